Context: an optimization exercise on an open-source flow, tuned for small area, a short achievable clock period and few clock cycles. The choices shown serve that exercise and are no tape-out recipe.
The RTL was checked by simulation tests, not by an equivalence proof against the original design.
Order is by start time. A run may have started before the one above it ended, and the first run may already hold edits.
Some runs may be left out. An edit can pass the tests and still lose a function that they never use.
No activity file was given, so power comes from the tool's default toggle rates.

$ cat flow/run.sh
#!/bin/bash
# synth_recipe.tcl (not shown) runs the flow's synth.tcl, then flattens the netlist and writes it again
# the make line also repeats each setting of config.mk as NAME=value (left out here)
make -C /OpenROAD-flow-scripts/flow DESIGN_CONFIG=/design/flow/config.mk WORK_HOME=/design/flow/orfs CLKGATE_MAP_FILE= SYNTH_SCRIPT=/design/flow/synth_recipe.tcl finish
$ cat flow/constraint.sdc
create_clock -name core_clock -period 20.0 [get_ports {clk}]
set_input_delay 4.0000 -clock core_clock [delete_from_list [all_inputs] [get_ports {clk}]]
set_output_delay 4.0000 -clock core_clock [all_outputs]
set_load 0.01 [all_outputs]
$ cat flow/config.mk
export PLATFORM = sky130hd
export DESIGN_NAME = sdft_cau
export DESIGN_NICKNAME = sdft_cau
export VERILOG_FILES = /design/flow/design.v
export SDC_FILE = /design/flow/constraint.sdc
export NUM_CORES = 4
export LEC_CHECK = 0
export CAP_MARGIN = 20
export CORE_MARGIN = 2
export CORE_UTILIZATION = 30
export SLEW_MARGIN = 20
$ cat flow/design.v
module fp_mul (
    input  wire        clk,
    input  wire        rst,
    input  wire        start,
    input  wire [63:0] a_in,
    input  wire [63:0] b_in,
    output reg         done,
    output reg  [63:0] y
);
    reg  [63:0] a, b;            
    reg         busy;
    reg  [5:0]  cnt;
    reg  [52:0] acc;             
    reg  [52:0] mq;              
    wire        sa = a[63];
    wire        sb = b[63];
    wire [10:0] ea = a[62:52];
    wire [10:0] eb = b[62:52];
    wire [51:0] fa = a[51:0];
    wire [51:0] fb = b[51:0];
    wire a_nan  = (ea == 11'h7ff) && (fa != 52'd0);
    wire b_nan  = (eb == 11'h7ff) && (fb != 52'd0);
    wire a_inf  = (ea == 11'h7ff) && (fa == 52'd0);
    wire b_inf  = (eb == 11'h7ff) && (fb == 52'd0);
    wire a_zero = (ea == 11'd0) && (fa == 52'd0);
    wire b_zero = (eb == 11'd0) && (fb == 52'd0);
    wire sy     = sa ^ sb;
    wire [52:0] ma = {ea != 11'd0, fa};
    wire [52:0] mb = {eb != 11'd0, fb};
    wire [12:0] ea1 = (ea == 11'd0) ? 13'd1 : {2'b00, ea};
    wire [12:0] eb1 = (eb == 11'd0) ? 13'd1 : {2'b00, eb};
    wire [53:0]  step_sum = {1'b0, acc} + (mq[0] ? {1'b0, ma} : 54'd0);
    wire [105:0] p = {acc, mq};
    always @(posedge clk) begin
        if (rst) begin
            busy <= 1'b0;
            done <= 1'b0;
        end else begin
            done <= 1'b0;
            if (start) begin
                a    <= a_in;
                b    <= b_in;
                acc  <= 53'd0;
                mq   <= {b_in[62:52] != 11'd0, b_in[51:0]};
                cnt  <= 6'd0;
                busy <= 1'b1;
            end else if (busy) begin
                if (cnt == 6'd53) begin
                    busy <= 1'b0;
                    done <= 1'b1;
                    y    <= y_c;
                end else begin
                    {acc, mq} <= {step_sum, mq[52:1]};
                    cnt <= cnt + 6'd1;
                end
            end
        end
    end
    reg [6:0] lz;
    integer i;
    always @* begin
        lz = 7'd106;
        for (i = 0; i < 106; i = i + 1)
            if (p[i]) lz = 7'd105 - i[6:0];
    end
    wire [105:0] pn = p << lz;
    wire signed [14:0] er = $signed({2'b00, ea1}) + $signed({2'b00, eb1})
                          - 15'sd1022 - $signed({8'd0, lz});
    reg  [6:0]   shamt;
    reg  [225:0] wide;
    reg  [105:0] sh;
    reg          lost;
    reg  [10:0]  efield;
    reg  [52:0]  m53;
    reg          g, st;
    reg  [62:0]  pk;
    reg  [63:0]  y_c;
    always @* begin
        if (er >= 15'sd1) begin
            shamt  = 7'd0;
            efield = er[10:0];
        end else begin
            shamt  = (er < -15'sd118) ? 7'd120 : (7'd1 - er[6:0]);
            efield = 11'd0;
        end
        wide   = {pn, 120'd0} >> shamt;
        sh     = wide[225:120];
        lost   = |wide[119:0];
        m53    = sh[105:53];
        g      = sh[52];
        st     = (|sh[51:0]) | lost;
        pk = {efield, m53[51:0]} + {62'd0, g & (st | m53[0])};
        if (a_nan || b_nan || (a_inf && b_zero) || (a_zero && b_inf))
            y_c = 64'h7ff8_0000_0000_0000;
        else if (a_inf || b_inf)
            y_c = {sy, 11'h7ff, 52'd0};
        else if (a_zero || b_zero)
            y_c = {sy, 63'd0};
        else if (er >= 15'sd2047)
            y_c = {sy, 11'h7ff, 52'd0};
        else
            y_c = {sy, pk};
    end
endmodule
module fp_add (
    input  wire [63:0] a,
    input  wire [63:0] b,
    input  wire        sub,
    output reg  [63:0] y
);
    wire [63:0] bb = {b[63] ^ sub, b[62:0]};
    wire a_nan = (a[62:52] == 11'h7ff) && (a[51:0] != 52'd0);
    wire b_nan = (b[62:52] == 11'h7ff) && (b[51:0] != 52'd0);
    wire a_inf = (a[62:52] == 11'h7ff) && (a[51:0] == 52'd0);
    wire b_inf = (b[62:52] == 11'h7ff) && (b[51:0] == 52'd0);
    wire        swap = a[62:0] < bb[62:0];
    wire [63:0] x    = swap ? bb : a;
    wire [63:0] w    = swap ? a : bb;
    wire [11:0] ex1 = (x[62:52] == 11'd0) ? 12'd1 : {1'b0, x[62:52]};
    wire [11:0] ew1 = (w[62:52] == 11'd0) ? 12'd1 : {1'b0, w[62:52]};
    wire [55:0] mx  = {x[62:52] != 11'd0, x[51:0], 3'b000};
    wire [55:0] mw  = {w[62:52] != 11'd0, w[51:0], 3'b000};
    wire [11:0] d   = ex1 - ew1;
    wire        eff_sub = x[63] ^ w[63];
    reg  [111:0] wide;
    reg  [55:0]  mw_sh;
    reg  [56:0]  sum;
    reg  [55:0]  s56;
    reg  [11:0]  e;
    reg  [5:0]   lz;
    reg  [11:0]  shl;
    reg  [10:0]  efield;
    reg          g, st;
    reg  [62:0]  pk;
    integer i;
    always @* begin
        if (d >= 12'd56) begin
            wide  = 112'd0;
            mw_sh = {55'd0, mw != 56'd0};
        end else begin
            wide  = {mw, 56'd0} >> d[5:0];
            mw_sh = wide[111:56] | {55'd0, |wide[55:0]};
        end
        if (eff_sub)
            sum = {1'b0, mx} - {1'b0, mw_sh};
        else
            sum = {1'b0, mx} + {1'b0, mw_sh};
        lz = 6'd56;
        for (i = 0; i < 56; i = i + 1)
            if (sum[i]) lz = 6'd55 - i[5:0];
        if (sum[56]) begin
            s56 = {sum[56:2], sum[1] | sum[0]};
            e   = ex1 + 12'd1;
            shl = 12'd0;
        end else begin
            shl = ({6'd0, lz} < ex1 - 12'd1) ? {6'd0, lz} : (ex1 - 12'd1);
            s56 = sum[55:0] << shl;
            e   = ex1 - shl;
        end
        efield = s56[55] ? e[10:0] : 11'd0;
        g      = s56[2];
        st     = s56[1] | s56[0];
        pk = {efield, s56[54:3]} + {62'd0, g & (st | s56[3])};
        if (a_nan || b_nan || (a_inf && b_inf && (a[63] != bb[63])))
            y = 64'h7ff8_0000_0000_0000;
        else if (a_inf)
            y = a;
        else if (b_inf)
            y = bb;
        else if (sum == 57'd0)
            y = eff_sub ? 64'd0 : {x[63], 63'd0};
        else if (e >= 12'd2047)
            y = {x[63], 11'h7ff, 52'd0};
        else
            y = {x[63], pk};
    end
endmodule
module fp_sqrt (
    input  wire        clk,
    input  wire        rst,
    input  wire        start,
    input  wire [63:0] a,
    output reg         done,
    output reg  [63:0] y
);
    wire [10:0] ea = a[62:52];
    wire [51:0] fa = a[51:0];
    reg [5:0] lz;
    integer i;
    always @* begin
        lz = 6'd53;
        for (i = 0; i < 52; i = i + 1)
            if (fa[i]) lz = 6'd52 - i[5:0];
        if (ea != 11'd0) lz = 6'd0;
    end
    wire [52:0] m_norm = {ea != 11'd0, fa} << lz;
    wire signed [12:0] e_unb = (ea == 11'd0) ? (-13'sd1022 - $signed({7'd0, lz}))
                                             : ($signed({2'b00, ea}) - 13'sd1023);
    wire        odd   = e_unb[0];
    wire [53:0] rad   = odd ? {m_norm, 1'b0} : {1'b0, m_norm};
    wire signed [12:0] e_even = odd ? (e_unb - 13'sd1) : e_unb;
    wire signed [12:0] e_res  = (e_even >>> 1) + 13'sd1023;
    reg         busy;
    reg  [5:0]  cnt;
    reg  [53:0] xr;       
    reg  [57:0] rem;
    reg  [53:0] q;
    reg  [10:0] eres;
    wire [57:0] rem_sh = {rem[55:0], xr[53:52]};
    wire [57:0] trial  = {2'b00, q[53:0], 2'b01};
    wire        fits   = rem_sh >= trial;
    wire        rnd    = q[0] & ((rem != 58'd0) | q[1]);
    wire [62:0] pk = {eres, q[52:1]} + {62'd0, rnd};
    always @(posedge clk) begin
        if (rst) begin
            busy <= 1'b0;
            done <= 1'b0;
        end else begin
            done <= 1'b0;
            if (start) begin
                if (ea == 11'h7ff && fa != 52'd0) begin
                    y    <= 64'h7ff8_0000_0000_0000;
                    done <= 1'b1;
                end else if (ea == 11'd0 && fa == 52'd0) begin
                    y    <= a;                        
                    done <= 1'b1;
                end else if (a[63]) begin
                    y    <= 64'h7ff8_0000_0000_0000;
                    done <= 1'b1;
                end else if (ea == 11'h7ff) begin
                    y    <= a;                        
                    done <= 1'b1;
                end else begin
                    busy <= 1'b1;
                    cnt  <= 6'd0;
                    xr   <= rad;
                    rem  <= 58'd0;
                    q    <= 54'd0;
                    eres <= e_res[10:0];
                end
            end else if (busy) begin
                if (cnt == 6'd54) begin
                    busy <= 1'b0;
                    done <= 1'b1;
                    y    <= {1'b0, pk};
                end else begin
                    cnt <= cnt + 6'd1;
                    xr  <= {xr[51:0], 2'b00};
                    if (fits) begin
                        rem <= rem_sh - trial;
                        q   <= {q[52:0], 1'b1};
                    end else begin
                        rem <= rem_sh;
                        q   <= {q[52:0], 1'b0};
                    end
                end
            end
        end
    end
endmodule
module sdft_cau (
    input  wire        clk,
    input  wire        rst,
    input  wire        in_valid,
    output wire        in_ready,
    input  wire [1:0]  in_op,       
    input  wire [63:0] in_a_re,
    input  wire [63:0] in_a_im,
    input  wire [63:0] in_b_re,
    input  wire [63:0] in_b_im,
    output reg         out_valid,
    output reg  [63:0] out_re,
    output reg  [63:0] out_im
);
    localparam OP_CADD = 2'd0, OP_CSUB = 2'd1, OP_CMUL = 2'd2, OP_CMAG = 2'd3;
    reg        busy;
    reg [1:0]  op;
    reg [2:0]  step;
    reg [63:0] a_re, a_im, b_re, b_im;
    reg [63:0] t0, t1, t2, t3;
    reg        mul_wait;    
    assign in_ready = !busy;
    reg [63:0] mul_a, mul_b;
    always @* begin
        case (step)
            3'd0:    begin mul_a = a_re; mul_b = (op == OP_CMAG) ? a_re : b_re; end
            3'd1:    begin mul_a = a_im; mul_b = (op == OP_CMAG) ? a_im : b_im; end
            3'd2:    begin mul_a = a_re; mul_b = b_im; end
            default: begin mul_a = a_im; mul_b = b_re; end
        endcase
    end
    reg [63:0] add_a, add_b;
    reg        add_sub;
    always @* begin
        add_a   = t0;
        add_b   = t1;
        add_sub = 1'b0;
        case (op)
            OP_CADD, OP_CSUB: begin
                add_a   = (step == 3'd0) ? a_re : a_im;
                add_b   = (step == 3'd0) ? b_re : b_im;
                add_sub = (op == OP_CSUB);
            end
            OP_CMUL: begin
                add_a   = (step == 3'd4) ? t0 : t2;
                add_b   = (step == 3'd4) ? t1 : t3;
                add_sub = (step == 3'd4);
            end
            default: begin
                add_a   = t0;
                add_b   = t1;
                add_sub = 1'b0;
            end
        endcase
    end
    wire [63:0] mul_y, add_y, sqrt_y;
    wire        mul_done, sqrt_done;
    wire        sqrt_start = busy && (op == OP_CMAG) && (step == 3'd3);
    wire        mul_step   = busy && ((op == OP_CMUL && step <= 3'd3) ||
                                      (op == OP_CMAG && step <= 3'd1));
    wire        mul_start  = mul_step && !mul_wait;
    fp_mul  u_mul  (.clk(clk), .rst(rst), .start(mul_start), .a_in(mul_a), .b_in(mul_b),
                    .done(mul_done), .y(mul_y));
    fp_add  u_add  (.a(add_a), .b(add_b), .sub(add_sub), .y(add_y));
    fp_sqrt u_sqrt (.clk(clk), .rst(rst), .start(sqrt_start), .a(t2),
                    .done(sqrt_done), .y(sqrt_y));
    always @(posedge clk) begin
        if (rst) begin
            busy      <= 1'b0;
            step      <= 3'd0;
            mul_wait  <= 1'b0;
            out_valid <= 1'b0;
        end else begin
            out_valid <= 1'b0;
            if (mul_start) mul_wait <= 1'b1;
            if (mul_done)  mul_wait <= 1'b0;
            if (!busy) begin
                if (in_valid) begin
                    busy <= 1'b1;
                    op   <= in_op;
                    step <= 3'd0;
                    a_re <= in_a_re;
                    a_im <= in_a_im;
                    b_re <= in_b_re;
                    b_im <= in_b_im;
                end
            end else begin
                case (op)
                    OP_CADD, OP_CSUB: begin
                        if (step == 3'd0) begin
                            out_re <= add_y;
                            step   <= 3'd1;
                        end else begin
                            out_im    <= add_y;
                            out_valid <= 1'b1;
                            busy      <= 1'b0;
                        end
                    end
                    OP_CMUL: begin
                        case (step)
                            3'd0: if (mul_done) begin t0 <= mul_y; step <= 3'd1; end
                            3'd1: if (mul_done) begin t1 <= mul_y; step <= 3'd2; end
                            3'd2: if (mul_done) begin t2 <= mul_y; step <= 3'd3; end
                            3'd3: if (mul_done) begin t3 <= mul_y; step <= 3'd4; end
                            3'd4: begin out_re <= add_y; step <= 3'd5; end
                            default: begin
                                out_im    <= add_y;
                                out_valid <= 1'b1;
                                busy      <= 1'b0;
                            end
                        endcase
                    end
                    default: begin  
                        case (step)
                            3'd0: if (mul_done) begin t0 <= mul_y; step <= 3'd1; end
                            3'd1: if (mul_done) begin t1 <= mul_y; step <= 3'd2; end
                            3'd2: begin t2 <= add_y; step <= 3'd3; end
                            3'd3: step <= 3'd4;       
                            default: begin
                                if (sqrt_done) begin
                                    out_re    <= sqrt_y;
                                    out_im    <= 64'd0;
                                    out_valid <= 1'b1;
                                    busy      <= 1'b0;
                                end
                            end
                        endcase
                    end
                endcase
            end
        end
    end
endmodule
==> summary.md, run 1 <==
| Metric | Value |
|---|---|
| Final Total Pwr | 14,300 uW |
| Vias per inst | 6.21 |
| Final nets | 14,100 |
| Crit share post-route | 97.0% |
| Sw power | 6470 uW |
| Maxcap violations | 0 |
| CP Max Fanout | 17 |
| Post-synth EDFFs | 1,193 |
| Routed WL | 625 mm |
| DR WL/cell | 34.3 um |
| Core area | 0.346 mm2 |
| Clock network power share | 18.8% |
| Final setup viols | 0 |
| Most numerous cell in the Yosys netlist | nor2_1 |
| Skew-Pair Late Insertion Delay | 920 ps |
| Startpoint types | flip-flop |
| Critical path's slowest cell | or4_4 |
| CTS tree | done |
| Site Rows | 216 |
| Count of hold-fix buffers inserted at cts | 0 |
| Total CTS buffers | 142 |
| Mapped Cells | 12,100 |
| Peak Freq | 0.0515 GHz |
| Yosys reg bits | 1,203 |
| Initial antenna violation count | 60 |
| Die W | 594 um |
| CTS sink cnt | 1,203 |
| Wl on met1 | 262 mm |
| DRC Markers | 0 |
| Placed cells | 17,900 |
| Post-route minimum period | 19,410 ps |
| Final Hold Violating Endpoints | 0 |
| Post-Syn Nets | 12,700 |
| Measured slew at the worst slew-check pin | 1380 ps |
| Hold slack | 474 ps |
| Critical path type | flip-flop to flip-flop |
| Layout Skew | 92.5 ps |
| Flop pwr share | 21.2% |
| Internal power | 7830 uW |
| IR drop worst, VDD | 0.101 mV |
| Share of the synthesized area in the top cell type | 34.3% |
| HP Class | flip-flop to flip-flop |
| Via count | 113,000 |
| Worst-case clock buffer depth | 4 |
| CP delay by family, top | compound AO/OA/AOI/OAI gates |
| Root buffer cell | clkbuf_16 |
| Post-synth ARST share | 0% |
| Initial Utilization | 30.2% |
| Final core utilization | 37.6% |
| Post-Syn Area per Cell | 8.64 um2 |
| Gr usage total | 33.8% |
| Port bufs | 390 |
| Fillers | 35,500 |
| Clk slew on worst S/H paths | 60 ps |
| Dpl hpwl | 498 mm |
| Final slew viol count | 0 |
| Total grt overflow | 0 |
| Die extent in y | 594 um |
| YS warnings | 4 |
| H-Tree Level Count | 4 |
| Combinational power share | 60.0% |
| Leading area contributor after synthesis | edfxtp_1 |
| Non-filler cells, final | 18,200 |
| Share of layout cells above drive strength 1 | 19.2% |
| Syn Std Cell Area | 0.104 mm2 |
| Slowest stage delay, CP | 610 ps |
| Critical Path AT | 20,120 ps |
| Ys flop type | edfxtp_1 |
| Switching Share | 45.3% |
| Antenna Nets Post-Route | 0 |
| Outcome | finished clean |
| Crit path required time | 20,720 ps |
| Commonest cells in the netlist | nor2_1, edfxtp_1, nand2_1 |
| Setup crit end kind | flip-flop |
| I/O pin cnt | 391 |
| Pwr dens | 110 mW/mm2 |
| Most used cell, CP | buf_4 |
| Distinct cell type count after synthesis | 136 |
| Sequential fraction of the synthesis area | 34.5% |
| 1st-iter DRT viols | 17,500 |
| Met2 routed WL | 243 mm |
| Area contributors post-synth | edfxtp_1, mux2i_1, nor2_1, nand2_1, ha_1 |
| Gp weighted congestion | 1.06 |
| Top Metal Used | met5 |
| Die Area | 0.353 mm2 |
| Drt pass-1 iters | 8 |
| First-pass GRT wire length | 850 mm |
| Largest net degree at the start of global routing | 184 |
| Met3 WL | 71.1 mm |
| Slew HR | 7.31% |
| Vias in the first global route | 104,000 |
| Area Growth Syn to Fin | 24.7% |
| Static Leak | 0.0504 uW |
| Buffers and inverters on the worst path | 22 |
==> layer usage <==
layer | up-vias | GRT usage [%]
li1 | 49000 | -
met1 | 55500 | 46.8
met2 | 7248 | 46.2
met3 | 1353 | 8.72
met4 | 28 | 21.2
met5 | - | 0
==> worst reg2reg max path, delay by kind of cell (launching register included) <==
family / cells / cell delay (ps)
AOI/OAI and AO/OA: 36 / 7690
xor gates and xnor gates: 2 / 530
adders and majority gates: 4 / 1260
buffers and inverters: 22 / 3700
DFF: 1 / 380
muxes: 1 / 370
and+or+nand+nor: 24 / 5330
==> placed cells by master (no fill, tap or decap), types with 64 or more instances in the layout <==
cell type           n
buf_4            1674
a22o_1             64
a21oi_1           799
o211ai_1          177
and2_1            142
clkbuf_16         145
mux2_2            237
mux2i_1           682
inv_1             456
a22oi_1           125
o221ai_1          124
nor4_1            166
o31ai_1           123
nor2_1           1277
a221oi_1           78
clkdlybuf4s50_1   390
a21o_1            145
xor2_1            121
a211oi_1          214
a221o_1           128
nand2b_1           75
or3_1              70
and3_1            101
nand3_1           356
nor3_1            319
xnor2_1           232
a31oi_1           102
ha_1              347
o21ai_0           685
nand4_1           151
edfxtp_1         1193
nand2_1          1160
o22ai_1           145
==> logic make-up (layout without fill, tap and decap cells) <==
family	count (synthesis)	after routing	synth area share, %
simple gates	4201	4201	19.0
compound gates	3679	3679	24.2
buf+inv	1309	2842	4.88
flops	1203	1203	34.5
mux	980	980	10.2
xor+xnor	362	362	3.03
fa+ha+maj	355	355	4.29
other cells	0	23	0
==> area by class of cell <==
type / instances / area (um2) / area share (%)
Antenna cell: 23 / 57.6 / 0.0442
Clock buffer: 162 / 3670 / 2.82
Clock inverter: 91 / 991 / 0.760
Inverter: 467 / 1760 / 1.35
Multi-Input combinational cell: 9577 / 64500 / 49.5
Sequential cell: 1203 / 36000 / 27.7
Tap cell: 4578 / 5730 / 4.40
Timing Repair Buffer: 2122 / 17600 / 13.5
==> registers in the layout (all words and copies together), names as in the netlist, 11 cells and up <==
name	count
a_im	64
b_re	64
u_sqrt.xr	54
t1	64
t0	64
u_mul.y	64
u_sqrt.y	64
u_sqrt.rem	58
u_mul.acc	53
u_sqrt.eres	11
t2	64
u_mul.a	64
u_sqrt.q	54
b_im	64
out_re	64
out_im	64
a_re	64
u_mul.mq	53
t3	64
u_mul.b	64
==> final timing paths <==
check	start	to	slack (ps)	cells past startpoint
min	u_sqrt.busy	u_sqrt.busy	470	2
max reg2reg	step[0]	t2[44]	590	89
min reg2reg	u_sqrt.busy	u_sqrt.busy	470	2
max	step[0]	t2[44]	590	89
==> through the flow <==
stage | TNS, ps | instance area (um2) | setup WS [ps]
detailed placement | -365 | 125000 | -71.1
global route | -1920 | 130000 | -75.4
CTS | 0 | 129000 | 6.11
finish | 0 | 130000 | 594
global placement | -29.4 | 125000 | -15.0
floorplan | 0 | 105000 | 24.8
==> power groups by stage <==
stage,registers [uW],clock network (uW),logic (uW)
2_1_floorplan,3050,0,3840
3_3_place_gp,3080,0,8160
3_5_place_dp,3080,0,8100
4_1_cts,3030,2720,8150
5_1_grt,3030,2810,8900
6_report,3030,2690,8580
==> repair_timing <==
action                     in CTS  in global routing
setup buffers                   2                 27
setup endpoints to repair      35                189
resized for setup               5                130
cloned                          0                  1
pin swaps                       2                 39
Testbench counts, summed over its fixed seeds: cycles 615,568.
==> run 2: too many edits to list; what changed since run 1 <==
flow/design.v: 393 -> 10022 lines; modules unchanged: 0
  fp_mul: edited, 104 -> 131 lines
  mul53_tree: new, 9380 lines, shown in part
  fp_add: edited, 73 -> 130 lines
  fp_sqrt: edited, 83 -> 232 lines
  sdft_cau: edited, 133 -> 149 lines
==> module fp_mul as of run 2 <==
module fp_mul (
    input  wire        clk,
    input  wire [63:0] a_in,
    input  wire [63:0] b_in,
    output reg  [63:0] y
);
    reg  [63:0] a, b;
    always @(posedge clk) begin
        a <= a_in;
        b <= b_in;
    end
    wire        sa = a[63];
    wire        sb = b[63];
    wire [10:0] ea = a[62:52];
    wire [10:0] eb = b[62:52];
    wire [51:0] fa = a[51:0];
    wire [51:0] fb = b[51:0];
    wire a_nan  = (ea == 11'h7ff) && (fa != 52'd0);
    wire b_nan  = (eb == 11'h7ff) && (fb != 52'd0);
    wire a_inf  = (ea == 11'h7ff) && (fa == 52'd0);
    wire b_inf  = (eb == 11'h7ff) && (fb == 52'd0);
    wire a_zero = (ea == 11'd0) && (fa == 52'd0);
    wire b_zero = (eb == 11'd0) && (fb == 52'd0);
    wire [52:0] ma = {ea != 11'd0, fa};
    wire [52:0] mb = {eb != 11'd0, fb};
    function [6:0] lzc64;
        input [63:0] x;
        reg   [31:0] v1; reg [31:0] c1;
        reg   [15:0] v2; reg [31:0] c2;
        reg   [7:0]  v3; reg [23:0] c3;
        reg   [3:0]  v4; reg [15:0] c4;
        reg   [1:0]  v5; reg [9:0]  c5;
        reg          v6; reg [5:0]  c6;
        integer n;
        begin
            for (n = 0; n < 32; n = n + 1) begin
                v1[n] = x[2*n+1] | x[2*n];
                c1[n] = ~x[2*n+1];
            end
            for (n = 0; n < 16; n = n + 1) begin
                v2[n] = v1[2*n+1] | v1[2*n];
                c2[2*n +: 2] = v1[2*n+1] ? {1'b0, c1[2*n+1]} : {1'b1, c1[2*n]};
            end
            for (n = 0; n < 8; n = n + 1) begin
                v3[n] = v2[2*n+1] | v2[2*n];
                c3[3*n +: 3] = v2[2*n+1] ? {1'b0, c2[2*(2*n+1) +: 2]} : {1'b1, c2[2*(2*n) +: 2]};
            end
            for (n = 0; n < 4; n = n + 1) begin
                v4[n] = v3[2*n+1] | v3[2*n];
                c4[4*n +: 4] = v3[2*n+1] ? {1'b0, c3[3*(2*n+1) +: 3]} : {1'b1, c3[3*(2*n) +: 3]};
            end
            for (n = 0; n < 2; n = n + 1) begin
                v5[n] = v4[2*n+1] | v4[2*n];
                c5[5*n +: 5] = v4[2*n+1] ? {1'b0, c4[4*(2*n+1) +: 4]} : {1'b1, c4[4*(2*n) +: 4]};
            end
            v6 = v5[1] | v5[0];
            c6 = v5[1] ? {1'b0, c5[9:5]} : {1'b1, c5[4:0]};
            lzc64 = v6 ? {1'b0, c6} : 7'd64;
        end
    endfunction
    wire [6:0] lza7 = lzc64({ma, 11'h7ff});
    wire [6:0] lzb7 = lzc64({mb, 11'h7ff});
    wire [5:0] lza = lza7[5:0];
    wire [5:0] lzb = lzb7[5:0];
    wire [12:0] ea1 = (ea == 11'd0) ? 13'd1 : {2'b00, ea};
    wire [12:0] eb1 = (eb == 11'd0) ? 13'd1 : {2'b00, eb};
    wire signed [13:0] e0  = $signed({1'b0, ea1}) + $signed({1'b0, eb1}) - 14'sd1023;
    wire        [6:0]  l0  = {1'b0, lza} + {1'b0, lzb};
    wire signed [13:0] l0s = $signed({7'd0, l0});
    wire signed [8:0]  lc  = (e0 < 14'sd0) ? ((e0 < -14'sd64) ? -9'sd64 : e0[8:0])
                           : ((e0 < l0s) ? e0[8:0] : l0s[8:0]);
    wire        adj_ok = e0 > l0s;
    wire y_nan  = a_nan | b_nan | (a_inf & b_zero) | (a_zero & b_inf);
    wire y_inf  = a_inf | b_inf;
    wire y_zero = a_zero | b_zero;
    wire [105:0] p;
    mul53_tree u_tree (.clk(clk), .a(ma), .b(mb), .p(p));
    reg               m2_sy, m2_nan, m2_inf, m2_zero, m2_adj_ok;
    reg signed [13:0] m2_e0;
    reg signed [8:0]  m2_lc;
    always @(posedge clk) begin
        m2_sy     <= sa ^ sb;
        m2_nan    <= y_nan;
        m2_inf    <= y_inf;
        m2_zero   <= y_zero;
        m2_adj_ok <= adj_ok;
        m2_e0     <= e0;
        m2_lc     <= lc;
    end
    wire signed [9:0] tlim = 10'sd51 - {m2_lc[8], m2_lc};
    wire [6:0]   tcnt = (tlim < 10'sd0) ? 7'd0 : (tlim > 10'sd106) ? 7'd106 : tlim[6:0];
    reg [105:0]       m3_p;
    reg               m3_sy, m3_nan, m3_inf, m3_zero, m3_adj_ok;
    reg signed [13:0] m3_er0;    
    reg        [7:0]  m3_rsh;    
    reg        [6:0]  m3_tcnt;   
    always @(posedge clk) begin
        m3_p      <= p;
        m3_sy     <= m2_sy;
        m3_nan    <= m2_nan;
        m3_inf    <= m2_inf;
        m3_zero   <= m2_zero;
        m3_adj_ok <= m2_adj_ok;
        m3_er0    <= m2_e0 + 14'sd1 - {{5{m2_lc[8]}}, m2_lc};
        m3_rsh    <= 8'd105 - m2_lc[7:0];
        m3_tcnt   <= tcnt;
    end
    wire [223:0] wv  = {64'd0, m3_p, 54'd0};
    wire [223:0] wsh = wv >> m3_rsh;
    wire [54:0]  w   = wsh[54:0];
    wire [105:0] smask = ~({106{1'b1}} << m3_tcnt);
    wire         st_low = |(m3_p & smask);
    wire         adj = m3_adj_ok & ~w[54];
    wire [52:0]  m53 = adj ? w[53:1] : w[54:2];
    wire         g   = adj ? w[0] : w[1];
    wire         st  = adj ? st_low : (w[0] | st_low);
    wire signed [13:0] er = adj ? (m3_er0 - 14'sd1) : m3_er0;
    wire [10:0]  efield = m53[52] ? er[10:0] : 11'd0;
    wire [62:0]  pk = {efield, m53[51:0]} + {62'd0, g & (st | m53[0])};
    wire         ovf = m53[52] & (er >= 14'sd2047);
    always @(posedge clk) begin
        if (m3_nan)
            y <= 64'h7ff8_0000_0000_0000;
        else if (m3_inf | ovf)
            y <= {m3_sy, 11'h7ff, 52'd0};
        else if (m3_zero)
            y <= {m3_sy, 63'd0};
        else
            y <= {m3_sy, pk};
    end
endmodule
==> module mul53_tree as of run 2, first 116 of 9380 lines <==
module mul53_tree (
    input  wire         clk,
    input  wire [52:0]  a,
    input  wire [52:0]  b,
    output wire [105:0] p
);
    wire one1;
    wire two2;
    wire neg3;
    wire pp4;
    wire pp5;
    wire pp6;
    wire pp7;
    wire pp8;
    wire pp9;
    wire pp10;
    wire pp11;
    wire pp12;
    wire pp13;
    wire pp14;
    wire pp15;
    wire pp16;
    wire pp17;
    wire pp18;
    wire pp19;
    wire pp20;
    wire pp21;
    wire pp22;
    wire pp23;
    wire pp24;
    wire pp25;
    wire pp26;
    wire pp27;
    wire pp28;
    wire pp29;
    wire pp30;
    wire pp31;
    wire pp32;
    wire pp33;
    wire pp34;
    wire pp35;
    wire pp36;
    wire pp37;
    wire pp38;
    wire pp39;
    wire pp40;
    wire pp41;
    wire pp42;
    wire pp43;
    wire pp44;
    wire pp45;
    wire pp46;
    wire pp47;
    wire pp48;
    wire pp49;
    wire pp50;
    wire pp51;
    wire pp52;
    wire pp53;
    wire pp54;
    wire pp55;
    wire pp56;
    wire pp57;
    wire nn58;
    wire one59;
    wire two60;
    wire neg61;
    wire pp62;
    wire pp63;
    wire pp64;
    wire pp65;
    wire pp66;
    wire pp67;
    wire pp68;
    wire pp69;
    wire pp70;
    wire pp71;
    wire pp72;
    wire pp73;
    wire pp74;
    wire pp75;
    wire pp76;
    wire pp77;
    wire pp78;
    wire pp79;
    wire pp80;
    wire pp81;
    wire pp82;
    wire pp83;
    wire pp84;
    wire pp85;
    wire pp86;
    wire pp87;
    wire pp88;
    wire pp89;
    wire pp90;
    wire pp91;
    wire pp92;
    wire pp93;
    wire pp94;
    wire pp95;
    wire pp96;
    wire pp97;
    wire pp98;
    wire pp99;
    wire pp100;
    wire pp101;
    wire pp102;
    wire pp103;
    wire pp104;
    wire pp105;
    wire pp106;
    wire pp107;
    wire pp108;
    wire pp109;
    wire pp110;
==> module fp_add as of run 2 <==
module fp_add (
    input  wire        clk,
    input  wire [63:0] a_in,
    input  wire [63:0] b_in,
    input  wire        sub_in,
    output reg  [63:0] y
);
    reg  [63:0] a, b;
    reg         sub;
    always @(posedge clk) begin
        a   <= a_in;
        b   <= b_in;
        sub <= sub_in;
    end
    wire [63:0] bb = {b[63] ^ sub, b[62:0]};
    wire a_nan = (a[62:52] == 11'h7ff) && (a[51:0] != 52'd0);
    wire b_nan = (b[62:52] == 11'h7ff) && (b[51:0] != 52'd0);
    wire a_inf = (a[62:52] == 11'h7ff) && (a[51:0] == 52'd0);
    wire b_inf = (b[62:52] == 11'h7ff) && (b[51:0] == 52'd0);
    wire        swap = a[62:0] < bb[62:0];
    wire [63:0] x    = swap ? bb : a;
    wire [63:0] w    = swap ? a : bb;
    wire [11:0] ea1 = (a[62:52] == 11'd0) ? 12'd1 : {1'b0, a[62:52]};
    wire [11:0] eb1 = (b[62:52] == 11'd0) ? 12'd1 : {1'b0, b[62:52]};
    wire [11:0] dab = ea1 - eb1;
    wire [11:0] dba = eb1 - ea1;
    wire [11:0] ex1 = swap ? eb1 : ea1;
    wire [11:0] d   = swap ? dba : dab;
    wire [55:0] mw  = {w[62:52] != 11'd0, w[51:0], 3'b000};
    wire        eff_sub = x[63] ^ w[63];
    reg  [111:0] wide;
    reg  [55:0]  mw_sh;
    always @* begin
        if (d >= 12'd56) begin
            wide  = 112'd0;
            mw_sh = {55'd0, mw != 56'd0};
        end else begin
            wide  = {mw, 56'd0} >> d[5:0];
            mw_sh = wide[111:56] | {55'd0, |wide[55:0]};
        end
    end
    reg  [52:0] a2_mx;
    reg  [55:0] a2_mw;
    reg  [11:0] a2_ex1;
    reg         a2_sx, a2_sub, a2_spec;
    reg  [63:0] a2_sval;
    always @(posedge clk) begin
        a2_mx   <= {x[62:52] != 11'd0, x[51:0]};
        a2_mw   <= mw_sh;
        a2_ex1  <= ex1;
        a2_sx   <= x[63];
        a2_sub  <= eff_sub;
        a2_spec <= a_nan | b_nan | a_inf | b_inf;
        a2_sval <= (a_nan || b_nan || (a_inf && b_inf && (a[63] != bb[63])))
                   ? 64'h7ff8_0000_0000_0000
                   : (a_inf ? {a[63], 11'h7ff, 52'd0} : {bb[63], 11'h7ff, 52'd0});
    end
    function [6:0] lzc64;
        input [63:0] x;
        reg   [31:0] v1; reg [31:0] c1;
        reg   [15:0] v2; reg [31:0] c2;
        reg   [7:0]  v3; reg [23:0] c3;
        reg   [3:0]  v4; reg [15:0] c4;
        reg   [1:0]  v5; reg [9:0]  c5;
        reg          v6; reg [5:0]  c6;
        integer n;
        begin
            for (n = 0; n < 32; n = n + 1) begin
                v1[n] = x[2*n+1] | x[2*n];
                c1[n] = ~x[2*n+1];
            end
            for (n = 0; n < 16; n = n + 1) begin
                v2[n] = v1[2*n+1] | v1[2*n];
                c2[2*n +: 2] = v1[2*n+1] ? {1'b0, c1[2*n+1]} : {1'b1, c1[2*n]};
            end
            for (n = 0; n < 8; n = n + 1) begin
                v3[n] = v2[2*n+1] | v2[2*n];
                c3[3*n +: 3] = v2[2*n+1] ? {1'b0, c2[2*(2*n+1) +: 2]} : {1'b1, c2[2*(2*n) +: 2]};
            end
            for (n = 0; n < 4; n = n + 1) begin
                v4[n] = v3[2*n+1] | v3[2*n];
                c4[4*n +: 4] = v3[2*n+1] ? {1'b0, c3[3*(2*n+1) +: 3]} : {1'b1, c3[3*(2*n) +: 3]};
            end
            for (n = 0; n < 2; n = n + 1) begin
                v5[n] = v4[2*n+1] | v4[2*n];
                c5[5*n +: 5] = v4[2*n+1] ? {1'b0, c4[4*(2*n+1) +: 4]} : {1'b1, c4[4*(2*n) +: 4]};
            end
            v6 = v5[1] | v5[0];
            c6 = v5[1] ? {1'b0, c5[9:5]} : {1'b1, c5[4:0]};
            lzc64 = v6 ? {1'b0, c6} : 7'd64;
        end
    endfunction
    wire [56:0] sum = {1'b0, a2_mx, 3'b000} + ({1'b0, a2_mw} ^ {57{a2_sub}}) + {56'd0, a2_sub};
    wire [6:0]  lz7 = lzc64({sum[55:0], 8'hff});
    wire [5:0]  lz  = lz7[5:0];
    wire [11:0] shl = sum[56] ? 12'd0 :
                      ({6'd0, lz} < a2_ex1 - 12'd1) ? {6'd0, lz} : (a2_ex1 - 12'd1);
    reg  [56:0] a3_sum;
    reg  [5:0]  a3_shl;
    reg  [11:0] a3_ex1;
    reg         a3_zero, a3_sx, a3_sub, a3_spec;
    reg  [63:0] a3_sval;
    always @(posedge clk) begin
        a3_sum  <= sum;
        a3_shl  <= shl[5:0];
        a3_ex1  <= a2_ex1;
        a3_zero <= sum == 57'd0;
        a3_sx   <= a2_sx;
        a3_sub  <= a2_sub;
        a3_spec <= a2_spec;
        a3_sval <= a2_sval;
    end
    wire [11:0] a3_e = a3_sum[56] ? (a3_ex1 + 12'd1) : (a3_ex1 - {6'd0, a3_shl});
    wire [55:0] a3_s = a3_sum[56] ? {a3_sum[56:2], a3_sum[1] | a3_sum[0]}
                                  : (a3_sum[55:0] << a3_shl);
    wire [10:0] efield = a3_s[55] ? a3_e[10:0] : 11'd0;
    wire        g      = a3_s[2];
    wire        st     = a3_s[1] | a3_s[0];
    wire [62:0] pk     = {efield, a3_s[54:3]} + {62'd0, g & (st | a3_s[3])};
    always @* begin
        if (a3_spec)
            y = a3_sval;
        else if (a3_zero)
            y = a3_sub ? 64'd0 : {a3_sx, 63'd0};
        else if (a3_e >= 12'd2047)
            y = {a3_sx, 11'h7ff, 52'd0};
        else
            y = {a3_sx, pk};
    end
endmodule
==> module fp_sqrt as of run 2 <==
module fp_sqrt #(
    parameter K     = 4,     
    parameter FIRST = 2,     
    parameter NI    = 13     
) (
    input  wire        clk,
    input  wire        rst,
    input  wire        start,
    input  wire [63:0] a_in,
    output wire        done,
    output reg  [63:0] y
);
    reg [63:0] a;
    reg        s0;           
    always @(posedge clk) begin
        if (start) a <= a_in;
    end
    wire [10:0] ea = a[62:52];
    wire [51:0] fa = a[51:0];
    function [6:0] lzc64;
        input [63:0] x;
        reg   [31:0] v1; reg [31:0] c1;
        reg   [15:0] v2; reg [31:0] c2;
        reg   [7:0]  v3; reg [23:0] c3;
        reg   [3:0]  v4; reg [15:0] c4;
        reg   [1:0]  v5; reg [9:0]  c5;
        reg          v6; reg [5:0]  c6;
        integer n;
        begin
            for (n = 0; n < 32; n = n + 1) begin
                v1[n] = x[2*n+1] | x[2*n];
                c1[n] = ~x[2*n+1];
            end
            for (n = 0; n < 16; n = n + 1) begin
                v2[n] = v1[2*n+1] | v1[2*n];
                c2[2*n +: 2] = v1[2*n+1] ? {1'b0, c1[2*n+1]} : {1'b1, c1[2*n]};
            end
            for (n = 0; n < 8; n = n + 1) begin
                v3[n] = v2[2*n+1] | v2[2*n];
                c3[3*n +: 3] = v2[2*n+1] ? {1'b0, c2[2*(2*n+1) +: 2]} : {1'b1, c2[2*(2*n) +: 2]};
            end
            for (n = 0; n < 4; n = n + 1) begin
                v4[n] = v3[2*n+1] | v3[2*n];
                c4[4*n +: 4] = v3[2*n+1] ? {1'b0, c3[3*(2*n+1) +: 3]} : {1'b1, c3[3*(2*n) +: 3]};
            end
            for (n = 0; n < 2; n = n + 1) begin
                v5[n] = v4[2*n+1] | v4[2*n];
                c5[5*n +: 5] = v4[2*n+1] ? {1'b0, c4[4*(2*n+1) +: 4]} : {1'b1, c4[4*(2*n) +: 4]};
            end
            v6 = v5[1] | v5[0];
            c6 = v5[1] ? {1'b0, c5[9:5]} : {1'b1, c5[4:0]};
            lzc64 = v6 ? {1'b0, c6} : 7'd64;
        end
    endfunction
    wire [6:0] lz7 = lzc64({ea != 11'd0, fa, 11'h7ff});
    wire [5:0] lz  = lz7[5:0];
    wire [52:0] m_norm = {ea != 11'd0, fa} << lz;
    wire signed [12:0] e_unb = (ea == 11'd0) ? (-13'sd1022 - $signed({7'd0, lz}))
                                             : ($signed({2'b00, ea}) - 13'sd1023);
    wire        odd   = e_unb[0];
    wire [53:0] rad   = odd ? {m_norm, 1'b0} : {1'b0, m_norm};
    wire signed [12:0] e_even = odd ? (e_unb - 13'sd1) : e_unb;
    wire signed [12:0] e_res  = (e_even >>> 1) + 13'sd1023;
    wire        sp_nan  = (ea == 11'h7ff && fa != 52'd0) ||
                          (a[63] && !(ea == 11'd0 && fa == 52'd0));
    wire        sp_pass = (ea == 11'd0 && fa == 52'd0) || (ea == 11'h7ff);   
    reg [FIRST+2:0] r0;      
    reg [FIRST-1:0] q0;      
    reg [FIRST+2:0] rs, tr;
    integer f;
    always @* begin
        r0 = 0;
        q0 = 0;
        for (f = 0; f < FIRST; f = f + 1) begin
            rs = {r0[FIRST:0], rad[53 - 2*f], rad[52 - 2*f]};
            tr = {q0, 2'b01};
            if (rs >= tr) begin
                r0 = rs - tr;
                q0 = {q0[FIRST-2:0], 1'b1};
            end else begin
                r0 = rs;
                q0 = {q0[FIRST-2:0], 1'b0};
            end
        end
    end
    localparam WW = 59;
    wire [WW-1:0] w_init  = ({{(WW-FIRST-3){1'b0}}, r0} << (55 - FIRST)) |
                            ({{(WW-54){1'b0}}, rad} & ~({WW{1'b1}} << (54 - 2*FIRST))) << (1 + FIRST);
    wire [54:0]   s_init  = {{(55-FIRST){1'b0}}, q0} << (54 - FIRST);
    wire [54:0]   sm_init = {{(55-FIRST){1'b0}}, q0 - {{(FIRST-1){1'b0}}, 1'b1}} << (54 - FIRST);
    wire [WW-1:0] p_init  = {{(WW-1){1'b0}}, 1'b1} << (54 - FIRST);
    function [1:0] dig;
        input [4:0] est;
        begin
            dig = {!est[4], est[4] && (est != 5'b11111)};
        end
    endfunction
    function [WW-1:0] addend;
        input          up, dn;
        input [54:0]   s, sm;
        input [WW-1:0] p;                   
        begin
            addend = up ? ~({2'b00, s, 2'b00} | p) :
                     dn ? ({2'b00, sm, 2'b00} | p | {p[WW-2:0], 1'b0}) : {WW{1'b0}};
        end
    endfunction
    function [1:0] next_dig;
        input          up, dn;
        input [WW-1:0] ws, wc;
        input [54:0]   s, sm;
        input [WW-1:0] p;
        reg   [WW-1:0] fv;
        reg   [4:0]    ts, tc;
        begin
            fv = addend(up, dn, s, sm, p);
            ts = ws[56:52] ^ wc[56:52] ^ fv[57:53];
            tc = (ws[55:51] & wc[55:51]) | (ws[55:51] & fv[56:52]) | (wc[55:51] & fv[56:52]);
            next_dig = dig(ts + tc);
        end
    endfunction
    function [WW+WW+55+55+WW-1:0] srt;     
        input          up, dn;
        input [WW-1:0] ws, wc;
        input [54:0]   s, sm;
        input [WW-1:0] p;
        reg   [WW-1:0] x1, x2, fv, sum, cy;
        reg   [54:0]   pb;
        begin
            x1  = {ws[WW-2:0], 1'b0};
            x2  = {wc[WW-2:0], 1'b0};
            fv  = addend(up, dn, s, sm, p);
            sum = x1 ^ x2 ^ fv;
            cy  = {((x1 & x2) | (x1 & fv) | (x2 & fv)), 1'b0} | {{(WW-1){1'b0}}, up};
            pb  = p[55:1];
            srt = {sum, cy,
                   up ? (s | pb) : dn ? (sm | pb) : s,
                   up ? s : dn ? sm : (sm | pb),
                   {1'b0, p[WW-1:1]}};
        end
    endfunction
    reg  [WW-1:0] ws, wc, p;
    reg  [54:0]   sr, smr;
    reg  [10:0]   eres;
    reg           sp;
    reg  [63:0]   spv;
    reg  [5:0]    cnt;
    reg           busy;
    reg  [1:0]    dreg;
    reg  [1:0]    dl;
    reg           pend;
    reg  [8:0]    s_top, sm_top;
    wire [54:0]   pbl = p[54:0];
    wire [54:0]   s_cur  = !pend ? sr  : dl[1] ? (sr | pbl)  : dl[0] ? (smr | pbl) : sr;
    wire [54:0]   sm_cur = !pend ? smr : dl[1] ? sr          : dl[0] ? smr         : (smr | pbl);
    reg  [WW+WW+55+55+WW-1:0] st1;
    reg  [WW+WW+55+55+WW-1:0] stl;       
    reg  [WW+WW+55+55+WW-1:0] stc;
    reg  [1:0] d, dlast, dp, d0, dm;
    integer k;
    always @* begin
        st1   = {ws, wc, s_cur, sm_cur, p};
        stl   = st1;
        d     = dreg;
        dlast = dreg;
        for (k = 0; k < K; k = k + 1) begin
            stc = st1;
            if (k == 0) begin
                stc[55+55+WW-1:55+WW] = {s_top,  st1[55+46+WW-1:55+WW]};
                stc[55+WW-1:WW]       = {sm_top, st1[46+WW-1:WW]};
            end
            dp = next_dig(1'b1, 1'b0, stc[WW+WW+55+55+WW-1:WW+55+55+WW], stc[WW+55+55+WW-1:55+55+WW],
                          stc[55+55+WW-1:55+WW], stc[55+WW-1:WW], stc[WW-1:0]);
            d0 = next_dig(1'b0, 1'b0, stc[WW+WW+55+55+WW-1:WW+55+55+WW], stc[WW+55+55+WW-1:55+55+WW],
                          stc[55+55+WW-1:55+WW], stc[55+WW-1:WW], stc[WW-1:0]);
            dm = next_dig(1'b0, 1'b1, stc[WW+WW+55+55+WW-1:WW+55+55+WW], stc[WW+55+55+WW-1:55+55+WW],
                          stc[55+55+WW-1:55+WW], stc[55+WW-1:WW], stc[WW-1:0]);
            stl   = st1;
            dlast = d;
            st1 = srt(d[1], d[0], stc[WW+WW+55+55+WW-1:WW+55+55+WW], stc[WW+55+55+WW-1:55+55+WW],
                      stc[55+55+WW-1:55+WW], stc[55+WW-1:WW], stc[WW-1:0]);
            d = d[1] ? dp : d[0] ? dm : d0;
        end
    end
    always @(posedge clk) begin
        if (rst) begin
            s0   <= 1'b0;
            busy <= 1'b0;
        end else begin
            s0 <= start;
            if (s0) begin
                busy <= 1'b1;
                cnt  <= 6'd0;
            end else if (busy && cnt == NI) begin
                busy <= 1'b0;
            end else if (busy) begin
                cnt <= cnt + 6'd1;
            end
        end
        if (s0) begin
            ws   <= w_init;
            wc   <= {WW{1'b0}};
            sr   <= s_init;
            smr  <= sm_init;
            p    <= p_init;
            dreg   <= dig(w_init[57:53]);
            pend   <= 1'b0;
            s_top  <= s_init[54:46];
            sm_top <= sm_init[54:46];
            eres <= e_res[10:0];
            sp   <= sp_nan | sp_pass;
            spv  <= sp_nan ? 64'h7ff8_0000_0000_0000 : a;
        end else if (busy && cnt != NI) begin
            ws   <= st1[WW+WW+55+55+WW-1:WW+55+55+WW];
            wc   <= st1[WW+55+55+WW-1:55+55+WW];
            sr   <= stl[55+55+WW-1:55+WW];
            smr  <= stl[55+WW-1:WW];
            p    <= st1[WW-1:0];
            dreg   <= d;
            dl     <= dlast;
            pend   <= 1'b1;
            s_top  <= st1[55+55+WW-1:46+55+WW];
            sm_top <= st1[55+WW-1:46+WW];
        end
    end
    assign done = busy && cnt == NI;
    wire [WW-1:0] wsum = ws + wc;
    wire [54:0] q  = wsum[WW-1] ? sm_cur : s_cur;
    wire [62:0] pk = {eres, q[52:1]} + {62'd0, q[0]};
    always @* begin
        y = sp ? spv : {1'b0, pk};
    end
endmodule
==> module sdft_cau as of run 2 <==
module sdft_cau (
    input  wire        clk,
    input  wire        rst,
    input  wire        in_valid,
    output reg         in_ready,
    input  wire [1:0]  in_op,       
    input  wire [63:0] in_a_re,
    input  wire [63:0] in_a_im,
    input  wire [63:0] in_b_re,
    input  wire [63:0] in_b_im,
    output reg         out_valid,
    output reg  [63:0] out_re,
    output reg  [63:0] out_im
);
    localparam OP_CADD = 2'd0, OP_CSUB = 2'd1, OP_CMUL = 2'd2, OP_CMAG = 2'd3;
    localparam SQ_K = 3, SQ_FIRST = 3, SQ_NI = 17;
    localparam [5:0] ADD_FIRST_A = 6'd0, ADD_LAST_A = 6'd1;
    localparam [5:0] ADD_FIRST_M = 6'd5, ADD_LAST_M = 6'd7;
    localparam [5:0] ADD_FIRST_G = 6'd5, ADD_LAST_G = 6'd5;
    wire        cv   = in_valid;
    wire [1:0]  op   = in_op;
    wire [63:0] a_re = in_a_re;
    wire [63:0] a_im = in_a_im;
    wire [63:0] b_re = in_b_re;
    wire [63:0] b_im = in_b_im;
    reg  [1:0]  step;               
    reg [5:0]  e_add, e_sq;
    localparam NQ = 6, GQ = 2;
    reg [3:0]  n_out, g_out;
    wire is_add = (op == OP_CADD) || (op == OP_CSUB);
    wire is_mul = (op == OP_CMUL);
    wire is_mag = (op == OP_CMAG);
    wire [5:0] add_last = is_mul ? ADD_LAST_M : is_mag ? ADD_LAST_G : ADD_LAST_A;
    wire ok_a = (e_add <= ADD_FIRST_A) && (n_out != NQ);
    wire ok_m = (e_add <= ADD_FIRST_M) && (n_out != NQ);
    wire ok_g = (e_add <= ADD_FIRST_G) && (e_sq == 6'd0) && (g_out != GQ);
    wire issue_ok = cv && (step == 2'd0) && (is_mag ? ok_g : is_mul ? ok_m : ok_a);
    wire last_step = is_mul ? (step == 2'd3) : (step == 2'd1);
    wire advance = issue_ok || (cv && step != 2'd0);
    wire [63:0] mul_a = step[0] ? a_im : a_re;
    wire [63:0] mul_b = is_mag ? mul_a : ((step == 2'd1 || step == 2'd2) ? b_im : b_re);
    wire [63:0] mul_y;
    fp_mul u_mul (.clk(clk), .a_in(mul_a), .b_in(mul_b), .y(mul_y));
    localparam [1:0] MT_NONE = 2'd0, MT_RE = 2'd1, MT_IM = 2'd2, MT_MAG = 2'd3;
    reg  [1:0] mt1, mt2, mt3, mt4;
    wire [1:0] mt0 = (!cv)                      ? MT_NONE :
                     (is_mul && step == 2'd1)   ? MT_RE :
                     (is_mul && step == 2'd3)   ? MT_IM :
                     (is_mag && step == 2'd1)   ? MT_MAG : MT_NONE;
    reg [63:0] p_hold;
    localparam [1:0] AD_NONE = 2'd0, AD_RE = 2'd1, AD_IM = 2'd2, AD_SQ = 2'd3;
    wire        from_mul = (mt4 != MT_NONE);
    wire [63:0] add_a   = from_mul ? p_hold : (step[0] ? a_im : a_re);
    wire [63:0] add_b   = from_mul ? mul_y  : (step[0] ? b_im : b_re);
    wire        add_sub = from_mul ? (mt4 == MT_RE) : (op == OP_CSUB);
    wire [1:0]  ad0 = from_mul ? ((mt4 == MT_RE) ? AD_RE : (mt4 == MT_IM) ? AD_IM : AD_SQ) :
                      (is_add && advance) ? (step[0] ? AD_IM : AD_RE) : AD_NONE;
    reg  [1:0]  ad1, ad2, ad3;
    wire [63:0] add_y;
    fp_add u_add (.clk(clk), .a_in(add_a), .b_in(add_b), .sub_in(add_sub), .y(add_y));
    wire        sq_done;
    wire [63:0] sq_y;
    fp_sqrt #(.K(SQ_K), .FIRST(SQ_FIRST), .NI(SQ_NI)) u_sqrt (
        .clk(clk), .rst(rst), .start(ad3 == AD_SQ), .a_in(add_y),
        .done(sq_done), .y(sq_y));
    reg [63:0]  nq_re [0:NQ-1];
    reg [63:0]  nq_im [0:NQ-1];
    reg [63:0]  gq [0:GQ-1];
    reg [2:0]   nq_w, nq_r, nq_n;
    reg         gq_w, gq_r;
    reg [1:0]   gq_n;
    reg         kq [0:7];         
    reg [2:0]   kq_w, kq_r;
    wire n_push = (ad3 == AD_IM);
    wire g_push = sq_done;
    wire any    = (n_out != 4'd0) || (g_out != 4'd0);
    wire head_g = kq[kq_r];
    wire n_pop  = any && !head_g && (nq_n != 3'd0);
    wire g_pop  = any &&  head_g && (gq_n != 2'd0);
    reg  [1:0] step_n;
    always @* begin
        step_n = step;
        if (advance)
            step_n = last_step ? 2'd0 : step + 2'd1;
    end
    always @(posedge clk) begin
        p_hold <= mul_y;
        if (ad3 == AD_RE) nq_re[nq_w] <= add_y;
        if (n_push)       nq_im[nq_w] <= add_y;
        if (g_push) gq[gq_w] <= sq_y;
        out_re <= head_g ? gq[gq_r] : nq_re[nq_r];
        out_im <= head_g ? 64'd0    : nq_im[nq_r];
        if (rst) begin
            step      <= 2'd0;
            in_ready  <= 1'b0;
            e_add     <= 6'd0;
            e_sq      <= 6'd0;
            n_out     <= 4'd0;
            g_out     <= 4'd0;
            nq_w      <= 3'd0;
            nq_r      <= 3'd0;
            nq_n      <= 3'd0;
            gq_w      <= 1'b0;
            gq_r      <= 1'b0;
            gq_n      <= 2'd0;
            kq_w      <= 3'd0;
            kq_r      <= 3'd0;
            out_valid <= 1'b0;
            mt1       <= MT_NONE;
            mt2       <= MT_NONE;
            mt3       <= MT_NONE;
            mt4       <= MT_NONE;
            ad1       <= AD_NONE;
            ad2       <= AD_NONE;
            ad3       <= AD_NONE;
        end else begin
            step     <= step_n;
            in_ready <= (step_n != 2'd0) && (step_n == (is_mul ? 2'd3 : 2'd1));
            if (issue_ok) begin
                e_add <= add_last;
                e_sq  <= is_mag ? SQ_NI[5:0] : ((e_sq != 6'd0) ? e_sq - 6'd1 : 6'd0);
            end else begin
                e_add <= (e_add != 6'd0) ? e_add - 6'd1 : 6'd0;
                e_sq  <= (e_sq  != 6'd0) ? e_sq  - 6'd1 : 6'd0;
            end
            n_out <= (issue_ok && !is_mag) ? (n_out + 4'd1 - {3'd0, n_pop}) : (n_out - {3'd0, n_pop});
            g_out <= (issue_ok &&  is_mag) ? (g_out + 4'd1 - {3'd0, g_pop}) : (g_out - {3'd0, g_pop});
            if (n_push) nq_w <= (nq_w == NQ - 1) ? 3'd0 : nq_w + 3'd1;
            if (n_pop)  nq_r <= (nq_r == NQ - 1) ? 3'd0 : nq_r + 3'd1;
            nq_n <= nq_n + {2'd0, n_push} - {2'd0, n_pop};
            if (g_push) gq_w <= ~gq_w;
            if (g_pop)  gq_r <= ~gq_r;
            gq_n <= gq_n + {1'b0, g_push} - {1'b0, g_pop};
            if (issue_ok) begin
                kq[kq_w] <= is_mag;
                kq_w     <= kq_w + 3'd1;
            end
            if (n_pop || g_pop) kq_r <= kq_r + 3'd1;
            out_valid <= n_pop || g_pop;
            mt1       <= mt0;
            mt2       <= mt1;
            mt3       <= mt2;
            mt4       <= mt3;
            ad1       <= ad0;
            ad2       <= ad1;
            ad3       <= ad2;
        end
    end
endmodule
--- a/flow/config.mk
+++ b/flow/config.mk
@@ -6,6 +6,8 @@
 export NUM_CORES = 4
 export LEC_CHECK = 0
+export ABC_AREA = 1
 export CAP_MARGIN = 20
 export CORE_MARGIN = 2
-export CORE_UTILIZATION = 30
+export CORE_UTILIZATION = 35
+export PLACE_DENSITY = 0.45
 export SLEW_MARGIN = 20
==> run 2 against run 1 <==
Flip-flop and latch count increased by 1374; setup slack improved by 12000 ps; count of clock-buffer cells in the layout increased by 272; area after synthesis increased by 95%; sequential share of layout area increased by 0.092 points; fmax increased to 2.6 times the previous value; clock skew increased by 6.6 ps; core utilization increased by 1.4 points; cell count increased by 81%; cell area increased by 74%; wire length increased by 66%; critical endpoint is now u_sqrt.ws[45]; largest cell class unchanged; highest routed layer unchanged.
==> summary.md, run 2 <==
| Metric | Value |
|---|---|
| Distinct cell type count after synthesis | 88 (was 136) |
| Total grt overflow | 0 (unchanged) |
| Final nets | 27,400 (was 14,100) |
| Share of layout cells above drive strength 1 | 6.24% (was 19.2%) |
| Die Area | 0.589 mm2 (was 0.353 mm2) |
| Critical path's slowest cell | buf_4 (was or4_4) |
| Share of the synthesized area in the top cell type | 16.5% (was 34.3%) |
| Via count | 188,000 (was 113,000) |
| Setup bufs post-CTS | 0 (was 2) |
| Area Growth Syn to Fin | 11.1% (was 24.7%) |
| Routed WL | 1040 mm (was 625 mm) |
| Commonest cells in the netlist | nand2_1, inv_1, o21ai_0 (was nor2_1, edfxtp_1, nand2_1) |
| Commonest non-fill, non-tap cell in the layout | nand2_1 (was buf_4) |
| Ys flop type | dfxtp_1 (was edfxtp_1) |
| Measured slew at the worst slew-check pin | 1290 ps (was 1380 ps) |
| YS warnings | 5 (was 4) |
| Drt pass-1 iters | 9 (was 8) |
| Yosys reg bits | 2,577 (was 1,203) |
| Leading area contributor after synthesis | edfxtp_1 (unchanged) |
| CP Max Fanout | 63 (was 17) |
| Crit share post-route | 37.6% (was 97.0%) |
| DR WL/cell | 31.3 um (was 34.3 um) |
| Final slew viol count | 0 (unchanged) |
| Root buffer cell | clkbuf_16 (unchanged) |
| I/O pin cnt | 391 (unchanged) |
| Mapped Cells | 25,300 (was 12,100) |
| CTS sink cnt | 2,577 (was 1,203) |
| Die extent in y | 768 um (was 594 um) |
| Area contributors post-synth | edfxtp_1, fa_1, dfxtp_1, nand2_1, xor2_1 (was edfxtp_1, mux2i_1, nor2_1, nand2_1, ha_1) |
| Sequential fraction of the synthesis area | 30.8% (was 34.5%) |
| Most used cell, CP | nand2_1 (was buf_4) |
| Post-route minimum period | 7520 ps (was 19,410 ps) |
| Placed cells | 32,400 (was 17,900) |
| Slowest stage delay, CP | 740 ps (was 610 ps) |
| H-Tree Level Count | 5 (was 4) |
| Critical Path AT | 8190 ps (was 20,120 ps) |
| Post-Syn Nets | 27,700 (was 12,700) |
| Gr usage total | 34.0% (was 33.8%) |
| Slew HR | 13.9% (was 7.31%) |
| 1st-iter DRT viols | 20,900 (was 17,500) |
| Critical path type | flip-flop to flip-flop (unchanged) |
| Initial antenna violation count | 76 (was 60) |
| Maxcap violations | 0 (unchanged) |
| Finished Cell Area | 0.227 mm2 (was 0.130 mm2) |
| Initial Utilization | 35.1% (was 30.2%) |
| First-pass GRT wire length | 1430 mm (was 850 mm) |
| Syn Std Cell Area | 0.204 mm2 (was 0.104 mm2) |
| Crit path required time | 20,680 ps (was 20,720 ps) |
| R2R setup slack | 12,480 ps (was 590 ps) |
| Final Hold Violating Endpoints | 0 (unchanged) |
| Count of hold-fix buffers inserted at cts | 0 (unchanged) |
| Post-Syn Area per Cell | 8.05 um2 (was 8.64 um2) |
| Largest net degree at the start of global routing | 186 (was 184) |
| Most numerous cell in the Yosys netlist | nand2_1 (was nor2_1) |
| Post-synth ARST share | 0% (unchanged) |
| Setup crit end kind | flip-flop (unchanged) |
| Startpoint types | flip-flop (unchanged) |
| Peak Freq | 0.133 GHz (was 0.0515 GHz) |
| HP Class | flip-flop to flip-flop (unchanged) |
| Vias in the first global route | 184,000 (was 104,000) |
| Site Rows | 280 (was 216) |
| CTS tree | done (unchanged) |
| Commonest non-fill, non-tap cells in the layout | nand2_1, inv_1, o21ai_0, xor2_1, o22ai_1 (was buf_4, nor2_1, edfxtp_1, nand2_1, a21oi_1) |
| Gp weighted congestion | 1.02 (was 1.06) |
| Port bufs | 390 (unchanged) |
| Final setup viols | 0 (unchanged) |
| Post-placement cell area | 0.216 mm2 (was 0.125 mm2) |
| Total CTS buffers | 323 (was 142) |
| DRC Markers | 0 (unchanged) |
| Die W | 768 um (was 594 um) |
| Final TNS setup | 0 ps (unchanged) |
| Core area | 0.581 mm2 (was 0.346 mm2) |
| Outcome | finished clean (unchanged) |
| Dpl hpwl | 758 mm (was 498 mm) |
| Skew-Pair Late Insertion Delay | 1030 ps (was 920 ps) |
| Post-CTS sizing | 0 (was 5) |
| Clk slew on worst S/H paths | 60 ps (about the same) |
| Post-synth EDFFs | 1,123 (was 1,193) |
| Largest regs | nq_im x384, nq_re x384, gq x128 |
| RSZ-0062 raised after global routing | no |
| Non-filler cells, final | 33,100 (was 18,200) |
| Antenna Nets Post-Route | 0 (unchanged) |
| Worst-case clock buffer depth | 4 (unchanged) |
| Layout Skew | 99.1 ps (was 92.5 ps) |
| Vias per inst | 5.70 (was 6.21) |
==> run 2: layer usage <==
layer | up-vias | global-route usage, % | share of wire [%]
met5 | - | 0.349 | 0.046
met2 | 10100 | 53.8 | 44
li1 | 83000 | - | -
met3 | 3218 | 8.12 | 8.8
met4 | 28 | 22.1 | 8.0
met1 | 92100 | 41.4 | 39
==> run 2: logic make-up after synthesis <==
logic type      Yosys count  share of synthesized area (%)
simple gates           8148                           16.6
fa+ha+maj              2093                           18.3
xor+xnor               1766                           7.58
buf+inv                5023                           9.56
flops                  2577                           30.8
compound gates         5449                           15.8
mux                     283                           1.40
==> run 2: final cells by class <==
| type | instances | area (um2) |
|---|---|---|
| clock inverters | 150 | 1690 |
| flip-flops and latches | 2577 | 62900 |
| multi-input cells | 17700 | 122000 |
| well taps | 7755 | 9700 |
| fillers | 60100 | 354000 |
| clock buffers | 434 | 9030 |
| diodes | 53 | 133 |
| inverters | 3442 | 13000 |
| repair buffers | 914 | 8000 |
==> run 2: path summary, 6_finish.rpt <==
check / endpoint / from / cells past startpoint
setup / recovery: u_sqrt.ws[45] / u_sqrt.dreg[1] / 26
hold / removal: u_add.a3_sx / u_add.a2_sx / 0
setup reg to reg: u_sqrt.ws[45] / u_sqrt.dreg[1] / 26
hold reg to reg: u_add.a3_sx / u_add.a2_sx / 0
==> run 2: worst max-delay path: cells and delay by family (launching register included) <==
family,cells,cell delay [ps]
compound gates,5,1120
xor+xnor,2,360
fa+ha+maj,5,2260
buf+inv,7,2220
flops,1,460
simple gates,7,670
==> run 2: through the flow <==
| step | util, % | worst slack (ps) | hold slack [ps] |
|---|---|---|---|
| after global placement | 37.1 | 12490 | 317 |
| final | 39.0 | 12480 | 326 |
| after CTS | 39.0 | 12510 | 330 |
| after global routing | 39.0 | 12040 | 333 |
| after detailed placement | 37.1 | 12570 | 316 |
| after floorplan | - | 14020 | 310 |
Testbench counts for the RTL of run 2, summed over its fixed seeds: cycles 25,013.
Power of run 2 is not shown: default switching activity piles up to over one toggle a cycle in this logic, so the estimate is an artifact.
==> run 3: changes to the inputs <==
--- a/flow/design.v
+++ b/flow/design.v
@@ -9761,5 +9761,5 @@
     endfunction
     function [WW+WW+55+55+WW-1:0] srt;     
-        input          up, dn;
+        input          up, dn, nu, nd;
         input [WW-1:0] ws, wc;
         input [54:0]   s, sm;
@@ -9775,6 +9775,6 @@
             pb  = p[55:1];
             srt = {sum, cy,
-                   up ? (s | pb) : dn ? (sm | pb) : s,
-                   up ? s : dn ? sm : (sm | pb),
+                   !nu ? (s | pb) : !nd ? (sm | pb) : s,
+                   !nu ? s : !nd ? sm : (sm | pb),
                    {1'b0, p[WW-1:1]}};
         end
@@ -9787,5 +9787,5 @@
     reg  [5:0]    cnt;
     reg           busy;
-    reg  [1:0]    dreg;
+    reg  [1:0]    dreg, dr2;
     reg  [1:0]    dl;
     reg           pend;
@@ -9818,5 +9818,6 @@
             stl   = st1;
             dlast = d;
-            st1 = srt(d[1], d[0], stc[WW+WW+55+55+WW-1:WW+55+55+WW], stc[WW+55+55+WW-1:55+55+WW],
+            st1 = srt(d[1], d[0], (k == 0) ? dr2[1] : !d[1], (k == 0) ? dr2[0] : !d[0],
+                      stc[WW+WW+55+55+WW-1:WW+55+55+WW], stc[WW+55+55+WW-1:55+55+WW],
                       stc[55+55+WW-1:55+WW], stc[55+WW-1:WW], stc[WW-1:0]);
             d = d[1] ? dp : d[0] ? dm : d0;
@@ -9845,4 +9846,5 @@
             p    <= p_init;
             dreg   <= dig(w_init[57:53]);
+            dr2    <= ~dig(w_init[57:53]);
             pend   <= 1'b0;
             s_top  <= s_init[54:46];
@@ -9858,4 +9860,5 @@
             p    <= st1[WW-1:0];
             dreg   <= d;
+            dr2    <= ~d;
             dl     <= dlast;
             pend   <= 1'b1;
==> run 3 against run 2 <==
Die area up 0.34%; setup slack gained 180 ps; register-to-register slack improved by 180 ps; via count increased by 0.54%; still clean; largest cell class unchanged; cell count is 0.53% higher; worst hold slack hardly changed; area after synthesis increased by 0.34%; first-iteration DRC count grew 2.2%.
==> summary.md, run 3 <==
| Metric | Value |
|---|---|
| Yosys reg bits | 2,579 (was 2,577) |
| HP Class | flip-flop to flip-flop (unchanged) |
| Post-synth ARST share | 0% (unchanged) |
| Dpl hpwl | 754 mm (was 758 mm) |
| CTS sink cnt | 2,579 (was 2,577) |
| Initial antenna violation count | 78 (was 76) |
| Port bufs | 390 (unchanged) |
| Largest regs | nq_im x384, nq_re x384, gq x128 (unchanged) |
| Peak Freq | 0.136 GHz (was 0.133 GHz) |
| Leading area contributor after synthesis | edfxtp_1 (unchanged) |
| Via count | 190,000 (was 188,000) |
| Worst-case clock buffer depth | 4 (unchanged) |
| Sequential fraction of the synthesis area | 30.7% (was 30.8%) |
| Commonest cells in the netlist | nand2_1, inv_1, nor2_1 (was nand2_1, inv_1, o21ai_0) |
| Final TNS setup | 0 ps (unchanged) |
| Root buffer cell | clkbuf_16 (unchanged) |
| Post-Syn Area per Cell | 8.00 um2 (was 8.05 um2) |
| Post-route minimum period | 7330 ps (was 7520 ps) |
| CP Max Fanout | 46 (was 63) |
| Routed WL | 1030 mm (was 1040 mm) |
| Die Area | 0.591 mm2 (was 0.589 mm2) |
| Most numerous cell in the Yosys netlist | nand2_1 (unchanged) |
| Final slew viol count | 0 (unchanged) |
| Die W | 769 um (was 768 um) |
| CTS tree | done (unchanged) |
| Measured slew at the worst slew-check pin | 1350 ps (was 1290 ps) |
| YS warnings | 5 (unchanged) |
| Clk slew on worst S/H paths | 60 ps (about the same) |
| RSZ-0062 raised after global routing | no (unchanged) |
| Area contributors post-synth | edfxtp_1, fa_1, dfxtp_1, nand2_1, xor2_1 (unchanged) |
| DR WL/cell | 31.1 um (was 31.3 um) |
| I/O pin cnt | 391 (unchanged) |
| H-Tree Level Count | 5 (unchanged) |
| DRC Markers | 0 (unchanged) |
| Largest net degree at the start of global routing | 195 (was 186) |
| Post-CTS sizing | 0 (unchanged) |
| Final setup viols | 0 (unchanged) |
| Final Hold Violating Endpoints | 0 (unchanged) |
| Area Growth Syn to Fin | 10.9% (was 11.1%) |
| Total grt overflow | 0 (unchanged) |
| Skew-Pair Late Insertion Delay | 1060 ps (was 1030 ps) |
| Critical Path AT | 7990 ps (was 8190 ps) |
| Count of hold-fix buffers inserted at cts | 0 (unchanged) |
| Distinct cell type count after synthesis | 93 (was 88) |
| Total CTS buffers | 318 (was 323) |
| Vias per inst | 5.70 (about the same) |
| Ys flop type | dfxtp_1 (unchanged) |
| Crit path required time | 20,660 ps (was 20,680 ps) |
| Die extent in y | 769 um (was 768 um) |
| Commonest non-fill, non-tap cells in the layout | nand2_1, inv_1, nor2_1, o21ai_0, xor2_1 (was nand2_1, inv_1, o21ai_0, xor2_1, o22ai_1) |
| First-pass GRT wire length | 1440 mm (was 1430 mm) |
| Maxcap violations | 0 (unchanged) |
| Site Rows | 280 (unchanged) |
| Share of the synthesized area in the top cell type | 16.5% (about the same) |
| Mapped Cells | 25,600 (was 25,300) |
| Vias in the first global route | 185,000 (was 184,000) |
| Critical path type | flip-flop to flip-flop (unchanged) |
| Slew HR | 9.68% (was 13.9%) |
| Syn Std Cell Area | 0.205 mm2 (was 0.204 mm2) |
| Setup crit end kind | flip-flop (unchanged) |
| Gp weighted congestion | 1.01 (was 1.02) |
| Drt pass-1 iters | 7 (was 9) |
| Antenna Nets Post-Route | 0 (unchanged) |
| Initial Utilization | 35.2% (was 35.1%) |
| Crit share post-route | 36.7% (was 37.6%) |
| Post-synth EDFFs | 1,125 (was 1,123) |
| Layout Skew | 101 ps (was 99.1 ps) |
| Final nets | 27,500 (was 27,400) |
| Startpoint types | flip-flop (unchanged) |
| Setup bufs post-CTS | 0 (unchanged) |
| Post-Syn Nets | 27,900 (was 27,700) |
| Share of layout cells above drive strength 1 | 6.02% (was 6.24%) |
| Core area | 0.582 mm2 (was 0.581 mm2) |
| Commonest non-fill, non-tap cell in the layout | nand2_1 (unchanged) |
| Outcome | finished clean (unchanged) |
| 1st-iter DRT viols | 21,400 (was 20,900) |
| Gr usage total | 33.8% (was 34.0%) |
run 3: changes by cell type after synthesis, moves of 38 or more:
cell      before   now
clkbuf_1    1090  1128
o32ai_1        3    99
a21oi_1      847   757
nor3_1       158   110
mux2i_1      279   209
inv_1       3293  3422
nor2_1      1620  1816
run 3: stage by stage:
step	instances	setup WS, ps	cell area, um2	util (%)	hold slack (ps)
final	33200	12670	227000	39.0	327
after global routing	33200	12180	227000	39.0	324
after CTS	33200	12650	227000	39.0	326
after detailed placement	32600	12660	216000	37.1	313
after global placement	32600	12830	216000	37.1	311
after floorplan	25600	14260	205000	-	310
run 3: per-layer routing:
metal	share of wire [%]	track usage, %
met5	0.037	0.308
met4	7.2	19.3
met3	9.0	8.13
met2	44	53.2
met1	40	42.5
run 3: kinds of logic after synthesis:
group	after synthesis	synth area share, %
buf+inv	5163	9.77
simple gates	8334	16.8
compound gates	5423	15.8
mux	213	1.04
flops	2579	30.7
fa+ha+maj	2093	18.3
xor+xnor	1776	7.60
run 3: area by class of cell:
| class | instances | area, um2 |
|---|---|---|
| fill | 60500 | 355000 |
| multi-input combinational | 17800 | 122000 |
| sequential | 2579 | 63000 |
| inverter | 3564 | 13400 |
| tap | 7755 | 9700 |
| clock buffer | 444 | 9100 |
| timing repair buffer | 862 | 7490 |
| clock inverter | 146 | 1800 |
| antenna | 51 | 128 |
run 3: worst max-delay path, cell delays in order, from the launching register on:
cell	delay (ps)
edfxtp_1	640
inv_2	320
buf_4	700
nand2_4	280
o22ai_1	250
fa_1	300
inv_1	130
fa_1	560
inv_1	50
ha_1	200
fa_1	390
nand2_1	100
nand2_1	60
a21oi_1	150
xor2_1	190
xor2_1	200
nand2_1	90
nand2_2	120
clkinv_1	700
buf_4	560
a32o_1	330
fa_1	440
nand2_1	80
o221ai_1	120
run 3: final timing paths:
path	slack (ps)	endpoint	cells past startpoint	start
setup reg to reg	12670	u_sqrt.ws[13]	23	u_sqrt.dreg[1]
setup / recovery	12670	u_sqrt.ws[13]	23	u_sqrt.dreg[1]
hold reg to reg	330	u_add.a3_spec	0	u_add.a2_spec
hold / removal	330	u_add.a3_spec	0	u_add.a2_spec
Testbench counts for the RTL of run 3, summed over its fixed seeds: cycles 25,013.
Power of run 3 is left out for the same reason.

==> static timing again, ports no longer ideal <==
No port has a modelled driver above. Below, the same layouts with a new extraction and two added sets of constraints.
Step 1: set_driving_cell puts a clkbuf_16 on clk and a buf_2 on each other input, an assumption about the parent block.
Step 2, shift: input delay + t, output delay - t, t = (earliest + latest rising clock arrival at the registers) / 2. This alone moves slack from input paths to output paths.
Three values: ideal ports, drivers, drivers and shift; two values: the first two.
run | t, ns | setup slack, ns | hold WS [ns]
run 1 | 0.989 | 0.594 / 0.594 / 0.594 | 0.474 / 0.474 / 0.474
run 2 | 1.124 | 12.483 / 12.483 / 12.483 | 0.326 / 0.326 / 0.326
run 3 | 1.131 | 12.666 / 12.666 / 12.666 | 0.327 / 0.327 / 0.327
After both steps setup and hold are still met in every run listed.
